This is an optimization exercise on Yosys and OpenROAD, whose aim is small area, a short achievable clock period and few clock cycles, not a production implementation. Where RTL was checked, it was by simulation tests only, not by an equivalence proof against the original. The runs stand in the order in which they began. Some may have run side by side, so a run need not build on the results above it, and the first need not be the original design. Some runs may be left out. An edit can pass the tests and still lose a function that they never use. Function not checked in runs 2 to 7: the RTL went through the layout flow alone.

--- design.v ---
module spdy_fhd #(
    parameter [32:0] BUF_CAP  = 33'd4096,
    parameter [23:0] LEN_CAP  = 24'd2048,
    parameter integer PRI_BITS = 3,
    parameter [7:0]  SS_OFF   = 8'd10,
    parameter [7:0]  SR_OFF   = 8'd4,
    parameter [7:0]  HD_OFF   = 8'd4
) (
    input  wire        clk,
    input  wire        rst,
    input  wire        cmd_valid,
    output wire        cmd_ready,
    input  wire [7:0]  cmd_op,
    input  wire [31:0] cmd_arg,
    output reg         done,
    output reg         mem_en,
    output reg  [31:0] mem_addr,
    input  wire [7:0]  mem_rdata,
    input  wire [5:0]  reg_addr,
    output reg  [31:0] reg_rdata
);
    localparam [7:0] OP_TRYRD  = 8'h01, OP_RDU8   = 8'h02, OP_RDU16 = 8'h03,
                     OP_RDU24  = 8'h04, OP_RDU32  = 8'h05, OP_SEEK  = 8'h06,
                     OP_SETLIM = 8'h07, OP_DECHDR = 8'h10, OP_CLSFY = 8'h11,
                     OP_XPAY   = 8'h12, OP_SENTRY = 8'h13, OP_DECFRM = 8'h14;
    localparam [3:0] ST_OK = 4'd0, ST_SHORT = 4'd1, ST_MALFORMED = 4'd2,
                     ST_NOHDR = 4'd3, ST_RANGE = 4'd4, ST_BADCMD = 4'd5;
    localparam [3:0] K_DATA = 4'd0, K_SYN_STREAM = 4'd1, K_SYN_REPLY = 4'd2,
                     K_RST_STREAM = 4'd3, K_SETTINGS = 4'd4, K_PING = 4'd6,
                     K_HEADERS = 4'd8, K_UNKNOWN = 4'd15;
    localparam [3:0] S_IDLE    = 4'd0,  S_EXEC    = 4'd1,  S_FETCH   = 4'd2,
                     S_RDU     = 4'd3,  S_HDR     = 4'd4,  S_PAYCHK  = 4'd5,
                     S_PAYDONE = 4'd6,  S_SENTRY  = 4'd7,  S_FRMHDR  = 4'd8,
                     S_COMMIT  = 4'd9;
    reg [31:0] r_pos, r_lim, r_val, r_sl_off, r_sl_len;
    reg [3:0]  r_st;
    reg        r_fr_ctrl;
    reg [14:0] r_fr_version;
    reg [15:0] r_fr_type;
    reg [30:0] r_fr_sid;
    reg [7:0]  r_fr_flags;
    reg [23:0] r_fr_len;
    reg [3:0]  r_fr_kind;
    reg        r_fr_over;
    reg        r_fr_v;
    reg [3:0]  r_pl_kind;
    reg [31:0] r_pl_sid;
    reg [30:0] r_pl_assoc;
    reg [7:0]  r_pl_pri;
    reg [31:0] r_pl_status, r_pl_id, r_pl_count, r_pl_ent_off, r_pl_rest_off;
    reg [23:0] r_pl_rest_len;
    reg [7:0]  r_se_flags;
    reg [23:0] r_se_id;
    reg [31:0] r_se_value;
    reg [3:0]  state;
    reg [3:0]  ret_state;      
    reg [7:0]  op_q;
    reg [31:0] arg_q;
    reg [31:0] f_addr;         
    reg [3:0]  f_issue;        
    reg [3:0]  f_recv;         
    reg        rd_pend;        
    reg [71:0] fb;             
    reg [63:0] hdr_q;          
    reg [31:0] base_q;         
    reg [3:0]  w_kind;
    reg [23:0] w_len;
    reg [30:0] w_hsid;
    function [3:0] classify;
        input        c;
        input [15:0] t;
        begin
            if (!c)                classify = K_DATA;
            else if (t == 16'd1)   classify = K_SYN_STREAM;
            else if (t == 16'd2)   classify = K_SYN_REPLY;
            else if (t == 16'd3)   classify = K_RST_STREAM;
            else if (t == 16'd4)   classify = K_SETTINGS;
            else if (t == 16'd6)   classify = K_PING;
            else if (t == 16'd8)   classify = K_HEADERS;
            else                   classify = K_UNKNOWN;
        end
    endfunction
    function [7:0] fix_size;
        input [3:0] k;
        begin
            case (k)
                K_SYN_STREAM: fix_size = SS_OFF;
                K_SYN_REPLY:  fix_size = SR_OFF;
                K_RST_STREAM: fix_size = 8'd8;
                K_SETTINGS:   fix_size = 8'd4;
                K_PING:       fix_size = 8'd4;
                K_HEADERS:    fix_size = HD_OFF;
                default:      fix_size = 8'd0;
            endcase
        end
    endfunction
    function [3:0] read_size;
        input [3:0] k;
        begin
            case (k)
                K_SYN_STREAM: read_size = 4'd9;
                K_SYN_REPLY:  read_size = 4'd4;
                K_RST_STREAM: read_size = 4'd8;
                K_SETTINGS:   read_size = 4'd4;
                K_PING:       read_size = 4'd4;
                K_HEADERS:    read_size = 4'd4;
                default:      read_size = 4'd0;
            endcase
        end
    endfunction
    wire [31:0] avail = r_lim - r_pos;
    assign cmd_ready = (state == S_IDLE);
    wire [63:0] hw = fb[63:0];
    wire [35:0] se_addr  = {4'd0, r_pl_ent_off} + {arg_q, 3'b000};
    wire [36:0] se_end   = {1'b0, se_addr} + 37'd8;
    wire [7:0]  pay_fix  = fix_size(w_kind);
    wire        pay_mal0 = (w_len < {16'd0, pay_fix});
    wire [31:0] set_count = fb[31:0];
    wire [35:0] set_fix   = {1'b0, set_count, 3'b000} + 36'd4;
    wire        set_mal   = ({12'd0, w_len} < set_fix);
    always @(*) begin
        mem_en   = 1'b0;
        mem_addr = f_addr;
        if (state == S_FETCH && f_issue != 4'd0)
            mem_en = 1'b1;
    end
    always @(posedge clk) begin
        if (rst) begin
            state         <= S_IDLE;
            ret_state     <= S_IDLE;
            done          <= 1'b0;
            op_q          <= 8'd0;
            arg_q         <= 32'd0;
            f_addr        <= 32'd0;
            f_issue       <= 4'd0;
            f_recv        <= 4'd0;
            rd_pend       <= 1'b0;
            fb            <= 72'd0;
            hdr_q         <= 64'd0;
            base_q        <= 32'd0;
            w_kind        <= 4'd0;
            w_len         <= 24'd0;
            w_hsid        <= 31'd0;
            r_pos         <= 32'd0;
            r_lim         <= 32'd0;
            r_st          <= ST_OK;
            r_val         <= 32'd0;
            r_sl_off      <= 32'd0;
            r_sl_len      <= 32'd0;
            r_fr_ctrl     <= 1'b0;
            r_fr_version  <= 15'd0;
            r_fr_type     <= 16'd0;
            r_fr_sid      <= 31'd0;
            r_fr_flags    <= 8'd0;
            r_fr_len      <= 24'd0;
            r_fr_kind     <= K_UNKNOWN;
            r_fr_over     <= 1'b0;
            r_fr_v        <= 1'b0;
            r_pl_kind     <= K_UNKNOWN;
            r_pl_sid      <= 32'd0;
            r_pl_assoc    <= 31'd0;
            r_pl_pri      <= 8'd0;
            r_pl_status   <= 32'd0;
            r_pl_id       <= 32'd0;
            r_pl_count    <= 32'd0;
            r_pl_ent_off  <= 32'd0;
            r_pl_rest_off <= 32'd0;
            r_pl_rest_len <= 24'd0;
            r_se_flags    <= 8'd0;
            r_se_id       <= 24'd0;
            r_se_value    <= 32'd0;
        end else begin
            done    <= 1'b0;
            rd_pend <= mem_en;
            case (state)
            S_IDLE: begin
                if (cmd_valid) begin
                    op_q  <= cmd_op;
                    arg_q <= cmd_arg;
                    state <= S_EXEC;
                end
            end
            S_EXEC: begin
                state <= S_COMMIT;
                case (op_q)
                OP_TRYRD: begin
                    if (arg_q > avail) r_st <= ST_SHORT;
                    else begin
                        r_sl_off <= r_pos;
                        r_sl_len <= arg_q;
                        r_pos    <= r_pos + arg_q;
                        r_st     <= ST_OK;
                    end
                end
                OP_RDU8, OP_RDU16, OP_RDU24, OP_RDU32: begin
                    if ({24'd0, op_q - 8'd1} > avail) r_st <= ST_SHORT;
                    else begin
                        f_addr    <= r_pos;
                        f_issue   <= op_q[3:0] - 4'd1;
                        f_recv    <= op_q[3:0] - 4'd1;
                        fb        <= 72'd0;
                        ret_state <= S_RDU;
                        state     <= S_FETCH;
                    end
                end
                OP_SEEK: begin
                    if (arg_q > r_lim) r_st <= ST_RANGE;
                    else begin
                        r_pos <= arg_q;
                        r_st  <= ST_OK;
                    end
                end
                OP_SETLIM: begin
                    if (arg_q < r_pos || {1'b0, arg_q} > BUF_CAP) r_st <= ST_RANGE;
                    else begin
                        r_lim <= arg_q;
                        r_st  <= ST_OK;
                    end
                end
                OP_CLSFY: begin
                    r_val <= {28'd0, classify(arg_q[31], arg_q[15:0])};
                    r_st  <= ST_OK;
                end
                OP_DECHDR, OP_DECFRM: begin
                    if (avail < 32'd8) r_st <= ST_SHORT;
                    else begin
                        f_addr    <= r_pos;
                        f_issue   <= 4'd8;
                        f_recv    <= 4'd8;
                        fb        <= 72'd0;
                        ret_state <= (op_q == OP_DECHDR) ? S_HDR : S_FRMHDR;
                        state     <= S_FETCH;
                    end
                end
                OP_XPAY: begin
                    if (!r_fr_v) r_st <= ST_NOHDR;
                    else if ({8'd0, r_fr_len} > avail) r_st <= ST_SHORT;
                    else begin
                        w_kind <= r_fr_kind;
                        w_len  <= r_fr_len;
                        w_hsid <= r_fr_sid;
                        base_q <= r_pos;
                        state  <= S_PAYCHK;
                    end
                end
                OP_SENTRY: begin
                    if (r_pl_kind != K_SETTINGS) r_st <= ST_RANGE;
                    else if (arg_q >= r_pl_count) r_st <= ST_RANGE;
                    else if (se_end > {5'd0, r_lim}) r_st <= ST_RANGE;
                    else begin
                        f_addr    <= se_addr[31:0];
                        f_issue   <= 4'd8;
                        f_recv    <= 4'd8;
                        fb        <= 72'd0;
                        ret_state <= S_SENTRY;
                        state     <= S_FETCH;
                    end
                end
                default: r_st <= ST_BADCMD;
                endcase
            end
            S_FETCH: begin
                if (mem_en) begin
                    f_addr  <= f_addr + 32'd1;
                    f_issue <= f_issue - 4'd1;
                end
                if (rd_pend) begin
                    fb     <= {fb[63:0], mem_rdata};
                    f_recv <= f_recv - 4'd1;
                    if (f_recv == 4'd1)
                        state <= ret_state;
                end
            end
            S_RDU: begin
                r_val <= fb[31:0];
                r_pos <= r_pos + {28'd0, op_q[3:0] - 4'd1};
                r_st  <= ST_OK;
                state <= S_COMMIT;
            end
            S_HDR: begin
                r_fr_ctrl    <= hw[63];
                r_fr_version <= hw[63] ? hw[62:48] : 15'd0;
                r_fr_type    <= hw[63] ? hw[47:32] : 16'd0;
                r_fr_sid     <= hw[63] ? 31'd0 : hw[62:32];
                r_fr_flags   <= hw[31:24];
                r_fr_len     <= hw[23:0];
                r_fr_kind    <= classify(hw[63], hw[47:32]);
                r_fr_over    <= (hw[23:0] > LEN_CAP);
                r_fr_v       <= 1'b1;
                r_pos        <= r_pos + 32'd8;
                r_st         <= ST_OK;
                state        <= S_COMMIT;
            end
            S_FRMHDR: begin
                hdr_q  <= hw;
                w_kind <= classify(hw[63], hw[47:32]);
                w_len  <= hw[23:0];
                w_hsid <= hw[63] ? 31'd0 : hw[62:32];
                base_q <= r_pos + 32'd8;
                if ({8'd0, hw[23:0]} > avail - 32'd8) begin
                    r_st  <= ST_SHORT;
                    state <= S_COMMIT;
                end else
                    state <= S_PAYCHK;
            end
            S_PAYCHK: begin
                if (pay_mal0) begin
                    r_st  <= ST_MALFORMED;
                    state <= S_COMMIT;
                end else if (read_size(w_kind) == 4'd0)
                    state <= S_PAYDONE;
                else begin
                    f_addr    <= base_q;
                    f_issue   <= read_size(w_kind);
                    f_recv    <= read_size(w_kind);
                    fb        <= 72'd0;
                    ret_state <= S_PAYDONE;
                    state     <= S_FETCH;
                end
            end
            S_PAYDONE: begin
                state <= S_COMMIT;
                if (w_kind == K_SETTINGS && set_mal)
                    r_st <= ST_MALFORMED;
                else begin
                    r_pl_kind     <= w_kind;
                    r_pl_sid      <= 32'd0;
                    r_pl_assoc    <= 31'd0;
                    r_pl_pri      <= 8'd0;
                    r_pl_status   <= 32'd0;
                    r_pl_id       <= 32'd0;
                    r_pl_count    <= 32'd0;
                    r_pl_ent_off  <= 32'd0;
                    r_pl_rest_off <= base_q + {24'd0, pay_fix};
                    r_pl_rest_len <= w_len - {16'd0, pay_fix};
                    case (w_kind)
                    K_DATA: r_pl_sid <= {1'b0, w_hsid};
                    K_SYN_STREAM: begin
                        r_pl_sid   <= {1'b0, fb[70:40]};
                        r_pl_assoc <= fb[38:8];
                        r_pl_pri   <= {5'd0, fb[7:8-PRI_BITS]};
                    end
                    K_SYN_REPLY, K_HEADERS: r_pl_sid <= {1'b0, fb[30:0]};
                    K_RST_STREAM: begin
                        r_pl_sid    <= fb[63:32];
                        r_pl_status <= fb[31:0];
                    end
                    K_SETTINGS: begin
                        r_pl_count    <= set_count;
                        r_pl_ent_off  <= base_q + 32'd4;
                        r_pl_rest_off <= base_q + 32'd4 + {set_count[28:0], 3'b000};
                        r_pl_rest_len <= w_len - 24'd4 - {set_count[20:0], 3'b000};
                    end
                    K_PING: r_pl_id <= fb[31:0];
                    default: ;
                    endcase
                    if (op_q == OP_DECFRM) begin
                        r_fr_ctrl    <= hdr_q[63];
                        r_fr_version <= hdr_q[63] ? hdr_q[62:48] : 15'd0;
                        r_fr_type    <= hdr_q[63] ? hdr_q[47:32] : 16'd0;
                        r_fr_sid     <= hdr_q[63] ? 31'd0 : hdr_q[62:32];
                        r_fr_flags   <= hdr_q[31:24];
                        r_fr_len     <= hdr_q[23:0];
                        r_fr_kind    <= w_kind;
                        r_fr_over    <= (hdr_q[23:0] > LEN_CAP);
                    end
                    r_fr_v <= 1'b0;
                    r_pos  <= base_q + {8'd0, w_len};
                    r_st   <= ST_OK;
                end
            end
            S_SENTRY: begin
                r_se_flags <= fb[63:56];
                r_se_id    <= fb[55:32];
                r_se_value <= fb[31:0];
                r_st       <= ST_OK;
                state      <= S_COMMIT;
            end
            S_COMMIT: begin
                done  <= 1'b1;
                state <= S_IDLE;
            end
            default: state <= S_IDLE;
            endcase
        end
    end
    always @(*) begin
        case (reg_addr)
            6'd0:  reg_rdata = r_pos;
            6'd1:  reg_rdata = r_lim;
            6'd2:  reg_rdata = {28'd0, r_st};
            6'd3:  reg_rdata = r_val;
            6'd4:  reg_rdata = r_sl_off;
            6'd5:  reg_rdata = r_sl_len;
            6'd6:  reg_rdata = {31'd0, r_fr_ctrl};
            6'd7:  reg_rdata = {17'd0, r_fr_version};
            6'd8:  reg_rdata = {16'd0, r_fr_type};
            6'd9:  reg_rdata = {1'b0, r_fr_sid};
            6'd10: reg_rdata = {24'd0, r_fr_flags};
            6'd11: reg_rdata = {8'd0, r_fr_len};
            6'd12: reg_rdata = {28'd0, r_fr_kind};
            6'd13: reg_rdata = {31'd0, r_fr_over};
            6'd14: reg_rdata = {31'd0, r_fr_v};
            6'd15: reg_rdata = {28'd0, r_pl_kind};
            6'd16: reg_rdata = r_pl_sid;
            6'd17: reg_rdata = {1'b0, r_pl_assoc};
            6'd18: reg_rdata = {24'd0, r_pl_pri};
            6'd19: reg_rdata = r_pl_status;
            6'd20: reg_rdata = r_pl_id;
            6'd21: reg_rdata = r_pl_count;
            6'd22: reg_rdata = r_pl_ent_off;
            6'd23: reg_rdata = r_pl_rest_off;
            6'd24: reg_rdata = {8'd0, r_pl_rest_len};
            6'd25: reg_rdata = {24'd0, r_se_flags};
            6'd26: reg_rdata = {8'd0, r_se_id};
            6'd27: reg_rdata = r_se_value;
            default: reg_rdata = 32'd0;
        endcase
    end
endmodule
--- run.sh ---
#!/bin/bash
# synth_recipe.tcl (not shown) runs the flow's synth.tcl, then flattens the netlist and writes it again
# the make line also repeats each setting of config.mk as NAME=value (left out here)
make -C /OpenROAD-flow-scripts/flow DESIGN_CONFIG=/design/flow/config.mk WORK_HOME=/design/flow/orfs CLKGATE_MAP_FILE= SYNTH_SCRIPT=/design/flow/synth_recipe.tcl finish
--- constraint.sdc ---
create_clock -name core_clock -period 10.0 [get_ports {clk}]
set_input_delay 2.0000 -clock core_clock [delete_from_list [all_inputs] [get_ports {clk}]]
set_output_delay 2.0000 -clock core_clock [all_outputs]
set_load 0.01 [all_outputs]
--- config.mk ---
export PLATFORM = sky130hd
export DESIGN_NAME = spdy_fhd
export DESIGN_NICKNAME = spdy_fhd
export VERILOG_FILES = /design/flow/design.v
export SDC_FILE = /design/flow/constraint.sdc
export NUM_CORES = 4
export LEC_CHECK = 0
export CAP_MARGIN = 35
export CORE_MARGIN = 2
export CORE_UTILIZATION = 30
export SLEW_MARGIN = 35
==> flow_summary_export.csv, run 1 <==
group,metric,value,unit
run_status,outcome,"no timing/DRC/antenna violations",
placement,io_buffers,123,
synth,syn_inst,7871,
placement,dpl.cell_count,10206,
sta,fin_skew,60.2,ps
global_route,grt_overflow,0,
floorplanning,core,0.198,sq mm
sta,fin_tns_setup,0,ps
floorplanning,rows,163,
detailed_routing,drcViolationCount,0,
clocking,clk_pin_slew,60,ps
clocking,clkSinkCount,898,
detailed_routing,antenna_left,0,
global_route,track_usage,32.2,%
critical_path,crit_path_frequent_cell,"clkdlybuf4s50_1",
clocking,clockBufferDepth,3,
synth,synthFlopType,"dfxtp_1",
placement,dpl_worst_slack,1970,ps
sta,setup_viol,0,
clocking,cts_tree,"done",
critical_path,cp_max_fo,20,
synth,synth_seq_cells,898,
layout,final_nets,8187,
critical_path,cp-end-kind,"primary output",
sta,slew_headroom,28.7,%
detailed_routing,viasPerCell,6.34,
detailed_routing,vias,66040,
detailed_routing,wl_met2,136000,um
global_route,grt_pass1_vias,59808,
detailed_routing,met1_length,133000,um
layout,finalNonFillerCells,10411,
critical_path,startpoint_type,"input port",
critical_path,crit_slowest_cell,"clkdlybuf4s50_1",
detailed_routing,drt-wirelength-per-cell,32.9,um
sta,layout_min_cycle_time,8380,ps
synth,syn_area,0.0598,sq mm
critical_path,cp_num_buf_inv,3,
global_route,grt_pass1_wl,471000,um
sta,slew_violations,0,
critical_path,cp.depth,8,
detailed_routing,dr.pass1.iters,8,
detailed_routing,first_iter_violations,10831,
layout,fin_area,0.0679,sq mm
sta,worstMarginPinSlew,1060,ps
sta,final_hold_viol_count,0,
critical_path,cp_cell_sequence,"clkdlybuf4s50_1 -> nand2b_1 -> nor2_4 -> buf_4 -> a221oi_2 -> and3_1 -> nand4_1 -> clkdlybuf4s50_1",
critical_path,r2r_cells,27,
synth,ys_seq_area_share,30.0,%
layout,syn_to_final_growth,13.5,%
synth,synth_warnings,1,
placement,dpl.hpwl,250000,um
min_path,worstHoldPathCells,2,
global_route,grt_max_degree,199,
layout,drive_gt1_share,7.13,%
clocking,h-tree-depth,3,
synth,synthSimpleGateAreaFrac,22.1,%
floorplanning,dieHeight,451,um
detailed_routing,wl,343000,um
critical_path,max_stage_delay,860,ps
synth,synth-async-reset-ratio,0,%
clocking,hold_buffers,0,
detailed_routing,routed-wl-met3,45900,um
clocking,numCtsBuffers,103,
synth,syn_area_per_cell,7.60,sq um
synth,synth.area.mux_share,2.26,%
placement,dpl_cell_area,0.0642,sq mm
sta,rsz0062_at_grt,"false",
sta,worst_slack,1620,ps
synth,synth_compound_area_share,25.6,%
floorplanning,io_pins,124,
critical_path,cp_data_arrival_time,6380,ps
critical_path,required,8000,ps
floorplanning,initial_core_util,30.2,%
clocking,insertion_delay,810,ps
clocking,cts_resized,0,
clocking,postCtsSetupBuffers,0,
critical_path,cp_top_family,"buffers and inverters",
run,cap_violations,0,
min_path,hp-class,"reg -> reg",
synth,synth-xor-area-share,4.48,%
synth,yosys.area_share.adder,9.57,%
floorplanning,dieWidth,451,um
synth,synth.distinct_cells,110,
floorplanning,die-area,0.203,sq mm
sta,fmax,0.119,GHz
sta,min_period_over_period,83.8,%
synth,synth_edf_count,0,
global_route,grt_antenna_before_repair,44,
detailed_routing,dr.max_layer_used,"met5",
placement,place.gp.congestion,1.09,
synth,synth_comb_area_leader,"compound AO/OA/AOI/OAI gates",
clocking,root_buffer,"clkbuf_16",
critical_path,crit_type,"in -> out",
synth_stat cells (all sizes together), types with 39 or more instances:
master / instances / area, sq um
a211oi: 206 / 1560
a21o: 109 / 818
a21oi: 819 / 4110
a221oi: 96 / 847
a222oi: 54 / 541
a22o: 42 / 368
a22oi: 205 / 1540
a311oi: 102 / 893
and3: 74 / 463
buf: 81 / 393
clkbuf: 563 / 2110
dfxtp: 898 / 18000
ha: 445 / 5570
inv: 277 / 1040
mux2i: 100 / 1000
nand2: 1022 / 3840
nand3: 331 / 1660
nand3b: 67 / 503
nand4: 166 / 1040
nor2: 733 / 2760
nor2b: 48 / 300
nor3: 156 / 802
nor3b: 46 / 345
nor4: 60 / 390
o211ai: 48 / 379
o21a: 46 / 347
o21ai: 266 / 1330
o31ai: 42 / 320
or3: 39 / 249
xnor2: 193 / 1690
xor2: 111 / 987
registers in the layout, summed over array words and instances (netlist names), 31 cells and up:
register and cells:
arg_q 32, base_q 32, f_addr 32, fb 71, hdr_q 64, r_fr_sid 31, r_lim 32, r_pl_assoc 31
r_pl_count 32, r_pl_ent_off 32, r_pl_id 32, r_pl_rest_off 32, r_pl_sid 32, r_pl_status 32, r_pos 32, r_se_value 32
r_sl_len 32, r_sl_off 32, r_val 32, w_hsid 31
layer usage:
| metal | global-route usage [%] | vias to the layer above |
|---|---|---|
| met4 | 21.3 | 44 |
| met2 | 45.3 | 4716 |
| li1 | - | 28226 |
| met5 | 0 | - |
| met3 | 10.5 | 1048 |
| met1 | 41.6 | 32006 |
layout make-up:
| class | instances | area, sq um |
|---|---|---|
| fill | 20941 | 130000 |
| multi-input combinational | 6046 | 38700 |
| sequential | 898 | 18000 |
| tap | 2640 | 3300 |
| timing repair buffer | 345 | 3300 |
| clock buffer | 147 | 2910 |
| inverter | 283 | 1060 |
| clock inverter | 40 | 641 |
| antenna | 12 | 30.0 |
tightest hold or removal path, stage by stage, from the launching register on:
cell     delay [ps]
dfxtp_1         310
nand2_1          50
a21oi_1          50
final timing paths:
check,startpoint,endpoint,slack (ps)
max,reg_addr[2],reg_rdata[6],1620
max reg2reg,arg_q[0]$_SDFFE_PP0P_,fb[58]$_SDFFE_PP0P_,2170
min reg2reg,r_pl_status[27]$_SDFFE_PP0P_,r_pl_status[27]$_SDFFE_PP0P_,450
min,r_pl_status[27]$_SDFFE_PP0P_,r_pl_status[27]$_SDFFE_PP0P_,450
kinds of logic (layout without fill, tap and decap cells):
family	Yosys count	count (layout)
AO/OA/AOI/OAI	2297	2297
XOR/XNOR	304	304
adder cells (fa/ha/maj)	453	453
buffers and inverters	927	815
flip-flops	898	898
multiplexers	131	131
other	0	12
AND/OR/NAND/NOR	2861	2861
placed cells by master, fill, tap and decap left out, types with 93 or more instances in the layout:
master           Yosys  final
o21ai_0            203    203
dfxtp_1            898    891
inv_1              277    277
buf_4                3    191
a221oi_1            95     93
clkbuf_16            0    103
a22oi_1            204    204
nand2_1           1022   1014
xnor2_1            193    191
mux2i_1            100     99
nand4_1            165    165
a311oi_1           102    101
a21oi_1            816    812
nand3_1            330    326
clkdlybuf4s50_1      0    122
a21o_1             109    109
nor2_1             731    704
nor3_1             153    151
ha_1               445    445
xor2_1             109    109
a211oi_1           204    202
stage by stage:
| stage | utilization (%) | hold WS (ps) |
|---|---|---|
| CTS | 34.2 | 451 |
| finish | 34.3 | 451 |
| floorplan | - | 425 |
| global placement | 32.3 | 437 |
| detailed placement | 32.4 | 443 |
| global route | 34.3 | 464 |
Testbench counts, summed over its fixed seeds: cycles 102,729.
Power of run 1 is not shown: the default activity estimate is doubtful for this run.
==> run 2, diff against run 1 <==
==> design.v (replaced) <==
module spdy_fhd #(
    parameter [32:0] BUF_CAP  = 33'd4096,
    parameter [23:0] LEN_CAP  = 24'd2048,
    parameter integer PRI_BITS = 3,
    parameter [7:0]  SS_OFF   = 8'd10,
    parameter [7:0]  SR_OFF   = 8'd4,
    parameter [7:0]  HD_OFF   = 8'd4
) (
    input  wire        clk,
    input  wire        rst,
    input  wire        cmd_valid,
    output wire        cmd_ready,
    input  wire [7:0]  cmd_op,
    input  wire [31:0] cmd_arg,
    output reg         done,
    output reg         mem_en,
    output reg  [31:0] mem_addr,
    input  wire [7:0]  mem_rdata,
    input  wire [5:0]  reg_addr,
    output reg  [31:0] reg_rdata
);
    localparam [7:0] OP_TRYRD  = 8'h01, OP_SEEK   = 8'h06, OP_SETLIM = 8'h07,
                     OP_DECHDR = 8'h10, OP_CLSFY  = 8'h11, OP_XPAY   = 8'h12,
                     OP_SENTRY = 8'h13, OP_DECFRM = 8'h14;
    localparam [2:0] ST_OK = 3'd0, ST_SHORT = 3'd1, ST_MALFORMED = 3'd2,
                     ST_NOHDR = 3'd3, ST_RANGE = 3'd4, ST_BADCMD = 3'd5;
    localparam [3:0] K_DATA = 4'd0, K_SYN_STREAM = 4'd1, K_SYN_REPLY = 4'd2,
                     K_RST_STREAM = 4'd3, K_SETTINGS = 4'd4, K_PING = 4'd6,
                     K_HEADERS = 4'd8, K_UNKNOWN = 4'd15;
    localparam [2:0] M_RDU = 3'd0, M_HDR = 3'd1, M_FRM = 3'd2, M_PAY = 3'd3,
                     M_SE = 3'd4, M_FRM2 = 3'd5;
    reg [12:0] pos, lim;
    reg [2:0]  st;
    reg        val_ok;
    reg [31:0] val;
    reg        sl_ok;
    reg [12:0] sl_off, sl_len;
    reg        fr_init, fr_v, fr_ctrl;
    reg [30:0] fr_w;                  
    reg [7:0]  fr_flags;
    reg [23:0] fr_len;
    reg        pl_init;
    reg [3:0]  pl_kind;
    reg [31:0] pa;                    
    reg [31:0] pb;                    
    reg [2:0]  pri;
    reg [12:0] rest_off, rest_len;
    reg        se_ok;
    reg [63:0] se;                    
    reg        busy;
    reg [2:0]  mode;
    reg [4:0]  t;
    reg [1:0]  kq;                    
    reg        d8;                    
    reg        fs;                    
    reg [55:0] hb;                    
    function [3:0] classify;
        input        c;
        input [15:0] ty;
        begin
            if (!c)
                classify = K_DATA;
            else if (ty[15:4] == 12'd0 &&
                     (ty[3:0] == 4'd1 || ty[3:0] == 4'd2 || ty[3:0] == 4'd3 ||
                      ty[3:0] == 4'd4 || ty[3:0] == 4'd6 || ty[3:0] == 4'd8))
                classify = ty[3:0];
            else
                classify = K_UNKNOWN;
        end
    endfunction
    function [3:0] fix_size;
        input [3:0] k;
        begin
            case (k)
                K_SYN_STREAM: fix_size = SS_OFF[3:0];
                K_SYN_REPLY:  fix_size = SR_OFF[3:0];
                K_RST_STREAM: fix_size = 4'd8;
                K_SETTINGS:   fix_size = 4'd4;
                K_PING:       fix_size = 4'd4;
                K_HEADERS:    fix_size = HD_OFF[3:0];
                default:      fix_size = 4'd0;
            endcase
        end
    endfunction
    function [3:0] read_size;
        input [3:0] k;
        begin
            case (k)
                K_SYN_STREAM: read_size = 4'd9;
                K_RST_STREAM: read_size = 4'd8;
                K_SYN_REPLY, K_SETTINGS, K_PING, K_HEADERS: read_size = 4'd4;
                default:      read_size = 4'd0;
            endcase
        end
    endfunction
    wire [63:0] w64 = {hb, mem_rdata};
    wire [31:0] w32 = w64[31:0];
    wire [12:0] avail = lim - pos;
    wire [12:0] pos8  = pos + 13'd8;
    wire        av8   = (avail >= 13'd8);
    wire        av9   = (avail >= 13'd9);
    wire [11:0] am8   = avail[11:0] - 12'd8;
    assign cmd_ready = !busy;
    wire acc = cmd_valid && !busy;
    wire [3:0] fr_kind = classify(fr_ctrl, fr_w[15:0]);
    wire        fsb   = busy && fs;
    wire        d8b   = busy && d8;
    wire [3:0]  pk    = fsb ? K_SETTINGS : fr_kind;
    wire [3:0]  prs   = read_size(pk);
    wire [12:0] plen  = fsb ? {1'b0, hb[35:24]} : fr_len[12:0];
    wire [12:0] p     = d8b ? pos8 : pos;
    wire [12:0] s8    = {1'b0, w32[8:0], 3'b100};          
    wire        cbad  = (w32[31:9] != 23'd0) || (s8 > plen);
    wire [12:0] fixp  = (pk == K_SETTINGS) ? s8 : {9'd0, fix_size(pk)};
    wire        pay_end = busy && (mode == M_PAY) &&
                          (t[3:0] == ((prs == 4'd0) ? 4'd1 : prs));
    wire        xp_short = (fr_len > {11'd0, avail});
    wire        xp_mal   = (fr_len < {20'd0, fix_size(fr_kind)});
    wire        xp_go    = fr_v && !xp_short && !xp_mal;
    wire        xp_rd    = (read_size(fr_kind) != 4'd0);
    wire [3:0]  hk       = classify(w64[63], w64[47:32]);
    wire        h_short  = (w64[23:12] != 12'd0) || (w64[11:0] > am8);
    wire        h_mal    = (w64[23:0] < {20'd0, fix_size(hk)});
    wire [13:0] se_room  = {1'b0, lim} - {1'b0, pb[12:0]};
    wire [9:0]  se_lim1  = se_room[13] ? 10'd0 : se_room[12:3];
    wire [9:0]  se_max   = ({1'b0, pa[8:0]} < se_lim1) ? {1'b0, pa[8:0]} : se_lim1;
    wire        se_okc   = (pl_kind == K_SETTINGS) && (cmd_arg[31:9] == 23'd0) &&
                           ({1'b0, cmd_arg[8:0]} < se_max);
    wire [2:0]  rk       = cmd_op[2:0] - 3'd1;
    wire        is_rdu   = (cmd_op >= 8'h02) && (cmd_op <= 8'h05);
    wire        rdu_ok   = ({10'd0, rk} <= avail);
    wire        en0 = acc && ((is_rdu && rdu_ok) ||
                              ((cmd_op == OP_DECHDR || cmd_op == OP_DECFRM) && av8) ||
                              (cmd_op == OP_XPAY && xp_go && xp_rd));
    wire        m_se  = busy && (mode == M_SE);
    wire [12:0] a_b   = m_se ? pb[12:0] : p;
    wire [12:0] a_o   = m_se ? {1'b0, se[8:0], t[2:0]} : busy ? {8'd0, t} : 13'd0;
    always @(*) begin
        mem_addr = {19'd0, a_b + a_o};
        if (!busy)
            mem_en = en0;
        else case (mode)
            M_RDU:  mem_en = (t[2:0] < {1'b0, kq} + 3'd1);
            M_HDR, M_FRM2, M_SE: mem_en = (t[3:0] < 4'd8);
            M_FRM:  mem_en = (t[3:0] < 4'd8) || av9;
            M_PAY:  mem_en = (t[3:0] < prs);
            default: mem_en = 1'b0;
        endcase
    end
    reg         pos_ld;
    reg  [12:0] pos_a, pos_b;
    wire [12:0] pos_sum = pos_a + pos_b;
    wire        x0   = acc && cmd_op == OP_XPAY && xp_go && !xp_rd;
    wire        pc   = x0 || (pay_end && !(pk == K_SETTINGS && cbad));
    always @(*) begin
        pos_a = pos;
        pos_b = 13'd0;
        if (busy) begin
            case (mode)
                M_RDU:  pos_b = {10'd0, kq} + 13'd1;
                M_HDR:  pos_a = pos8;
                M_FRM2: begin pos_a = pos8; pos_b = {1'b0, w64[11:0]}; end
                default: begin pos_a = p; pos_b = plen; end
            endcase
        end else if (cmd_op == OP_XPAY)
            pos_b = plen;
        else
            pos_b = cmd_arg[12:0];
    end
    always @(posedge clk) begin
        hb <= {hb[47:0], mem_rdata};
        if (rst) begin
            busy    <= 1'b0;
            done    <= 1'b0;
            mode    <= M_RDU;
            t       <= 5'd0;
            kq      <= 2'd0;
            d8      <= 1'b0;
            fs      <= 1'b0;
            pos     <= 13'd0;
            lim     <= 13'd0;
            st      <= ST_OK;
            val_ok  <= 1'b0;
            sl_ok   <= 1'b0;
            fr_init <= 1'b0;
            fr_v    <= 1'b0;
            pl_init <= 1'b0;
            pl_kind <= K_UNKNOWN;
            se_ok   <= 1'b0;
        end else begin
            done <= 1'b0;
            if (!busy) begin
                t  <= 5'd1;
                d8 <= 1'b0;
                fs <= 1'b0;
                if (cmd_valid) begin
                    st <= ST_OK;
                    case (cmd_op)
                    OP_TRYRD: begin
                        done <= 1'b1;
                        if (cmd_arg > {19'd0, avail}) st <= ST_SHORT;
                        else begin
                            sl_ok  <= 1'b1;
                            sl_off <= pos;
                            sl_len <= cmd_arg[12:0];
                            pos    <= pos_sum;
                        end
                    end
                    8'h02, 8'h03, 8'h04, 8'h05: begin
                        kq <= cmd_op[1:0] - 2'd2;
                        if (!rdu_ok) begin
                            st   <= ST_SHORT;
                            done <= 1'b1;
                        end else begin
                            busy <= 1'b1;
                            mode <= M_RDU;
                        end
                    end
                    OP_SEEK: begin
                        done <= 1'b1;
                        if (cmd_arg > {19'd0, lim}) st <= ST_RANGE;
                        else pos <= cmd_arg[12:0];
                    end
                    OP_SETLIM: begin
                        done <= 1'b1;
                        if (cmd_arg < {19'd0, pos} || cmd_arg > 32'd4096) st <= ST_RANGE;
                        else lim <= cmd_arg[12:0];
                    end
                    OP_CLSFY: begin
                        done   <= 1'b1;
                        val_ok <= 1'b1;
                        val    <= {28'd0, classify(cmd_arg[31], cmd_arg[15:0])};
                    end
                    OP_DECHDR, OP_DECFRM: begin
                        if (!av8) begin
                            st   <= ST_SHORT;
                            done <= 1'b1;
                        end else begin
                            busy <= 1'b1;
                            mode <= (cmd_op == OP_DECHDR) ? M_HDR : M_FRM;
                        end
                    end
                    OP_XPAY: begin
                        if (!fr_v) begin
                            st   <= ST_NOHDR;
                            done <= 1'b1;
                        end else if (xp_short) begin
                            st   <= ST_SHORT;
                            done <= 1'b1;
                        end else if (xp_mal) begin
                            st   <= ST_MALFORMED;
                            done <= 1'b1;
                        end else if (!xp_rd) begin
                            fr_v <= 1'b0;
                            pos  <= pos_sum;
                            done <= 1'b1;
                        end else begin
                            busy <= 1'b1;
                            mode <= M_PAY;
                        end
                    end
                    OP_SENTRY: begin
                        t <= 5'd0;
                        if (!se_okc) begin
                            st   <= ST_RANGE;
                            done <= 1'b1;
                        end else begin
                            se[8:0] <= cmd_arg[8:0];
                            busy    <= 1'b1;
                            mode    <= M_SE;
                        end
                    end
                    default: begin
                        st   <= ST_BADCMD;
                        done <= 1'b1;
                    end
                    endcase
                end
            end else begin
                t <= t + 5'd1;
                case (mode)
                M_RDU: begin
                    if (t[2:0] == {1'b0, kq} + 3'd1) begin
                        val_ok <= 1'b1;
                        val    <= w32 & {{8{kq == 2'd3}}, {8{kq >= 2'd2}},
                                         {8{kq != 2'd0}}, 8'hff};
                        pos    <= pos_sum;
                        busy   <= 1'b0;
                        done   <= 1'b1;
                    end
                end
                M_HDR, M_FRM2: begin
                    if (t[3:0] == 4'd8) begin
                        fr_init  <= 1'b1;
                        fr_v     <= (mode == M_HDR);
                        fr_ctrl  <= w64[63];
                        fr_w     <= w64[62:32];
                        fr_flags <= w64[31:24];
                        fr_len   <= w64[23:0];
                        pos      <= pos_sum;
                        busy     <= 1'b0;
                        done     <= 1'b1;
                    end
                end
                M_FRM: begin
                    if (t[3:0] == 4'd8) begin
                        if (h_short) begin
                            st   <= ST_SHORT;
                            busy <= 1'b0;
                            done <= 1'b1;
                        end else if (h_mal) begin
                            st   <= ST_MALFORMED;
                            busy <= 1'b0;
                            done <= 1'b1;
                        end else begin
                            if (hk != K_SETTINGS) begin
                                fr_init  <= 1'b1;
                                fr_v     <= 1'b0;
                                fr_ctrl  <= w64[63];
                                fr_w     <= w64[62:32];
                                fr_flags <= w64[31:24];
                                fr_len   <= w64[23:0];
                            end
                            fs   <= (hk == K_SETTINGS);
                            d8   <= 1'b1;
                            mode <= M_PAY;
                            t    <= 5'd1;
                        end
                    end
                end
                M_PAY: begin
                    if (t[3:0] == 4'd4 && pk != K_SETTINGS)
                        pa <= {w32[31] & (pk == K_RST_STREAM || pk == K_PING), w32[30:0]};
                    if (t[3:0] == 4'd8)
                        pb <= w32;
                    if (t[3:0] == 4'd9)
                        pri <= w32[7:5];
                    if (pay_end) begin
                        if (pk == K_SETTINGS && cbad) begin
                            st   <= ST_MALFORMED;
                            busy <= 1'b0;
                            done <= 1'b1;
                        end else if (fs) begin
                            d8   <= 1'b0;
                            mode <= M_FRM2;
                            t    <= 5'd0;
                        end else begin
                            fr_v <= 1'b0;
                            pos  <= pos_sum;
                            busy <= 1'b0;
                            done <= 1'b1;
                        end
                    end
                end
                M_SE: begin
                    if (t[3:0] == 4'd8) begin
                        se_ok <= 1'b1;
                        se    <= w64;
                        busy  <= 1'b0;
                        done  <= 1'b1;
                    end
                end
                default: busy <= 1'b0;
                endcase
            end
            if (pc) begin
                pl_init  <= 1'b1;
                pl_kind  <= pk;
                rest_off <= p + fixp;
                rest_len <= plen - fixp;
                if (pk == K_SETTINGS) begin
                    pa <= w32;
                    pb <= {19'd0, p + 13'd4};
                end else if (read_size(pk) == 4'd0)
                    pa <= {1'b0, fr_w};
            end
        end
    end
    wire fr_c = fr_init && fr_ctrl;
    wire fr_d = fr_init && !fr_ctrl;
    wire pk_sid = (pl_kind == K_DATA) || (pl_kind == K_SYN_STREAM) ||
                  (pl_kind == K_SYN_REPLY) || (pl_kind == K_RST_STREAM) ||
                  (pl_kind == K_HEADERS);
    wire [3:0] fr_kind_r = fr_init ? fr_kind : K_UNKNOWN;
    wire fr_over = fr_init && (fr_len > LEN_CAP);
    always @(*) begin
        case (reg_addr)
            6'd0:  reg_rdata = {19'd0, pos};
            6'd1:  reg_rdata = {19'd0, lim};
            6'd2:  reg_rdata = {29'd0, st};
            6'd3:  reg_rdata = val_ok ? val : 32'd0;
            6'd4:  reg_rdata = sl_ok ? {19'd0, sl_off} : 32'd0;
            6'd5:  reg_rdata = sl_ok ? {19'd0, sl_len} : 32'd0;
            6'd6:  reg_rdata = {31'd0, fr_c};
            6'd7:  reg_rdata = fr_c ? {17'd0, fr_w[30:16]} : 32'd0;
            6'd8:  reg_rdata = fr_c ? {16'd0, fr_w[15:0]} : 32'd0;
            6'd9:  reg_rdata = fr_d ? {1'b0, fr_w} : 32'd0;
            6'd10: reg_rdata = fr_init ? {24'd0, fr_flags} : 32'd0;
            6'd11: reg_rdata = fr_init ? {8'd0, fr_len} : 32'd0;
            6'd12: reg_rdata = {28'd0, fr_kind_r};
            6'd13: reg_rdata = {31'd0, fr_over};
            6'd14: reg_rdata = {31'd0, fr_v};
            6'd15: reg_rdata = {28'd0, pl_kind};
            6'd16: reg_rdata = pk_sid ? pa : 32'd0;
            6'd17: reg_rdata = (pl_kind == K_SYN_STREAM) ? {1'b0, pb[30:0]} : 32'd0;
            6'd18: reg_rdata = (pl_kind == K_SYN_STREAM) ? {29'd0, pri} : 32'd0;
            6'd19: reg_rdata = (pl_kind == K_RST_STREAM) ? pb : 32'd0;
            6'd20: reg_rdata = (pl_kind == K_PING) ? pa : 32'd0;
            6'd21: reg_rdata = (pl_kind == K_SETTINGS) ? pa : 32'd0;
            6'd22: reg_rdata = (pl_kind == K_SETTINGS) ? {19'd0, pb[12:0]} : 32'd0;
            6'd23: reg_rdata = pl_init ? {19'd0, rest_off} : 32'd0;
            6'd24: reg_rdata = pl_init ? {19'd0, rest_len} : 32'd0;
            6'd25: reg_rdata = se_ok ? {24'd0, se[63:56]} : 32'd0;
            6'd26: reg_rdata = se_ok ? {8'd0, se[55:32]} : 32'd0;
            6'd27: reg_rdata = se_ok ? se[31:0] : 32'd0;
            default: reg_rdata = 32'd0;
        endcase
    end
endmodule
==> flow_summary_export.csv, run 2 <==
group,metric,value,unit
critical_path,cp_cell_sequence,"inv_1 -> ha_1 -> a22o_1 -> or4_4 -> nor3_4 -> o21ai_1 -> xnor2_2 -> ha_1 -> a21oi_1 -> o21ai_1 -> a2111oi_0 -> o2bb2ai_1 -> nand3_1 -> o41ai_1 -> o21ai_0 -> o21ai_0 -> clkdlybuf4s50_1",
layout,nFillCells,8087,
sta,final_hold_viol_count,0,
sta,setup_viol,0,
floorplanning,dieHeight,290,um
synth,synth_warnings,1,
clocking,h-tree-depth,2,
sta,fin_tns_setup,0,ps
critical_path,cp_num_buf_inv,2,
placement,dpl.hpwl,74700,um
detailed_routing,first_iter_violations,3063,
critical_path,crit_slowest_cell,"dfxtp_1",
global_route,track_usage,23.2,%
placement,place.gp.congestion,0.962,
layout,reg_top3,"se: 64 flops, hb: 56 flops",
clocking,insertion_delay,600,ps
detailed_routing,viasPerCell,5.84,
floorplanning,initial_core_util,30.4,%
clocking,clk_pin_slew,70,ps
layout,regMostFlops,"se",
layout,syn_to_final_growth,15.6,%
synth,synth_top_cell_by_area,"edfxtp_1",
global_route,grt_max_degree,62,
critical_path,cp_max_fo,9,
global_route,grtUsageMet2,36.1,%
layout,largest_register_ffs,64,
placement,io_buffers,104,
critical_path,required,8000,ps
clocking,cts_tree,"done",
detailed_routing,wl,101000,um
sta,layout_min_cycle_time,8370,ps
clocking,numCtsBuffers,41,
floorplanning,dieWidth,290,um
floorplanning,core,0.0808,sq mm
synth,syn_area_per_cell,9.58,sq um
sta,worstMarginPinSlew,963,ps
floorplanning,io_pins,124,
detailed_routing,vias,21894,
synth,synth_edf_count,279,
clocking,clkSinkCount,388,
synth,yosysMostFrequentCell,"edfxtp_1",
synth,synth_seq_cells,388,
layout,final_common_cell,"edfxtp_1",
run_status,outcome,"no timing/DRC/antenna violations",
detailed_routing,dr.pass1.iters,8,
synth,yosys-top-cells-area,"edfxtp_1, ha_1, dfxtp_1",
global_route,grt_pass1_wl,145000,um
sta,rsz0062_at_grt,"false",
synth,synth-async-reset-ratio,0,%
global_route,grt_most_used_layer,"met2",
detailed_routing,drt-wirelength-per-cell,26.9,um
critical_path,crit_type,"reg -> out",
clocking,hold_buffers,0,
synth,syn_inst,2566,
synth,synth.distinct_cells,95,
clocking,root_buffer,"clkbuf_16",
floorplanning,die-area,0.0842,sq mm
run,cap_violations,0,
global_route,grt_use_met3,4.83,%
min_path,hp-class,"reg -> reg",
floorplanning,rows,104,
global_route,grt_overflow,0,
synth,synth.cells.most_frequent,"edfxtp_1, nand2_1, a21oi_1",
layout,most-common-layout-cells,"edfxtp_1, nand2_1, a21oi_1, ha_1, nor2_1",
critical_path,cp-end-kind,"primary output",
sta,fmax,0.119,GHz
synth,synthFlopType,"edfxtp_1",
clocking,cts_resized,0,
critical_path,cp_data_arrival_time,6370,ps
detailed_routing,drcViolationCount,0,
critical_path,startpoint_type,"flop",
synth,ys_seq_area_share,43.0,%
critical_path,max_stage_delay,620,ps
global_route,grt_pass1_vias,20282,
global_route,use_met1,30.1,%
clocking,clockBufferDepth,3,
synth,synth.top_cell.area_share,34.1,%
clocking,postCtsSetupBuffers,0,
synth,syn_area,0.0246,sq mm
sta,slew_violations,0,
detailed_routing,antenna_left,0,
sta,min_period_over_period,83.7,%
layout,drive_gt1_share,7.48,%
sta,fin_skew,27.7,ps
layout,final_nets,2902,
critical_path,cp_top_family,"compound AO/OA/AOI/OAI gates",
sta,slew_headroom,35.6,%
global_route,grt_antenna_before_repair,3,
==> run 2: cell types whose count changed after synthesis, sizes merged, moves of 155 or more <==
cell | previous run | this run
a22oi | 205 | 50
clkbuf | 563 | 83
ha | 445 | 185
nand2 | 1022 | 278
a211oi | 206 | 20
a21oi | 819 | 191
nor2 | 733 | 171
edfxtp | 0 | 279
dfxtp | 898 | 109
nand3 | 331 | 82
==> run 2: worst register-to-register path, stage by stage, from the launching register on <==
cell and delay [ps]:
edfxtp_1 470, inv_1 70, ha_1 320, a2111oi_2 760, o31ai_2 210, a31o_2 290, a21oi_1 220, inv_1 70
a21oi_1 180, xnor2_1 170, nand2_1 80, ha_1 340, nand4_1 120, nor3_1 200, a311oi_1 110, a21oi_2 520
nor2b_1 100, a31oi_1 280, ha_1 320, a2111oi_0 410, nand3_1 150, nor3_1 600, o22ai_1 180, or3b_1 460
o31a_1 290, a2111oi_1 340, nor3_1 80
==> run 2: layout make-up <==
cell class                      instances  area (sq um)  area share [%]
Antenna cell                            1          2.50         0.00881
Clock buffer                           54          1140            4.00
Clock inverter                         22           243           0.854
Inverter                              134           504            1.78
Multi-Input combinational cell       1925         13100            46.1
Sequential cell                       388         10600            37.2
Tap cell                             1060          1330            4.67
Timing Repair Buffer                  165          1530            5.37
==> run 2: logic make-up after synthesis <==
kind of cell,after synthesis,share of synthesized area (%)
multiplexers,67,2.75
buffers and inverters,271,4.72
AND/OR/NAND/NOR,836,16.5
adder cells (fa/ha/maj),190,9.82
AO/OA/AOI/OAI,717,19.7
XOR/XNOR,96,3.45
other,1,0.0153
flip-flops,388,43.0
==> run 2: worst paths after layout <==
check	start	endpoint	slack (ps)	cells past startpoint
setup / recovery	pos[8]$_SDFFE_PP0P_	mem_en	1630	17
hold / removal	hb[47]$_DFF_P_	hb[55]$_DFF_P_	370	0
setup reg to reg	pb[1]$_DFFE_PN_	mode[2]$_SDFFE_PP0P_	2550	26
hold reg to reg	hb[47]$_DFF_P_	hb[55]$_DFF_P_	370	0
==> run 2: per-stage QoR <==
| stage | worst slack [ps] | cells | util, % | cell area (sq um) | hold slack (ps) |
|---|---|---|---|---|---|
| final | 1630 | 3749 | 35.2 | 28400 | 368 |
| after global routing | 1200 | 3748 | 35.2 | 28400 | 377 |
| after CTS | 1660 | 3747 | 35.1 | 28400 | 367 |
| after detailed placement | 2230 | 3671 | 33.4 | 27000 | 365 |
| after global placement | 2270 | 3669 | 33.3 | 26900 | 364 |
| after floorplan | 1370 | 2584 | - | 24700 | 342 |
==> run 2: routing by layer <==
| layer | wire (um) | share of wire (%) |
|---|---|---|
| met5 | 53 | 0.053 |
| met4 | 6220 | 6.2 |
| met3 | 10000 | 9.9 |
| met2 | 44400 | 44 |
| met1 | 40200 | 40 |
Power of run 2 is not shown: the default activity estimate is doubtful for this run.
==> run 3, diff against run 2 <==
==> design.v (replaced) <==
module spdy_fhd #(
    parameter [32:0] BUF_CAP  = 33'd4096,
    parameter [23:0] LEN_CAP  = 24'd2048,
    parameter integer PRI_BITS = 3,
    parameter [7:0]  SS_OFF   = 8'd10,
    parameter [7:0]  SR_OFF   = 8'd4,
    parameter [7:0]  HD_OFF   = 8'd4
) (
    input  wire        clk,
    input  wire        rst,
    input  wire        cmd_valid,
    output wire        cmd_ready,
    input  wire [7:0]  cmd_op,
    input  wire [31:0] cmd_arg,
    output reg         done,
    output reg         mem_en,
    output reg  [31:0] mem_addr,
    input  wire [7:0]  mem_rdata,
    input  wire [5:0]  reg_addr,
    output reg  [31:0] reg_rdata
);
    localparam [7:0] OP_TRYRD  = 8'h01, OP_SEEK   = 8'h06, OP_SETLIM = 8'h07,
                     OP_DECHDR = 8'h10, OP_CLSFY  = 8'h11, OP_XPAY   = 8'h12,
                     OP_SENTRY = 8'h13, OP_DECFRM = 8'h14;
    localparam [2:0] ST_OK = 3'd0, ST_SHORT = 3'd1, ST_MALFORMED = 3'd2,
                     ST_NOHDR = 3'd3, ST_RANGE = 3'd4, ST_BADCMD = 3'd5;
    localparam [3:0] K_DATA = 4'd0, K_SYN_STREAM = 4'd1, K_SYN_REPLY = 4'd2,
                     K_RST_STREAM = 4'd3, K_SETTINGS = 4'd4, K_PING = 4'd6,
                     K_HEADERS = 4'd8, K_UNKNOWN = 4'd15;
    localparam [2:0] M_RDU = 3'd0, M_HDR = 3'd1, M_FRM = 3'd2, M_PAY = 3'd3,
                     M_SE = 3'd4, M_FRM2 = 3'd5, M_SCNT = 3'd6;
    reg [12:0] pos, lim;
    reg [2:0]  st;
    reg        val_ok;
    reg [31:0] val;
    reg        sl_ok;
    reg [12:0] sl_off, sl_len;
    reg        fr_init, fr_v, fr_ctrl;
    reg [30:0] fr_w;                  
    reg [7:0]  fr_flags;
    reg [23:0] fr_len;
    reg        pl_init;
    reg [3:0]  pl_kind;
    reg [31:0] pa;                    
    reg [31:0] pb;                    
    reg [2:0]  pri;
    reg [12:0] rest_off, rest_len;
    reg        se_ok;
    reg [63:0] se;                    
    reg        busy;
    reg [2:0]  mode;
    reg [3:0]  t;
    reg [1:0]  kq;                    
    reg        d8;                    
    reg [55:0] hb;                    
    function [3:0] classify;
        input        c;
        input [15:0] ty;
        begin
            if (!c)
                classify = K_DATA;
            else if (ty[15:4] == 12'd0 &&
                     (ty[3:0] == 4'd1 || ty[3:0] == 4'd2 || ty[3:0] == 4'd3 ||
                      ty[3:0] == 4'd4 || ty[3:0] == 4'd6 || ty[3:0] == 4'd8))
                classify = ty[3:0];
            else
                classify = K_UNKNOWN;
        end
    endfunction
    function [3:0] fix_size;
        input [3:0] k;
        begin
            case (k)
                K_SYN_STREAM: fix_size = SS_OFF[3:0];
                K_SYN_REPLY:  fix_size = SR_OFF[3:0];
                K_RST_STREAM: fix_size = 4'd8;
                K_SETTINGS:   fix_size = 4'd4;
                K_PING:       fix_size = 4'd4;
                K_HEADERS:    fix_size = HD_OFF[3:0];
                default:      fix_size = 4'd0;
            endcase
        end
    endfunction
    function [3:0] read_size;
        input [3:0] k;
        begin
            case (k)
                K_SYN_STREAM: read_size = 4'd9;
                K_RST_STREAM: read_size = 4'd8;
                K_SYN_REPLY, K_SETTINGS, K_PING, K_HEADERS: read_size = 4'd4;
                default:      read_size = 4'd0;
            endcase
        end
    endfunction
    wire [63:0] w64 = {hb, mem_rdata};
    wire [31:0] w32 = w64[31:0];
    reg  [12:0] av;
    wire [12:0] pos8  = pos + 13'd8;
    wire        avnz  = (av != 13'd0);
    wire        av8   = (av[12:3] != 10'd0);
    wire        av9   = av8 && (av[12:4] != 9'd0 || av[2:0] != 3'd0);
    wire [11:0] am8   = av[11:0] - 12'd8;
    assign cmd_ready = !busy;
    wire acc = cmd_valid && !busy;
    wire m_rdu  = busy && (mode == M_RDU);
    wire m_hdr  = busy && (mode == M_HDR);
    wire m_frm  = busy && (mode == M_FRM);
    wire m_pay  = busy && (mode == M_PAY);
    wire m_se   = busy && (mode == M_SE);
    wire m_frm2 = busy && (mode == M_FRM2);
    wire m_scnt = busy && (mode == M_SCNT);
    reg  [3:0] fr_kind;
    wire        d8b   = busy && d8;
    wire [3:0]  pk    = m_scnt ? K_SETTINGS : fr_kind;
    wire [3:0]  prs   = read_size(pk);
    wire [12:0] plen  = m_scnt ? {1'b0, w64[43:32]} : fr_len[12:0];
    wire [12:0] p     = d8b ? pos8 : pos;
    wire [12:0] s8    = {1'b0, w32[8:0], 3'b100};          
    wire        cbad  = (w32[31:9] != 23'd0) || (s8 > plen);
    wire [12:0] fixp  = (pk == K_SETTINGS) ? s8 : {9'd0, fix_size(pk)};
    wire        pay_end = m_pay && (t == ((prs == 4'd0) ? 4'd1 : prs));
    wire        scnt_end = m_scnt && (t == 4'd7);
    wire        xp_short = (fr_len[23:13] != 11'd0) || (fr_len[12:0] > av);
    wire        xp_mal   = (fr_len[23:4] == 20'd0) && (fr_len[3:0] < fix_size(fr_kind));
    wire        xp_go    = fr_v && !xp_short && !xp_mal;
    wire        xp_rd    = (read_size(fr_kind) != 4'd0);
    wire        h_short  = (w64[23:12] != 12'd0) || (w64[11:0] > am8);
    wire [3:0]  hk       = classify(w64[39], w64[23:8]);
    wire        h_mal    = (w64[63:44] == 20'd0) && (w64[43:40] < fix_size(hk));
    wire [13:0] se_room  = {1'b0, lim} - {1'b0, pb[12:0]};
    wire        se_okc   = (pl_kind == K_SETTINGS) && (cmd_arg[31:9] == 23'd0) &&
                           (cmd_arg[8:0] < pa[8:0]) && !se_room[13] &&
                           ({1'b0, cmd_arg[8:0]} < se_room[12:3]);
    wire        is_rdu   = (cmd_op >= 8'h02) && (cmd_op <= 8'h05);
    wire        rdu_ok   = ({10'd0, cmd_op[2:0] - 3'd1} <= av);
    wire        is_hdr = (cmd_op == OP_DECHDR || cmd_op == OP_DECFRM);
    wire        en0 = acc && (((is_rdu || cmd_op == OP_XPAY) && avnz) || (is_hdr && av8));
    wire        tr_short  = (cmd_arg[31:13] != 19'd0) || (cmd_arg[12:0] > av);
    wire        seek_bad  = (cmd_arg[31:13] != 19'd0) || (cmd_arg[12:0] > lim);
    wire        lim_bad   = (cmd_arg[31:13] != 19'd0) || (cmd_arg[12:0] < pos) ||
                            (cmd_arg[12] && cmd_arg[11:0] != 12'd0);
    reg  [4:0]  off;
    always @(*) begin
        off = 5'd0;
        if (busy) case (mode)
            M_HDR, M_FRM, M_FRM2: off = t[3] ? 5'd8 : {2'b00, t[2:0] + 3'd5};
            M_PAY:  off = {1'b0, t} + {1'b0, d8, 3'b000};
            M_SCNT: off = {1'b0, t} + 5'd5;
            default: off = {1'b0, t};
        endcase
    end
    wire [12:0] a_b   = m_se ? pb[12:0] : pos;
    wire [12:0] a_o   = m_se ? {1'b0, se[8:0], t[2:0]} : {8'd0, off};
    always @(*) begin
        if (!busy && cmd_op[7:5] == 3'd0 && cmd_op[4] && !cmd_op[3] && cmd_op[1:0] == 2'd0)
            mem_addr = {19'd0, pos + 13'd5};
        else
            mem_addr = {19'd0, a_b + a_o};
        if (!busy)
            mem_en = en0;
        else case (mode)
            M_RDU:  mem_en = (t[2:0] < {1'b0, kq} + 3'd1);
            M_HDR, M_FRM2, M_SE: mem_en = !t[3];
            M_FRM:  mem_en = !t[3] || av9;
            M_PAY:  mem_en = (t < prs);
            M_SCNT: mem_en = (t < 4'd7);
            default: mem_en = 1'b0;
        endcase
    end
    reg  [12:0] pos_b;
    wire [12:0] pos_a   = (m_hdr || m_frm2 || d8b) ? pos8 : pos;
    wire [12:0] pos_sum = pos_a + pos_b;
    always @(*) begin
        if (!busy)
            pos_b = (cmd_op == OP_XPAY) ? plen : cmd_arg[12:0];
        else case (mode)
            M_RDU:  pos_b = {10'd0, kq} + 13'd1;
            M_HDR:  pos_b = 13'd0;
            M_FRM2: pos_b = {1'b0, w64[51:40]};
            default: pos_b = plen;
        endcase
    end
    wire        x0   = acc && cmd_op == OP_XPAY && xp_go && !xp_rd;
    wire        pc   = x0 || ((pay_end || scnt_end) && !(pk == K_SETTINGS && cbad));
    wire        rdu_end = m_rdu && (t[2:0] == {1'b0, kq} + 3'd1);
    wire        pos_ld  = (acc && cmd_op == OP_TRYRD && !tr_short) || x0 || rdu_end ||
                          ((m_hdr || m_frm2) && t[3]) ||
                          (pay_end && !(pk == K_SETTINGS && cbad));
    wire        pos_sk  = acc && cmd_op == OP_SEEK && !seek_bad;
    wire        lim_ld  = acc && cmd_op == OP_SETLIM && !lim_bad;
    wire [12:0] pos_nx  = rst ? 13'd0 : pos_sk ? cmd_arg[12:0] : pos_ld ? pos_sum : pos;
    wire [12:0] lim_nx  = rst ? 13'd0 : lim_ld ? cmd_arg[12:0] : lim;
    always @(posedge clk) begin
        hb  <= {hb[47:0], mem_rdata};
        pos <= pos_nx;
        lim <= lim_nx;
        av  <= lim_nx - pos_nx;
        if (rst) begin
            busy    <= 1'b0;
            done    <= 1'b0;
            mode    <= M_RDU;
            t       <= 4'd0;
            kq      <= 2'd0;
            d8      <= 1'b0;
            st      <= ST_OK;
            val_ok  <= 1'b0;
            sl_ok   <= 1'b0;
            fr_init <= 1'b0;
            fr_kind <= K_UNKNOWN;
            fr_v    <= 1'b0;
            pl_init <= 1'b0;
            pl_kind <= K_UNKNOWN;
            se_ok   <= 1'b0;
        end else begin
            done <= 1'b0;
            if (!busy) begin
                t  <= 4'd1;
                d8 <= 1'b0;
                if (cmd_valid) begin
                    st <= ST_OK;
                    case (cmd_op)
                    OP_TRYRD: begin
                        done <= 1'b1;
                        if (tr_short) st <= ST_SHORT;
                        else begin
                            sl_ok  <= 1'b1;
                            sl_off <= pos;
                            sl_len <= cmd_arg[12:0];
                        end
                    end
                    8'h02, 8'h03, 8'h04, 8'h05: begin
                        kq <= cmd_op[1:0] - 2'd2;
                        if (!rdu_ok) begin
                            st   <= ST_SHORT;
                            done <= 1'b1;
                        end else begin
                            busy <= 1'b1;
                            mode <= M_RDU;
                        end
                    end
                    OP_SEEK: begin
                        done <= 1'b1;
                        if (seek_bad) st <= ST_RANGE;
                    end
                    OP_SETLIM: begin
                        done <= 1'b1;
                        if (lim_bad) st <= ST_RANGE;
                    end
                    OP_CLSFY: begin
                        done   <= 1'b1;
                        val_ok <= 1'b1;
                        val    <= {28'd0, classify(cmd_arg[31], cmd_arg[15:0])};
                    end
                    OP_DECHDR, OP_DECFRM: begin
                        if (!av8) begin
                            st   <= ST_SHORT;
                            done <= 1'b1;
                        end else begin
                            busy <= 1'b1;
                            mode <= (cmd_op == OP_DECHDR) ? M_HDR : M_FRM;
                        end
                    end
                    OP_XPAY: begin
                        if (!fr_v) begin
                            st   <= ST_NOHDR;
                            done <= 1'b1;
                        end else if (xp_short) begin
                            st   <= ST_SHORT;
                            done <= 1'b1;
                        end else if (xp_mal) begin
                            st   <= ST_MALFORMED;
                            done <= 1'b1;
                        end else if (!xp_rd) begin
                            fr_v <= 1'b0;
                            done <= 1'b1;
                        end else begin
                            busy <= 1'b1;
                            mode <= M_PAY;
                        end
                    end
                    OP_SENTRY: begin
                        t <= 4'd0;
                        if (!se_okc) begin
                            st   <= ST_RANGE;
                            done <= 1'b1;
                        end else begin
                            se[8:0] <= cmd_arg[8:0];
                            busy    <= 1'b1;
                            mode    <= M_SE;
                        end
                    end
                    default: begin
                        st   <= ST_BADCMD;
                        done <= 1'b1;
                    end
                    endcase
                end
            end else begin
                t <= t + 4'd1;
                case (mode)
                M_RDU: begin
                    if (t[2:0] == {1'b0, kq} + 3'd1) begin
                        val_ok <= 1'b1;
                        val    <= w32 & {{8{kq == 2'd3}}, {8{kq >= 2'd2}},
                                         {8{kq != 2'd0}}, 8'hff};
                        busy   <= 1'b0;
                        done   <= 1'b1;
                    end
                end
                M_HDR, M_FRM2: begin
                    if (t[3]) begin
                        fr_init  <= 1'b1;
                        fr_kind  <= hk;
                        fr_v     <= (mode == M_HDR);
                        fr_len   <= w64[63:40];
                        fr_ctrl  <= w64[39];
                        fr_w     <= w64[38:8];
                        fr_flags <= w64[7:0];
                        busy     <= 1'b0;
                        done     <= 1'b1;
                    end
                end
                M_FRM: begin
                    if (t == 4'd3 && h_short) begin
                        st   <= ST_SHORT;
                        busy <= 1'b0;
                        done <= 1'b1;
                    end
                    if (t[3]) begin
                        if (h_mal) begin
                            st   <= ST_MALFORMED;
                            busy <= 1'b0;
                            done <= 1'b1;
                        end else if (hk == K_SETTINGS) begin
                            d8   <= 1'b1;
                            mode <= M_SCNT;
                            t    <= 4'd0;
                        end else begin
                            fr_init  <= 1'b1;
                            fr_kind  <= hk;
                            fr_v     <= 1'b0;
                            fr_len   <= w64[63:40];
                            fr_ctrl  <= w64[39];
                            fr_w     <= w64[38:8];
                            fr_flags <= w64[7:0];
                            d8   <= 1'b1;
                            mode <= M_PAY;
                            t    <= 4'd1;
                        end
                    end
                end
                M_PAY: begin
                    if (t == 4'd4 && pk != K_SETTINGS)
                        pa <= {w32[31] & (pk == K_RST_STREAM || pk == K_PING), w32[30:0]};
                    if (t == 4'd8)
                        pb <= w32;
                    if (t == 4'd9)
                        pri <= w32[7:5];
                    if (pay_end) begin
                        busy <= 1'b0;
                        done <= 1'b1;
                        if (pk == K_SETTINGS && cbad)
                            st <= ST_MALFORMED;
                        else begin
                            fr_v <= 1'b0;
                        end
                    end
                end
                M_SCNT: begin
                    if (scnt_end) begin
                        if (cbad) begin
                            st   <= ST_MALFORMED;
                            busy <= 1'b0;
                            done <= 1'b1;
                        end else begin
                            d8   <= 1'b0;
                            mode <= M_FRM2;
                            t    <= 4'd0;
                        end
                    end
                end
                M_SE: begin
                    if (t[3]) begin
                        se_ok <= 1'b1;
                        se    <= w64;
                        busy  <= 1'b0;
                        done  <= 1'b1;
                    end
                end
                default: busy <= 1'b0;
                endcase
            end
            if (pc) begin
                pl_init  <= 1'b1;
                pl_kind  <= pk;
                rest_off <= p + fixp;
                rest_len <= plen - fixp;
                if (pk == K_SETTINGS) begin
                    pa <= w32;
                    pb <= {19'd0, p + 13'd4};
                end else if (read_size(pk) == 4'd0)
                    pa <= {1'b0, fr_w};
            end
        end
    end
    wire [63:0] ra;
    genvar gi;
    generate for (gi = 0; gi < 64; gi = gi + 1) begin : g_ra
        assign ra[gi] = (reg_addr == gi);
    end endgenerate
    wire fr_c = fr_init && fr_ctrl;
    wire fr_d = fr_init && !fr_ctrl;
    wire k_ss = (pl_kind == K_SYN_STREAM);
    wire k_rs = (pl_kind == K_RST_STREAM);
    wire k_st = (pl_kind == K_SETTINGS);
    wire k_pg = (pl_kind == K_PING);
    wire k_sid = (pl_kind == K_DATA) || k_ss || (pl_kind == K_SYN_REPLY) ||
                 k_rs || (pl_kind == K_HEADERS);
    wire fr_over = fr_init && ((fr_len[23:12] != 12'd0) ||
                               (fr_len[11] && fr_len[10:0] != 11'd0));
    wire s_pa = (ra[16] && k_sid) || (ra[20] && k_pg) || (ra[21] && k_st);
    wire s_pb = (ra[17] && k_ss) || (ra[19] && k_rs) || (ra[22] && k_st);
    wire [31:0] pb_r = {pb[31] & k_rs, pb[30:13], pb[12:0]};
    always @(*) begin
        reg_rdata =
            ({32{ra[0]}}  & {19'd0, pos}) |
            ({32{ra[1]}}  & {19'd0, lim}) |
            ({32{ra[2]}}  & {29'd0, st}) |
            ({32{ra[3]  && val_ok}} & val) |
            ({32{ra[4]  && sl_ok}}  & {19'd0, sl_off}) |
            ({32{ra[5]  && sl_ok}}  & {19'd0, sl_len}) |
            ({32{ra[6]}}  & {31'd0, fr_c}) |
            ({32{ra[7]  && fr_c}}   & {17'd0, fr_w[30:16]}) |
            ({32{ra[8]  && fr_c}}   & {16'd0, fr_w[15:0]}) |
            ({32{ra[9]  && fr_d}}   & {1'b0, fr_w}) |
            ({32{ra[10] && fr_init}} & {24'd0, fr_flags}) |
            ({32{ra[11] && fr_init}} & {8'd0, fr_len}) |
            ({32{ra[12]}} & {28'd0, fr_kind}) |
            ({32{ra[13]}} & {31'd0, fr_over}) |
            ({32{ra[14]}} & {31'd0, fr_v}) |
            ({32{ra[15]}} & {28'd0, pl_kind}) |
            ({32{s_pa}} & pa) |
            ({32{s_pb}} & pb_r) |
            ({32{ra[18] && k_ss}}   & {29'd0, pri}) |
            ({32{ra[23] && pl_init}} & {19'd0, rest_off}) |
            ({32{ra[24] && pl_init}} & {19'd0, rest_len}) |
            ({32{ra[25] && se_ok}}  & {24'd0, se[63:56]}) |
            ({32{ra[26] && se_ok}}  & {8'd0, se[55:32]}) |
            ({32{ra[27] && se_ok}}  & se[31:0]);
    end
endmodule
--- a/config.mk
+++ b/config.mk
@@ -5,7 +5,9 @@
 export SDC_FILE = /design/flow/constraint.sdc
 export NUM_CORES = 4
 export LEC_CHECK = 0
+export ABC_CLOCK_PERIOD_IN_PS = 5000
 export CAP_MARGIN = 35
 export CORE_MARGIN = 2
 export CORE_UTILIZATION = 30
+export SETUP_SLACK_MARGIN = 4.0
 export SLEW_MARGIN = 35
==> flow_summary_export.csv, run 3 <==
group,metric,value,unit
synth,synth_edf_count,279,
layout,reg_top3,"se: 64 flops, hb: 56 flops",
placement,dpl.hpwl,73000,um
floorplanning,dieHeight,290,um
sta,slew_headroom,36.9,%
clocking,clockBufferDepth,3,
clocking,root_buffer,"clkbuf_16",
detailed_routing,drt-wirelength-per-cell,27.0,um
clocking,hold_buffers,0,
synth,yosysMostFrequentCell,"edfxtp_1",
synth,synth.distinct_cells,90,
detailed_routing,drcViolationCount,0,
synth,synth_warnings,1,
floorplanning,core,0.0807,sq mm
sta,rsz0062_at_grt,"true",
global_route,grt_pass1_wl,149000,um
synth,synth.top_cell.area_share,34.2,%
sta,layout_min_cycle_time,6110,ps
critical_path,cp_data_arrival_time,4110,ps
floorplanning,die-area,0.0840,sq mm
synth,synth-async-reset-ratio,0,%
placement,io_buffers,104,
layout,final_common_cell,"edfxtp_1",
detailed_routing,antenna_left,0,
clocking,numCtsBuffers,44,
sta,slew_violations,0,
critical_path,startpoint_type,"flop",
detailed_routing,wl,104000,um
placement,dpl_worst_slack,2380,ps
global_route,track_usage,24.2,%
layout,syn_to_final_growth,25.7,%
synth,synth.cells.most_frequent,"edfxtp_1, nand2_1, nor2_1",
synth,syn_inst,2514,
synth,synth_top_cell_by_area,"edfxtp_1",
sta,worst_slack,3890,ps
synth,syn_area,0.0245,sq mm
critical_path,crit_type,"reg -> out",
synth,synth_seq_cells,403,
layout,drive_gt1_share,18.7,%
synth,syn_area_per_cell,9.74,sq um
global_route,grt_max_degree,65,
floorplanning,io_pins,124,
layout,regMostFlops,"se",
run,cap_violations,0,
floorplanning,rows,104,
run_status,outcome,"no timing/DRC/antenna violations",
clocking,cts_tree,"done",
synth,yosys-top-cells-area,"edfxtp_1, dfxtp_1, ha_1",
synth,ys_seq_area_share,44.3,%
synth,synthFlopType,"edfxtp_1",
layout,largest_register_ffs,64,
placement,place.gp.congestion,0.968,
layout,most-common-layout-cells,"edfxtp_1, nand2_1, nor2_1, ha_1, buf_4",
sta,fmax,0.164,GHz
detailed_routing,vias,22481,
clocking,insertion_delay,620,ps
sta,final_hold_viol_count,0,
global_route,grt_pass1_vias,21024,
critical_path,reg2reg_slack,3980,ps
critical_path,cp-end-kind,"primary output",
global_route,grt_antenna_before_repair,5,
clocking,h-tree-depth,2,
clocking,clkSinkCount,403,
detailed_routing,viasPerCell,5.84,
sta,min_period_over_period,61.1,%
layout,final_nets,3002,
detailed_routing,first_iter_violations,3135,
sta,fin_skew,42.3,ps
min_path,hp-class,"reg -> reg",
sta,fin_tns_setup,0,ps
floorplanning,initial_core_util,30.4,%
global_route,grt_overflow,0,
sta,worstMarginPinSlew,938,ps
critical_path,required,8000,ps
floorplanning,dieWidth,290,um
detailed_routing,dr.pass1.iters,8,
sta,setup_viol,0,
critical_path,cp_max_fo,5,
clocking,clk_pin_slew,60,ps
-- run 3: changes by cell type after synthesis, sizes merged, moves of 14 or more --
cell / previous run / this run
a22oi: 50 / 35
a22o: 21 / 6
a222oi: 33 / 55
nand3: 82 / 59
nand2: 278 / 256
dfxtp: 109 / 124
buf: 54 / 40
nor2: 171 / 192
o21ai: 151 / 134
a21oi: 191 / 176
-- run 3: logic make-up (layout without fill, tap and decap cells) --
logic type / after synthesis / count (layout) / share of synthesized area [%]
adder cells (fa/ha/maj): 191 / 191 / 9.91
other: 1 / 21 / 0.0153
buffers and inverters: 274 / 528 / 4.62
AND/OR/NAND/NOR: 819 / 821 / 16.2
AO/OA/AOI/OAI: 645 / 647 / 18.0
flip-flops: 403 / 403 / 44.3
XOR/XNOR: 105 / 105 / 3.75
multiplexers: 76 / 76 / 3.15
-- run 3: worst max-delay path, cell delays in order, from the launching register on --
cell	delay, ps
dfxtp_4	380
buf_4	160
ha_4	180
nand2b_1	140
a21oi_1	80
nor3_4	420
ha_4	280
a21oi_2	160
nand2b_4	150
a21boi_2	50
o311a_1	320
o21a_1	200
o21a_1	180
o41a_1	320
xnor2_1	130
o21ai_1	170
buf_2	160
-- run 3: final cells by class --
| class | instances | area (sq um) |
|---|---|---|
| diodes | 2 | 5.00 |
| clock buffers | 60 | 1240 |
| clock inverters | 22 | 299 |
| fillers | 7995 | 49900 |
| inverters | 140 | 547 |
| multi-input cells | 1859 | 13700 |
| flip-flops and latches | 403 | 10900 |
| well taps | 1060 | 1330 |
| repair buffers | 305 | 2790 |
| repair inverters | 1 | 5.00 |
-- run 3: worst paths after layout --
kind / start / endpoint / cells after the start
setup / recovery: t[0]$_SDFF_PP0_ / mem_addr[11] / 16
hold / removal: hb[44]$_DFF_P_ / hb[52]$_DFF_P_ / 0
setup reg to reg: busy$_SDFF_PP0_ / av[12]$_DFF_P_ / 26
hold reg to reg: hb[44]$_DFF_P_ / hb[52]$_DFF_P_ / 0
-- run 3: layer usage --
layer	global-route usage, %	vias to the layer above	share of wire [%]
li1	-	9873	-
met1	33.5	10996	41
met2	36.7	1357	43
met3	5.64	249	11
met4	9.08	6	4.4
met5	0	-	0.044
-- run 3: through the flow --
| stage | hold slack, ps | utilization, % | area (sq um) | cells |
|---|---|---|---|---|
| after floorplan | 357 | - | 24700 | 2532 |
| after global placement | 389 | 33.5 | 27000 | 3625 |
| after detailed placement | 385 | 33.6 | 27100 | 3627 |
| after CTS | 395 | 37.6 | 30300 | 3824 |
| after global routing | 412 | 38.2 | 30800 | 3851 |
| final | 398 | 38.2 | 30800 | 3852 |
-- run 3: timing repair --
item | 4_1_cts | 5_1_grt
endpoints found under the setup margin | 54 | 48
gates cloned | 7 | 1
gates resized for setup | 319 | 97
setup buffers | 108 | 25
pin swaps | 127 | 63
Power of run 3 is not shown: the default activity estimate is doubtful for this run.
==> run 4, diff against run 3 <==
--- a/design.v
+++ b/design.v
@@ -29,7 +29,7 @@
                      K_HEADERS = 4'd8, K_UNKNOWN = 4'd15;
     localparam [2:0] M_RDU = 3'd0, M_HDR = 3'd1, M_FRM = 3'd2, M_PAY = 3'd3,
                      M_SE = 3'd4, M_FRM2 = 3'd5, M_SCNT = 3'd6;
-    reg [12:0] pos, lim;
+    reg [12:0] pos;
     reg [2:0]  st;
     reg        val_ok;
     reg [31:0] val;
@@ -95,11 +95,12 @@
     wire [63:0] w64 = {hb, mem_rdata};
     wire [31:0] w32 = w64[31:0];
     reg  [12:0] av;
+    wire [12:0] lim   = pos + av;
     wire [12:0] pos8  = pos + 13'd8;
+    wire [12:0] am8   = av - 13'd8;
     wire        avnz  = (av != 13'd0);
     wire        av8   = (av[12:3] != 10'd0);
     wire        av9   = av8 && (av[12:4] != 9'd0 || av[2:0] != 3'd0);
-    wire [11:0] am8   = av[11:0] - 12'd8;
     assign cmd_ready = !busy;
     wire acc = cmd_valid && !busy;
     wire m_rdu  = busy && (mode == M_RDU);
@@ -116,15 +117,16 @@
     wire [12:0] plen  = m_scnt ? {1'b0, w64[43:32]} : fr_len[12:0];
     wire [12:0] p     = d8b ? pos8 : pos;
     wire [12:0] s8    = {1'b0, w32[8:0], 3'b100};          
-    wire        cbad  = (w32[31:9] != 23'd0) || (s8 > plen);
     wire [12:0] fixp  = (pk == K_SETTINGS) ? s8 : {9'd0, fix_size(pk)};
+    wire [13:0] rlen  = {1'b0, plen} - {1'b0, fixp};
+    wire        cbad  = (w32[31:9] != 23'd0) || rlen[13];
     wire        pay_end = m_pay && (t == ((prs == 4'd0) ? 4'd1 : prs));
     wire        scnt_end = m_scnt && (t == 4'd7);
-    wire        xp_short = (fr_len[23:13] != 11'd0) || (fr_len[12:0] > av);
+    wire        xp_short = (fr_len[23:13] != 11'd0) || dif[13];
     wire        xp_mal   = (fr_len[23:4] == 20'd0) && (fr_len[3:0] < fix_size(fr_kind));
     wire        xp_go    = fr_v && !xp_short && !xp_mal;
     wire        xp_rd    = (read_size(fr_kind) != 4'd0);
-    wire        h_short  = (w64[23:12] != 12'd0) || (w64[11:0] > am8);
+    wire        h_short  = (w64[23:12] != 12'd0) || dif[13];
     wire [3:0]  hk       = classify(w64[39], w64[23:8]);
     wire        h_mal    = (w64[63:44] == 20'd0) && (w64[43:40] < fix_size(hk));
     wire [13:0] se_room  = {1'b0, lim} - {1'b0, pb[12:0]};
@@ -132,13 +134,32 @@
                            (cmd_arg[8:0] < pa[8:0]) && !se_room[13] &&
                            ({1'b0, cmd_arg[8:0]} < se_room[12:3]);
     wire        is_rdu   = (cmd_op >= 8'h02) && (cmd_op <= 8'h05);
-    wire        rdu_ok   = ({10'd0, cmd_op[2:0] - 3'd1} <= av);
+    wire        rdu_ok   = !dif[13];
     wire        is_hdr = (cmd_op == OP_DECHDR || cmd_op == OP_DECFRM);
     wire        en0 = acc && (((is_rdu || cmd_op == OP_XPAY) && avnz) || (is_hdr && av8));
-    wire        tr_short  = (cmd_arg[31:13] != 19'd0) || (cmd_arg[12:0] > av);
-    wire        seek_bad  = (cmd_arg[31:13] != 19'd0) || (cmd_arg[12:0] > lim);
-    wire        lim_bad   = (cmd_arg[31:13] != 19'd0) || (cmd_arg[12:0] < pos) ||
-                            (cmd_arg[12] && cmd_arg[11:0] != 12'd0);
+    wire        op_sk = !busy && cmd_op == OP_SEEK;
+    wire        op_sl = !busy && cmd_op == OP_SETLIM;
+    wire        hi8   = busy && (mode == M_HDR || mode == M_FRM || mode == M_FRM2 || d8);
+    reg  [12:0] y;
+    always @(*) begin
+        if (!busy)
+            y = (cmd_op == OP_XPAY) ? fr_len[12:0] :
+                is_rdu ? {10'd0, cmd_op[2:0] - 3'd1} : cmd_arg[12:0];
+        else case (mode)
+            M_RDU:  y = {10'd0, kq} + 13'd1;
+            M_HDR:  y = 13'd0;
+            M_FRM:  y = {1'b0, w64[11:0]};
+            M_FRM2: y = {1'b0, w64[51:40]};
+            default: y = plen;
+        endcase
+    end
+    wire [12:0] dif_a = op_sk ? lim : op_sl ? cmd_arg[12:0] : hi8 ? am8 : av;
+    wire [12:0] dif_b = op_sl ? pos : y;
+    wire [13:0] dif   = {1'b0, dif_a} - {1'b0, dif_b};
+    wire        arg_hi    = (cmd_arg[31:13] != 19'd0);
+    wire        tr_short  = arg_hi || dif[13];
+    wire        seek_bad  = arg_hi || dif[13];
+    wire        lim_bad   = arg_hi || dif[13] || (cmd_arg[12] && cmd_arg[11:0] != 12'd0);
     reg  [4:0]  off;
     always @(*) begin
         off = 5'd0;
@@ -167,19 +188,7 @@
             default: mem_en = 1'b0;
         endcase
     end
-    reg  [12:0] pos_b;
-    wire [12:0] pos_a   = (m_hdr || m_frm2 || d8b) ? pos8 : pos;
-    wire [12:0] pos_sum = pos_a + pos_b;
-    always @(*) begin
-        if (!busy)
-            pos_b = (cmd_op == OP_XPAY) ? plen : cmd_arg[12:0];
-        else case (mode)
-            M_RDU:  pos_b = {10'd0, kq} + 13'd1;
-            M_HDR:  pos_b = 13'd0;
-            M_FRM2: pos_b = {1'b0, w64[51:40]};
-            default: pos_b = plen;
-        endcase
-    end
+    wire [12:0] pos_sum = (hi8 ? pos8 : pos) + y;
     wire        x0   = acc && cmd_op == OP_XPAY && xp_go && !xp_rd;
     wire        pc   = x0 || ((pay_end || scnt_end) && !(pk == K_SETTINGS && cbad));
     wire        rdu_end = m_rdu && (t[2:0] == {1'b0, kq} + 3'd1);
@@ -189,12 +198,11 @@
     wire        pos_sk  = acc && cmd_op == OP_SEEK && !seek_bad;
     wire        lim_ld  = acc && cmd_op == OP_SETLIM && !lim_bad;
     wire [12:0] pos_nx  = rst ? 13'd0 : pos_sk ? cmd_arg[12:0] : pos_ld ? pos_sum : pos;
-    wire [12:0] lim_nx  = rst ? 13'd0 : lim_ld ? cmd_arg[12:0] : lim;
+    wire [12:0] av_nx   = rst ? 13'd0 : (pos_sk || pos_ld || lim_ld) ? dif[12:0] : av;
     always @(posedge clk) begin
         hb  <= {hb[47:0], mem_rdata};
         pos <= pos_nx;
-        lim <= lim_nx;
-        av  <= lim_nx - pos_nx;
+        av  <= av_nx;
         if (rst) begin
             busy    <= 1'b0;
             done    <= 1'b0;
--- a/config.mk
+++ b/config.mk
@@ -5,9 +5,9 @@
 export SDC_FILE = /design/flow/constraint.sdc
 export NUM_CORES = 4
 export LEC_CHECK = 0
-export ABC_CLOCK_PERIOD_IN_PS = 5000
+export ABC_CLOCK_PERIOD_IN_PS = 4000
 export CAP_MARGIN = 35
 export CORE_MARGIN = 2
 export CORE_UTILIZATION = 30
-export SETUP_SLACK_MARGIN = 4.0
+export SETUP_SLACK_MARGIN = 5.0
 export SLEW_MARGIN = 35
==> flow_summary_export.csv, run 4 <==
group,metric,value,unit
run_status,outcome,"no timing/DRC/antenna violations",
detailed_routing,met1_length,41700,um
global_route,track_usage,26.2,%
clocking,clockBufferDepth,3,
detailed_routing,vias,24136,
synth,synth_warnings,1,
floorplanning,rows,103,
clocking,hold_buffers,0,
sta,setup_viol,0,
synth,synth-async-reset-ratio,0,%
sta,layout_min_cycle_time,6100,ps
detailed_routing,routed-wl-met3,14700,um
clocking,cts_tree,"done",
synth,synth.cells.most_frequent,"nand2_1, edfxtp_1, nor2_1",
floorplanning,core,0.0787,sq mm
detailed_routing,dr.pass1.iters,9,
synth,yosysMostFrequentCell,"nand2_1",
floorplanning,die-area,0.0816,sq mm
placement,place.gp.congestion,0.979,
synth,synth_seq_cells,390,
global_route,grt_pass1_wl,158000,um
synth,syn_area_per_cell,9.50,sq um
sta,fin_tns_setup,0,ps
layout,drive_gt1_share,33.5,%
detailed_routing,antenna_left,0,
global_route,grt_overflow,0,
detailed_routing,wl,114000,um
floorplanning,dieWidth,286,um
sta,slew_headroom,35.6,%
layout,syn_to_final_growth,43.5,%
synth,yosys-top-cells-area,"edfxtp_1, dfxtp_1, ha_1",
layout,reg_top3,"se: 64 flops, hb: 56 flops",
layout,multi_input_area,0.0152,sq mm
floorplanning,initial_core_util,30.2,%
critical_path,startpoint_type,"input port",
layout,regMostFlops,"se",
layout,largest_register_ffs,64,
detailed_routing,viasPerCell,6.06,
sta,fin_skew,38.4,ps
global_route,grt_pass1_vias,22313,
layout,most-common-layout-cells,"nand2_1, edfxtp_1, buf_4, nor2_1, ha_1",
min_path,hp-class,"reg -> reg",
sta,fmax,0.164,GHz
run,cap_violations,0,
layout,regArea,0.0106,sq mm
critical_path,cp_max_fo,25,
sta,worstMarginPinSlew,964,ps
layout,final_nets,3080,
layout,final_common_cell,"nand2_1",
critical_path,cp_data_arrival_time,6550,ps
layout,nFillCells,7242,
sta,final_hold_viol_count,0,
detailed_routing,first_iter_violations,3695,
detailed_routing,dr.max_layer_used,"met5",
synth,ys_seq_area_share,44.5,%
placement,io_buffers,104,
clocking,insertion_delay,610,ps
global_route,grt_antenna_before_repair,6,
detailed_routing,drcViolationCount,0,
placement,dpl.hpwl,72100,um
detailed_routing,drt-wirelength-per-cell,28.6,um
critical_path,crit_type,"in -> reg",
clocking,root_buffer,"clkbuf_16",
floorplanning,io_pins,124,
clocking,numCtsBuffers,42,
sta,slew_violations,0,
detailed_routing,wl_met2,48800,um
synth,syn_inst,2506,
floorplanning,dieHeight,286,um
critical_path,required,10440,ps
synth,synth_edf_count,279,
synth,synthFlopType,"edfxtp_1",
synth,syn_area,0.0238,sq mm
global_route,grt_max_degree,74,
clocking,clk_pin_slew,60,ps
synth,synth_top_cell_by_area,"edfxtp_1",
synth,synth.top_cell.area_share,35.2,%
sta,rsz0062_at_grt,"true",
clocking,h-tree-depth,2,
synth,synth.distinct_cells,93,
critical_path,cp-end-kind,"flop",
sta,min_period_over_period,61.0,%
clocking,clkSinkCount,390,
## run 4: cell count changes in the layout (fill, tap and decap cells not counted), sizes merged, moves of 19 or more
| cell | before | now |
|---|---|---|
| buf | 220 | 413 |
| nand2 | 257 | 321 |
| ha | 186 | 124 |
| inv | 138 | 94 |
| nand3 | 59 | 89 |
| a21oi | 176 | 151 |
| o2bb2ai | 1 | 24 |
| a222oi | 55 | 33 |
| a21o | 50 | 30 |
| mux2i | 71 | 51 |
| nand4 | 41 | 21 |
| a31oi | 10 | 29 |
## run 4: worst max-delay path, cell delays in order
cell and delay, ps:
buf_8 100, or4_4 580, nor2_4 180, and3_2 290
nand2_1 90, buf_6 220, nand2_1 90, a21oi_1 80
a21oi_2 160, inv_1 70, ha_1 290, nor2b_2 170
o31a_1 300, a31oi_4 210, a21oi_4 120, buf_6 140
a21oi_4 230, o31ai_4 110, a311o_2 500, buf_12 170
buf_12 120, buf_16 130, o21ai_2 120, a21oi_1 80
## run 4: layout make-up
cell class / instances / area share [%]
sequential: 390 / 31.2
timing repair buffer: 468 / 14.9
multi-input combinational: 1895 / 44.6
clock buffer: 53 / 3.44
tap: 1050 / 3.85
antenna: 3 / 0.0220
inverter: 96 / 1.11
clock inverter: 25 / 0.975
## run 4: cell families after synthesis
family	count (synthesis)	synth area share, %
other	1	0.0158
AOI/OAI and AO/OA	692	20.3
adders and majority gates	130	7.02
buffers and inverters	252	4.41
DFF	390	44.5
muxes	59	2.52
and+or+nand+nor	869	17.1
xor gates and xnor gates	113	4.16
## run 4: path summary, 6_finish.rpt
path,start,endpoint,slack (ps),cells after the start
worst max register to register,mode[1]$_SDFFE_PP0P_,pa[9]$_DFFE_PN_,4160,22
worst max-delay path,cmd_op[5],av[9]$_SDFFE_PP0P_,3900,24
worst min register to register,hb[45]$_DFF_P_,hb[53]$_DFF_P_,400,0
worst min-delay path,hb[45]$_DFF_P_,hb[53]$_DFF_P_,400,0
## run 4: routing by layer
metal / global-route usage [%] / vias up
met3: 7.00 / 484
met2: 39.6 / 1871
li1: - / 10202
met4: 16.1 / 6
met1: 33.5 / 11573
met5: 0 / -
## run 4: repair_timing
| item | CTS | global route |
|---|---|---|
| endpoints found under the setup margin | 212 | 213 |
| cloned | 30 | 6 |
| setup buffers | 214 | 80 |
| gates resized for setup | 721 | 225 |
| pin swaps | 210 | 165 |
## run 4: metrics by stage
step | std cells | hold slack [ps] | setup WS (ps) | area, sq um | utilization [%]
after floorplan | 2524 | 357 | 3780 | 24600 | -
after global placement | 3567 | 385 | 1980 | 26400 | 33.6
after detailed placement | 3569 | 383 | 2040 | 26500 | 33.7
after CTS | 3891 | 398 | 3990 | 32300 | 41.0
after global routing | 3979 | 422 | 3740 | 34100 | 43.4
final | 3980 | 402 | 3900 | 34100 | 43.4
Power of run 4 is not shown: the default activity estimate is doubtful for this run.
==> run 5, diff against run 4 <==
--- a/design.v
+++ b/design.v
@@ -137,14 +137,15 @@
     wire        rdu_ok   = !dif[13];
     wire        is_hdr = (cmd_op == OP_DECHDR || cmd_op == OP_DECFRM);
     wire        en0 = acc && (((is_rdu || cmd_op == OP_XPAY) && avnz) || (is_hdr && av8));
-    wire        op_sk = !busy && cmd_op == OP_SEEK;
-    wire        op_sl = !busy && cmd_op == OP_SETLIM;
+    wire        op_sk = !busy && !cmd_op[4] && cmd_op[2:0] == 3'd6;
+    wire        op_sl = !busy && !cmd_op[4] && cmd_op[2:0] == 3'd7;
     wire        hi8   = busy && (mode == M_HDR || mode == M_FRM || mode == M_FRM2 || d8);
     reg  [12:0] y;
     always @(*) begin
         if (!busy)
-            y = (cmd_op == OP_XPAY) ? fr_len[12:0] :
-                is_rdu ? {10'd0, cmd_op[2:0] - 3'd1} : cmd_arg[12:0];
+            y = cmd_op[4] ? fr_len[12:0] :
+                (cmd_op[2:1] == 2'b01 || cmd_op[2:1] == 2'b10) ? {10'd0, cmd_op[2:0] - 3'd1} :
+                cmd_arg[12:0];
         else case (mode)
             M_RDU:  y = {10'd0, kq} + 13'd1;
             M_HDR:  y = 13'd0;
@@ -160,23 +161,18 @@
     wire        tr_short  = arg_hi || dif[13];
     wire        seek_bad  = arg_hi || dif[13];
     wire        lim_bad   = arg_hi || dif[13] || (cmd_arg[12] && cmd_arg[11:0] != 12'd0);
-    reg  [4:0]  off;
+    reg  [12:0] ma;
+    wire [12:0] pos5  = pos + 13'd5;
+    wire        hdrop = cmd_op[7:5] == 3'd0 && cmd_op[4] && !cmd_op[3] && cmd_op[1:0] == 2'd0;
+    wire        hmode = busy && (mode == M_HDR || mode == M_FRM || mode == M_FRM2);
+    wire [12:0] se_a  = pb[12:0] + {cmd_arg[9:0], 3'b000};
+    wire [12:0] ma_nx = (hmode && t == 4'd2) ? pos :
+                        (hmode && t == 4'd7) ? pos8 :
+                        ((m_frm && t[3] && hk == K_SETTINGS) || scnt_end) ? pos5 :
+                        !busy ? ((cmd_op[4] && cmd_op[0]) ? se_a : mem_addr[12:0] + 13'd1) :
+                        mem_addr[12:0] + 13'd1;
     always @(*) begin
-        off = 5'd0;
-        if (busy) case (mode)
-            M_HDR, M_FRM, M_FRM2: off = t[3] ? 5'd8 : {2'b00, t[2:0] + 3'd5};
-            M_PAY:  off = {1'b0, t} + {1'b0, d8, 3'b000};
-            M_SCNT: off = {1'b0, t} + 5'd5;
-            default: off = {1'b0, t};
-        endcase
-    end
-    wire [12:0] a_b   = m_se ? pb[12:0] : pos;
-    wire [12:0] a_o   = m_se ? {1'b0, se[8:0], t[2:0]} : {8'd0, off};
-    always @(*) begin
-        if (!busy && cmd_op[7:5] == 3'd0 && cmd_op[4] && !cmd_op[3] && cmd_op[1:0] == 2'd0)
-            mem_addr = {19'd0, pos + 13'd5};
-        else
-            mem_addr = {19'd0, a_b + a_o};
+        mem_addr = {19'd0, busy ? ma : hdrop ? pos5 : pos};
         if (!busy)
             mem_en = en0;
         else case (mode)
@@ -201,6 +197,7 @@
     wire [12:0] av_nx   = rst ? 13'd0 : (pos_sk || pos_ld || lim_ld) ? dif[12:0] : av;
     always @(posedge clk) begin
         hb  <= {hb[47:0], mem_rdata};
+        ma  <= ma_nx;
         pos <= pos_nx;
         av  <= av_nx;
         if (rst) begin
@@ -292,7 +289,6 @@
                             st   <= ST_RANGE;
                             done <= 1'b1;
                         end else begin
-                            se[8:0] <= cmd_arg[8:0];
                             busy    <= 1'b1;
                             mode    <= M_SE;
                         end
==> flow_summary_export.csv, run 5 <==
group,metric,value,unit
synth,synth_seq_cells,403,
critical_path,max_stage_delay,650,ps
detailed_routing,viasPerCell,6.02,
clocking,root_buffer,"clkbuf_16",
global_route,grt_pass1_vias,22503,
clocking,clkSinkCount,403,
sta,fin_tns_setup,0,ps
placement,io_buffers,104,
synth,synth.area.mux_share,3.77,%
floorplanning,io_pins,124,
min_path,hp-class,"reg -> reg",
synth,synth_warnings,1,
clocking,clk_pin_slew,60,ps
critical_path,required,8000,ps
critical_path,crit_type,"in -> out",
layout,most-common-layout-cells,"edfxtp_1, buf_4, nand2_1, nor2_1, dfxtp_1",
clocking,insertion_delay,620,ps
detailed_routing,vias,24340,
synth,synth-async-reset-ratio,0,%
critical_path,cp-end-kind,"primary output",
clocking,cts_tree,"done",
floorplanning,die-area,0.0836,sq mm
detailed_routing,dr.pass1.iters,7,
critical_path,r2r_start,"mode[0]$_SDFFE_PP0P_",
floorplanning,core,0.0805,sq mm
synth,synthSimpleGateAreaFrac,16.4,%
layout,regMostFlops,"se",
sta,slew_violations,0,
critical_path,reg2reg_slack,4700,ps
critical_path,r2r_end,"pos[4]$_SDFFE_PP0P_",
min_path,worstHoldPathCells,0,
sta,slew_headroom,35.4,%
floorplanning,dieWidth,289,um
synth,synth_edf_count,279,
clocking,h-tree-depth,2,
critical_path,cp_max_fo,5,
critical_path,r2r_cells,27,
detailed_routing,drcViolationCount,0,
critical_path,cp_top_family,"simple AND/OR/NAND/NOR gates",
synth,synth_comb_area_leader,"compound AO/OA/AOI/OAI gates",
critical_path,cp_cell_sequence,"buf_12 -> buf_4 -> buf_4 -> nor4_2 -> nand2_1 -> a21oi_1 -> a31oi_1 -> o21ai_2 -> a2111o_1 -> buf_2",
synth,synth_top_cell_by_area,"edfxtp_1",
synth,synthFlopType,"edfxtp_1",
clocking,numCtsBuffers,46,
placement,dpl.hpwl,75000,um
critical_path,crit_slowest_cell,"nor4_2",
global_route,track_usage,26.6,%
floorplanning,initial_core_util,30.3,%
layout,nFillCells,7445,
synth,synth.top_cell.area_share,34.3,%
run,cap_violations,0,
placement,place.gp.congestion,0.994,
synth,syn_area_per_cell,9.79,sq um
detailed_routing,wl,118000,um
layout,syn_to_final_growth,42.3,%
min_path,hp-start,"hb[33]$_DFF_P_",
synth,synth.distinct_cells,110,
synth,ys_seq_area_share,44.5,%
layout,reg_top3,"se: 64 flops, hb: 56 flops",
layout,final_common_cell,"edfxtp_1",
synth,syn_area,0.0244,sq mm
clocking,clockBufferDepth,3,
sta,final_hold_viol_count,0,
layout,largest_register_ffs,64,
floorplanning,dieHeight,289,um
min_path,min_to,"hb[41]$_DFF_P_",
sta,worstMarginPinSlew,966,ps
sta,rsz0062_at_grt,"true",
sta,fmax,0.165,GHz
global_route,grt_pass1_wl,160000,um
sta,fin_skew,32.6,ps
detailed_routing,first_iter_violations,3290,
synth,syn_inst,2493,
layout,final_nets,3122,
detailed_routing,antenna_left,0,
floorplanning,rows,104,
sta,setup_viol,0,
synth,synth.cells.most_frequent,"edfxtp_1, nand2_1, nor2_1",
sta,min_period_over_period,60.6,%
critical_path,crit_path_frequent_cell,"buf_4",
global_route,grt_overflow,0,
run_status,outcome,"no timing/DRC/antenna violations",
synth,synth-xor-area-share,4.72,%
critical_path,cp_num_buf_inv,4,
synth,yosys.area_share.adder,6.79,%
global_route,grt_max_degree,66,
critical_path,cp_data_arrival_time,4060,ps
synth,synth_compound_area_share,19.5,%
layout,drive_gt1_share,32.5,%
critical_path,startpoint_type,"input port",
sta,layout_min_cycle_time,6060,ps
synth,yosys-top-cells-area,"edfxtp_1, dfxtp_1, ha_1",
global_route,grt_antenna_before_repair,10,
detailed_routing,drt-wirelength-per-cell,29.1,um
synth,yosysMostFrequentCell,"edfxtp_1",
sta,holdWs,384,ps
==> run 5: cell types whose count changed in the layout (fill, tap and decap cells not counted), sizes merged, moves of 11 or more <==
cell,change
a221o,+14
a22oi,+21
a311oi,-12
buf,+48
dfxtp,+13
mux2i,+33
nand2,-66
nand3,-11
o21a,-19
o22ai,+14
o2bb2ai,-21
xnor2,+11
==> run 5: logic make-up (layout without fill, tap and decap cells) <==
logic type,Yosys count,count (layout)
simple gates,820,829
compound gates,673,674
flops,403,403
buf+inv,246,700
xor+xnor,130,130
fa+ha+maj,129,129
mux,91,91
other cells,1,24
==> run 5: worst max path at each step <==
stage	cells past startpoint	endpoint	start
after floorplan	20	av[11]$_SDFFE_PP0P_	cmd_op[0]
after global placement	17	av[5]$_SDFFE_PP0P_	cmd_op[2]
after detailed placement	17	av[5]$_SDFFE_PP0P_	cmd_op[2]
after CTS	10	reg_rdata[3]	reg_addr[2]
after global routing	10	reg_rdata[3]	reg_addr[2]
final	10	reg_rdata[0]	reg_addr[3]
==> run 5: area by class of cell <==
type	count	area [sq um]	area share [%]
Inverter	101	417	1.20
Multi-Input combinational cell	1872	15200	43.7
Clock inverter	32	334	0.963
Sequential cell	403	10900	31.3
Timing Repair Buffer	513	5390	15.5
Antenna cell	5	12.5	0.0361
Tap cell	1060	1330	3.82
Clock buffer	54	1190	3.43
==> run 5: routing by layer <==
layer / vias to the layer above / wire [um] / global-route usage [%]
met4: 8 / 8140 / 14.6
met3: 493 / 15300 / 7.57
li1: 10284 / - / -
met2: 1770 / 50100 / 39.7
met5: - / 49 / 0
met1: 11785 / 44000 / 34.6
==> run 5: worst reg2reg max path, stage by stage (launching register included) <==
cell      delay [ps]
dfxtp_1          310
buf_4            240
inv_1            220
nand2_1          300
nor2_2           160
buf_4            240
nand2_1           90
nand2_1           90
a222oi_1         550
mux2i_2          240
mux2_4           330
ha_4             160
nand2b_4         130
a21o_1           220
a21oi_4          170
buf_6            120
buf_6            110
o211ai_4         140
buf_6            190
buf_6            110
buf_6            110
nor3_4           190
buf_6            160
buf_6            110
buf_16           130
o21ai_0          110
mux2i_2          170
nor2_1            70
==> run 5: metrics by stage <==
stage / area, sq um / setup slack (ps) / util (%) / cells
floorplan: 25400 / 4370 / - / 2511
global placement: 27300 / 2390 / 33.9 / 3592
detailed placement: 27500 / 2270 / 34.1 / 3596
CTS: 32800 / 4010 / 40.8 / 3935
global route: 34700 / 3970 / 43.1 / 4035
finish: 34700 / 3940 / 43.1 / 4040
==> run 5: timing repair <==
action | in CTS | in global routing
resized for setup | 564 | 276
gates cloned | 19 | 7
hold buffers | 0 | 0
setup buffers | 234 | 93
pin swaps | 177 | 167
endpoints found under the setup margin | 205 | 233
Power of run 5 is not shown: the default activity estimate is doubtful for this run.
==> run 6, diff against run 5 <==
--- a/config.mk
+++ b/config.mk
@@ -5,9 +5,9 @@
 export SDC_FILE = /design/flow/constraint.sdc
 export NUM_CORES = 4
 export LEC_CHECK = 0
-export ABC_CLOCK_PERIOD_IN_PS = 4000
+export ABC_CLOCK_PERIOD_IN_PS = 2500
 export CAP_MARGIN = 35
 export CORE_MARGIN = 2
 export CORE_UTILIZATION = 30
-export SETUP_SLACK_MARGIN = 5.0
+export SETUP_SLACK_MARGIN = 4.0
 export SLEW_MARGIN = 35
==> flow_summary_export.csv, run 6 <==
group,metric,value,unit
layout,nFillCells,7847,
floorplanning,dieHeight,289,um
layout,fin_area,0.0306,sq mm
layout,most-common-layout-cells,"edfxtp_1, nand2_1, nor2_1, buf_4, a21oi_1",
critical_path,crit_type,"in -> out",
sta,rsz0062_at_grt,"true",
global_route,grt_overflow,0,
clocking,h-tree-depth,2,
min_path,hp-class,"reg -> reg",
floorplanning,dieWidth,289,um
clocking,cts_tree,"done",
sta,layout_min_cycle_time,6250,ps
global_route,track_usage,24.3,%
synth,synth.cells.most_frequent,"edfxtp_1, nand2_1, nor2_1",
detailed_routing,vias,22539,
sta,fmax,0.160,GHz
clocking,insertion_delay,630,ps
global_route,grt_pass1_wl,148000,um
synth,synth_edf_count,279,
sta,setup_viol,0,
detailed_routing,antenna_left,0,
sta,slew_headroom,30.3,%
sta,holdWs,393,ps
floorplanning,io_pins,124,
placement,io_buffers,104,
clocking,numCtsBuffers,47,
global_route,grt_antenna_before_repair,2,
detailed_routing,drcViolationCount,0,
layout,syn_to_final_growth,25.5,%
run_status,outcome,"no timing/DRC/antenna violations",
synth,synth_top_cell_by_area,"edfxtp_1",
floorplanning,die-area,0.0836,sq mm
sta,final_hold_viol_count,0,
floorplanning,core,0.0805,sq mm
placement,dpl_cell_area,0.0269,sq mm
sta,min_period_over_period,62.5,%
detailed_routing,dr.pass1.iters,7,
critical_path,cp_max_fo,4,
floorplanning,initial_core_util,30.3,%
synth,ys_seq_area_share,44.5,%
sta,fin_tns_setup,0,ps
layout,finalNonFillerCells,3814,
critical_path,required,8000,ps
layout,largest_register_ffs,64,
synth,synthFlopType,"edfxtp_1",
floorplanning,rows,104,
synth,synth.distinct_cells,110,
clocking,clk_pin_slew,60,ps
sta,worstMarginPinSlew,1040,ps
synth,syn_area,0.0244,sq mm
layout,regMostFlops,"se",
critical_path,cp_data_arrival_time,4250,ps
synth,synth.top_cell.area_share,34.3,%
detailed_routing,viasPerCell,5.91,
detailed_routing,first_iter_violations,3106,
clocking,clkSinkCount,403,
clocking,root_buffer,"clkbuf_16",
global_route,grt_pass1_vias,20615,
global_route,grt_max_degree,66,
detailed_routing,wl,105000,um
synth,synth_seq_cells,403,
critical_path,cp-end-kind,"primary output",
layout,final_nets,2898,
synth,synth_warnings,1,
layout,final_common_cell,"edfxtp_1",
synth,synth-async-reset-ratio,0,%
critical_path,startpoint_type,"input port",
sta,slew_violations,0,
clocking,clockBufferDepth,3,
placement,dpl.hpwl,74000,um
sta,fin_skew,33.9,ps
run,cap_violations,0,
layout,drive_gt1_share,17.5,%
placement,dpl.cell_count,3599,
synth,syn_area_per_cell,9.79,sq um
layout,reg_top3,"se: 64 flops, hb: 56 flops",
synth,yosysMostFrequentCell,"edfxtp_1",
placement,place.gp.congestion,1.00,
synth,syn_inst,2493,
synth,yosys-top-cells-area,"edfxtp_1, dfxtp_1, ha_1",
detailed_routing,drt-wirelength-per-cell,27.5,um
[run 6: cell count changes in the layout (fill, tap and decap cells not counted), sizes merged, moves of 2 or more]
cell / change
buf: -254
dlymetal6s2s: +17
clkbuf: +15
dlygate4sd2: +14
clkinv: -11
clkdlybuf4s50: +8
nor2: -7
inv: -3
bufbuf: -2
diode: -2
nand2: -2
[run 6: kinds of logic after synthesis]
| family | after synthesis | share of synthesized area, % |
|---|---|---|
| compound gates | 673 | 19.5 |
| xor+xnor | 130 | 4.72 |
| fa+ha+maj | 129 | 6.79 |
| buf+inv | 246 | 4.29 |
| flops | 403 | 44.5 |
| mux | 91 | 3.77 |
| other cells | 1 | 0.0154 |
| simple gates | 820 | 16.4 |
[run 6: layout make-up]
class / instances / area, sq um / share of cell area, %
diodes: 3 / 7.51 / 0.0245
clock inverters: 17 / 254 / 0.830
repair buffers: 296 / 2830 / 9.23
clock buffers: 70 / 1370 / 4.49
multi-input cells: 1864 / 13600 / 44.3
well taps: 1060 / 1330 / 4.33
flip-flops and latches: 403 / 10900 / 35.5
inverters: 101 / 392 / 1.28
[run 6: per-stage QoR]
| step | utilization, % | worst slack, ps |
|---|---|---|
| final | 38.0 | 3750 |
| after global routing | 38.0 | 3640 |
| after CTS | 36.8 | 3890 |
| after detailed placement | 33.4 | 1970 |
| after global placement | 33.3 | 1990 |
| after floorplan | - | 4020 |
[run 6: final timing paths]
kind                            slack [ps]  cells after the start                  from               to
worst max-delay path                  3750                     10           reg_addr[2]     reg_rdata[3]
worst min-delay path                   390                      0        hb[26]$_DFF_P_   hb[34]$_DFF_P_
worst max register to register        4140                     19  mode[0]$_SDFFE_PP0P_  pb[1]$_DFFE_PN_
worst min register to register         390                      0        hb[26]$_DFF_P_   hb[34]$_DFF_P_
[run 6: worst max-delay path, cell delays in order]
cell and delay (ps):
buf_12 120, nor2b_4 130, nand4_1 140, nor2_2 60, buf_12 120, a222oi_1 810, nand3_1 170, a221oi_2 280
nand3_2 220, buf_6 180
[run 6: per-layer routing]
metal / track usage [%] / part of all wire (%)
met3: 6.21 / 13
met1: 33.6 / 40
met5: 0 / 0
met2: 35.8 / 42
met4: 10.8 / 5.2
[run 6: repair_timing]
action,in CTS,in global routing
hold buffers,0,0
endpoints found under the setup margin,201,139
gates resized for setup,238,115
setup buffers,64,58
pin swaps,49,49
gates cloned,1,2
Power of run 6 is not shown: the default activity estimate is doubtful for this run.
==> run 7, diff against run 6 <==
--- a/config.mk
+++ b/config.mk
@@ -5,9 +5,9 @@
 export SDC_FILE = /design/flow/constraint.sdc
 export NUM_CORES = 4
 export LEC_CHECK = 0
-export ABC_CLOCK_PERIOD_IN_PS = 2500
+export ABC_CLOCK_PERIOD_IN_PS = 4000
 export CAP_MARGIN = 35
 export CORE_MARGIN = 2
-export CORE_UTILIZATION = 30
+export CORE_UTILIZATION = 50
 export SETUP_SLACK_MARGIN = 4.0
 export SLEW_MARGIN = 35
==> flow_summary_export.csv, run 7 <==
group,metric,value,unit
run_status,outcome,"no timing/DRC/antenna violations",
synth,syn_inst,2493,
critical_path,reg2reg_slack,4110,ps
placement,place.gp.congestion,1.01,
clocking,h-tree-depth,2,
critical_path,cp_data_arrival_time,4000,ps
layout,reg_top3,"se: 64 flops, hb: 56 flops",
sta,fin_tns_setup,0,ps
detailed_routing,first_iter_violations,3204,
critical_path,crit_type,"in -> out",
sta,layout_min_cycle_time,6000,ps
sta,fin_skew,38.3,ps
detailed_routing,antenna_left,0,
detailed_routing,drt-wirelength-per-cell,31.6,um
sta,rsz0062_at_grt,"true",
critical_path,r2r_cells,19,
synth,synth_seq_cells,403,
critical_path,crit_start,"reg_addr[2]",
sta,fmax,0.167,GHz
floorplanning,io_pins,124,
clocking,root_buffer,"clkbuf_16",
synth,ys_seq_area_share,44.5,%
synth,synth_top_cell_by_area,"edfxtp_1",
synth,synth_warnings,1,
layout,multi_input_area,0.0135,sq mm
synth,synthFlopType,"edfxtp_1",
critical_path,startpoint_type,"input port",
critical_path,crit_path_frequent_cell,"nand4_1",
critical_path,max_stage_delay,340,ps
sta,worstMarginPinSlew,983,ps
detailed_routing,vias,22707,
global_route,grt_overflow,0,
clocking,clkSinkCount,403,
clocking,clockBufferDepth,3,
clocking,cts_tree,"done",
layout,nFillCells,4029,
min_path,worstHoldPathCells,0,
layout,largest_register_ffs,64,
sta,slew_violations,0,
synth,synth_edf_count,279,
critical_path,cp_top_family,"compound AO/OA/AOI/OAI gates",
critical_path,crit_slowest_cell,"a221o_1",
critical_path,cp_num_buf_inv,3,
layout,regMostFlops,"se",
floorplanning,die-area,0.0506,sq mm
layout,most-common-layout-cells,"edfxtp_1, nand2_1, nor2_1, a21oi_1",
detailed_routing,viasPerCell,6.81,
critical_path,cp_cell_sequence,"buf_4 -> nor2b_4 -> nand4_1 -> nor2_2 -> buf_12 -> a22o_4 -> a221oi_4 -> nand4_1 -> a221o_1 -> clkdlybuf4s15_2",
min_path,hp-start,"hb[44]$_DFF_P_",
synth,syn_area_per_cell,9.79,sq um
detailed_routing,dr.pass1.iters,6,
layout,final_nets,2862,
clocking,insertion_delay,620,ps
critical_path,cp-end-kind,"primary output",
synth,yosys-top-cells-area,"edfxtp_1, dfxtp_1, ha_1",
global_route,grt_pass1_vias,21417,
floorplanning,core,0.0479,sq mm
min_path,hp-class,"reg -> reg",
placement,io_buffers,104,
synth,synth.cells.most_frequent,"edfxtp_1, nand2_1, nor2_1",
critical_path,r2r_start,"mode[0]$_SDFFE_PP0P_",
min_path,min_to,"hb[52]$_DFF_P_",
critical_path,required,8000,ps
sta,min_period_over_period,60.0,%
synth,synth.top_cell.area_share,34.3,%
floorplanning,initial_core_util,50.9,%
layout,regArea,0.0109,sq mm
clocking,hold_buffers,0,
placement,dpl.hpwl,75800,um
layout,final_common_cell,"edfxtp_1",
layout,syn_to_final_growth,21.5,%
floorplanning,rows,80,
clocking,clk_pin_slew,60,ps
synth,synth.distinct_cells,110,
detailed_routing,wl,105000,um
sta,final_hold_viol_count,0,
sta,slew_headroom,34.2,%
synth,yosysMostFrequentCell,"edfxtp_1",
detailed_routing,drcViolationCount,0,
floorplanning,dieWidth,225,um
critical_path,r2r_end,"pa[0]$_DFFE_PN_",
global_route,track_usage,41.3,%
critical_path,cp_max_fo,15,
global_route,grt_pass1_wl,151000,um
synth,syn_area,0.0244,sq mm
sta,setup_viol,0,
global_route,grt_antenna_before_repair,5,
clocking,numCtsBuffers,46,
run,cap_violations,0,
global_route,grt_max_degree,66,
floorplanning,dieHeight,225,um
layout,drive_gt1_share,16.1,%
synth,synth-async-reset-ratio,0,%
## run 7: changes by cell type in the layout (fill, tap and decap cells not counted), sizes merged, moves of 2 or more
cell	previous run	this run
buf	207	166
bufbuf	0	2
bufinv	3	6
clkbuf	78	64
clkdlybuf4s50	38	43
clkinv	10	12
clkinvlp	7	9
dlygate4sd2	22	29
dlymetal6s2s	17	8
inv	98	103
## run 7: worst register-to-register path, delay by kind of cell, from the launching register on
family,cells,cell delay (ps)
AND/OR/NAND/NOR,7,1510
adder cells (fa/ha/maj),1,200
AO/OA/AOI/OAI,6,1760
flip-flops,1,790
buffers and inverters,3,830
multiplexers,2,550
## run 7: logic make-up (layout without fill, tap and decap cells)
logic type | count (synthesis) | in the layout | share of synthesized area [%]
and+or+nand+nor | 820 | 822 | 16.4
AOI/OAI and AO/OA | 673 | 674 | 19.5
DFF | 403 | 403 | 44.5
buffers and inverters | 246 | 447 | 4.29
xor gates and xnor gates | 130 | 130 | 4.72
adders and majority gates | 129 | 129 | 6.79
muxes | 91 | 91 | 3.77
other | 1 | 21 | 0.0154
## run 7: what timing repair did
| action | CTS | global route |
|---|---|---|
| gates resized for setup | 245 | 62 |
| setup buffers | 51 | 24 |
| cloned | 4 | 1 |
| setup endpoints to repair | 201 | 126 |
| pin swaps | 46 | 27 |
## run 7: layout make-up
type	count	area share, %
Timing Repair Buffer	260	8.33
Sequential cell	403	36.7
Antenna cell	2	0.0169
Inverter	101	1.34
Multi-Input combinational cell	1865	45.5
Clock inverter	29	1.26
Clock buffer	57	4.27
Tap cell	615	2.60
## run 7: routing by layer
metal / part of all wire [%] / track usage, % / up-vias
met4: 7.4 / 24.1 / 6
li1: - / - / 9741
met1: 38 / 53.5 / 10974
met2: 44 / 63.9 / 1613
met3: 11 / 9.08 / 373
met5: 0.038 / 0 / -
## run 7: worst max-delay path by stage
stage | end | cells after the start
after floorplan | pa[11]$_DFFE_PN_ | 17
after global placement | av[5]$_SDFFE_PP0P_ | 17
after detailed placement | av[5]$_SDFFE_PP0P_ | 17
after CTS | pa[0]$_DFFE_PN_ | 15
after global routing | pa[23]$_DFFE_PN_ | 17
final | reg_rdata[5] | 10
## run 7: through the flow
step	worst slack, ps	cell area (sq um)	std cells	util, %	hold slack (ps)
2_1_floorplan	4020	24500	2511	-	357
3_3_place_gp	2140	26300	3159	54.9	370
3_5_place_dp	2010	26400	3164	55.2	377
4_1_cts	3880	29200	3305	60.9	380
5_1_grt	3930	29600	3330	61.8	387
6_report	4000	29600	3332	61.8	379
Power of run 7 is not shown: the default activity estimate is doubtful for this run.
==> run 8, diff against run 7 <==
--- a/design.v
+++ b/design.v
@@ -143,7 +143,7 @@
     reg  [12:0] y;
     always @(*) begin
         if (!busy)
-            y = cmd_op[4] ? fr_len[12:0] :
+            y = cmd_op[4] ? (cmd_op[0] ? {cmd_arg[9:0], 3'b000} : fr_len[12:0]) :
                 (cmd_op[2:1] == 2'b01 || cmd_op[2:1] == 2'b10) ? {10'd0, cmd_op[2:0] - 3'd1} :
                 cmd_arg[12:0];
         else case (mode)
@@ -161,18 +161,21 @@
     wire        tr_short  = arg_hi || dif[13];
     wire        seek_bad  = arg_hi || dif[13];
     wire        lim_bad   = arg_hi || dif[13] || (cmd_arg[12] && cmd_arg[11:0] != 12'd0);
-    reg  [12:0] ma;
-    wire [12:0] pos5  = pos + 13'd5;
     wire        hdrop = cmd_op[7:5] == 3'd0 && cmd_op[4] && !cmd_op[3] && cmd_op[1:0] == 2'd0;
-    wire        hmode = busy && (mode == M_HDR || mode == M_FRM || mode == M_FRM2);
-    wire [12:0] se_a  = pb[12:0] + {cmd_arg[9:0], 3'b000};
-    wire [12:0] ma_nx = (hmode && t == 4'd2) ? pos :
-                        (hmode && t == 4'd7) ? pos8 :
-                        ((m_frm && t[3] && hk == K_SETTINGS) || scnt_end) ? pos5 :
-                        !busy ? ((cmd_op[4] && cmd_op[0]) ? se_a : mem_addr[12:0] + 13'd1) :
-                        mem_addr[12:0] + 13'd1;
+    reg  [4:0]  off;
+    always @(*) begin
+        off = 5'd0;
+        if (busy) case (mode)
+            M_HDR, M_FRM, M_FRM2: off = t[3] ? 5'd8 : {2'b00, t[2:0] + 3'd5};
+            M_PAY:  off = {1'b0, t} + {1'b0, d8, 3'b000};
+            M_SCNT: off = {1'b0, t} + 5'd5;
+            default: off = {1'b0, t};
+        endcase
+    end
+    wire [12:0] a_b   = m_se ? se[12:0] : pos;
+    wire [12:0] pos5  = pos + 13'd5;
     always @(*) begin
-        mem_addr = {19'd0, busy ? ma : hdrop ? pos5 : pos};
+        mem_addr = {19'd0, (!busy && hdrop) ? pos5 : a_b + {8'd0, off}};
         if (!busy)
             mem_en = en0;
         else case (mode)
@@ -184,7 +187,7 @@
             default: mem_en = 1'b0;
         endcase
     end
-    wire [12:0] pos_sum = (hi8 ? pos8 : pos) + y;
+    wire [12:0] pos_sum = (!busy && cmd_op[4] && cmd_op[0]) ? pb[12:0] + y : (hi8 ? pos8 : pos) + y;
     wire        x0   = acc && cmd_op == OP_XPAY && xp_go && !xp_rd;
     wire        pc   = x0 || ((pay_end || scnt_end) && !(pk == K_SETTINGS && cbad));
     wire        rdu_end = m_rdu && (t[2:0] == {1'b0, kq} + 3'd1);
@@ -197,7 +200,6 @@
     wire [12:0] av_nx   = rst ? 13'd0 : (pos_sk || pos_ld || lim_ld) ? dif[12:0] : av;
     always @(posedge clk) begin
         hb  <= {hb[47:0], mem_rdata};
-        ma  <= ma_nx;
         pos <= pos_nx;
         av  <= av_nx;
         if (rst) begin
@@ -289,6 +291,7 @@
                             st   <= ST_RANGE;
                             done <= 1'b1;
                         end else begin
+                            se[12:0] <= pos_sum;
                             busy    <= 1'b1;
                             mode    <= M_SE;
                         end
--- a/config.mk
+++ b/config.mk
@@ -8,6 +8,6 @@
 export ABC_CLOCK_PERIOD_IN_PS = 4000
 export CAP_MARGIN = 35
 export CORE_MARGIN = 2
-export CORE_UTILIZATION = 50
+export CORE_UTILIZATION = 60
 export SETUP_SLACK_MARGIN = 4.0
 export SLEW_MARGIN = 35
==> flow_summary_export.csv, run 8 <==
group,metric,value,unit
run_status,outcome,"no timing/DRC/antenna violations",
detailed_routing,drcViolationCount,0,
critical_path,r2r_end,"fr_flags[6]$_DFFE_PP_",
synth,synth-async-reset-ratio,0,%
clocking,cts_tree,"done",
global_route,grt_most_used_layer,"met2",
sta,min_period_over_period,61.2,%
detailed_routing,first_iter_violations,4853,
critical_path,startpoint_type,"input port",
layout,final_common_cell,"edfxtp_1",
synth,syn_area_per_cell,9.68,sq um
placement,dpl_worst_slack,2310,ps
synth,yosysMostFrequentCell,"edfxtp_1",
floorplanning,dieWidth,205,um
clocking,clk_pin_slew,70,ps
layout,regMostFlops,"se",
synth,synth_seq_cells,390,
critical_path,cp-end-kind,"primary output",
critical_path,crit_type,"in -> out",
synth,yosys-top-cells-area,"edfxtp_1, dfxtp_1, ha_1",
layout,reg_top3,"se: 64 flops, hb: 56 flops",
global_route,use_met1,61.5,%
synth,syn_inst,2498,
detailed_routing,wl,109000,um
placement,io_buffers,104,
clocking,root_buffer,"clkbuf_16",
sta,final_hold_viol_count,0,
layout,drive_gt1_share,17.9,%
clocking,clockBufferDepth,3,
min_path,hp-class,"reg -> reg",
placement,place.gp.congestion,1.06,
layout,largest_register_ffs,64,
clocking,clkSinkCount,390,
floorplanning,dieHeight,205,um
layout,nFillCells,2749,
global_route,grtUsageMet2,72.2,%
critical_path,r2r_cells,12,
floorplanning,io_pins,124,
detailed_routing,dr.pass1.iters,10,
global_route,grt_pass1_wl,153000,um
sta,fin_skew,64.3,ps
layout,syn_to_final_growth,20.0,%
global_route,grt_use_met3,22.2,%
detailed_routing,vias,24231,
synth,synth.cells.most_frequent,"edfxtp_1, nor2_1, nand2_1",
detailed_routing,drt-wirelength-per-cell,33.8,um
synth,synth_warnings,1,
global_route,grt_max_degree,61,
floorplanning,core,0.0397,sq mm
synth,synth.distinct_cells,101,
critical_path,required,8000,ps
clocking,insertion_delay,630,ps
sta,rsz0062_at_grt,"true",
global_route,grt_overflow,0,
sta,fin_tns_setup,0,ps
floorplanning,die-area,0.0419,sq mm
global_route,track_usage,50.5,%
synth,synth.top_cell.area_share,34.7,%
floorplanning,initial_core_util,60.8,%
synth,synth_edf_count,279,
global_route,grt_pass1_vias,22725,
sta,worst_slack,3880,ps
synth,synth_top_cell_by_area,"edfxtp_1",
layout,final_nets,2835,
sta,fmax,0.163,GHz
placement,dpl.hpwl,73800,um
sta,layout_min_cycle_time,6120,ps
min_path,hp-start,"hb[26]$_DFF_P_",
synth,syn_area,0.0242,sq mm
min_path,worstHoldPathCells,0,
clocking,numCtsBuffers,42,
layout,most-common-layout-cells,"edfxtp_1, nand2_1, nor2_1, o21ai_0, ha_1",
floorplanning,rows,73,
run,cap_violations,0,
sta,worstMarginPinSlew,1020,ps
clocking,h-tree-depth,2,
sta,slew_headroom,31.0,%
sta,slew_violations,0,
synth,synthFlopType,"edfxtp_1",
min_path,min_to,"hb[34]$_DFF_P_",
global_route,grt_antenna_before_repair,5,
critical_path,reg2reg_slack,4280,ps
critical_path,cp_data_arrival_time,4120,ps
detailed_routing,viasPerCell,7.54,
critical_path,r2r_start,"hb[4]$_DFF_P_",
detailed_routing,antenna_left,0,
sta,setup_viol,0,
critical_path,cp_max_fo,8,
synth,ys_seq_area_share,43.9,%
[run 8: cell count changes in the layout (fill, tap and decap cells not counted), moves of 11 or more]
cell and delta:
a221o_1 -39, mux2_2 +25, o21ai_0 +23, xor2_1 -17
nor2_1 +50, and2_1 -14, dfxtp_1 -18, clkbuf_2 +13
nor3_1 -11, buf_4 -16, a21oi_1 -24, o21ai_1 -18
a211oi_1 +11
[run 8: worst max-delay path, cell delays in order]
cell,delay (ps)
buf_6,140
nor4_4,80
nor4b_2,210
buf_4,190
a222oi_1,350
nand2_1,180
a221oi_4,260
nand4_1,230
a221o_1,330
buf_2,140
[run 8: logic make-up after synthesis]
group	synth area share, %
buffers and inverters	4.48
adder cells (fa/ha/maj)	6.60
flip-flops	43.9
AND/OR/NAND/NOR	16.5
multiplexers	4.96
XOR/XNOR	3.94
AO/OA/AOI/OAI	19.6
other	0.0155
[run 8: layer usage]
layer  wire length, um  vias up
met3             19300      693
li1                  -     9704
met5                34        -
met2             44000     2508
met1             35600    11320
met4              9560        6
[run 8: worst max-delay path by stage]
| stage | start | end | cells past startpoint |
|---|---|---|---|
| 3_5_place_dp | cmd_op[4] | av[6]$_SDFFE_PP0P_ | 14 |
| 5_1_grt | reg_addr[2] | reg_rdata[7] | 11 |
| 6_report | reg_addr[3] | reg_rdata[1] | 10 |
| 2_1_floorplan | cmd_op[2] | pos[3]$_SDFFE_PP0P_ | 19 |
| 3_3_place_gp | cmd_op[2] | pa[9]$_DFFE_PN_ | 15 |
| 4_1_cts | reg_addr[3] | reg_rdata[16] | 11 |
[run 8: repair_timing]
action | 4_1_cts | 5_1_grt
pin swaps | 35 | 40
gates cloned | 6 | 2
setup endpoints to repair | 218 | 127
setup buffers | 47 | 16
hold buffers | 0 | 0
gates resized for setup | 289 | 119
[run 8: area by class of cell]
class / count / area [sq um] / area share (%)
sequential: 390 / 10600 / 36.6
antenna: 2 / 5.00 / 0.0172
tap: 525 / 657 / 2.26
inverter: 90 / 350 / 1.21
timing repair buffer: 243 / 2270 / 7.82
clock buffer: 52 / 1120 / 3.85
timing repair inverter: 1 / 5.00 / 0.0172
clock inverter: 26 / 329 / 1.13
multi-input combinational: 1886 / 13700 / 47.1
[run 8: metrics by stage]
stage               util, %  hold WS (ps)  cells  area, sq um
floorplan                 -           354   2516        24200
global placement       65.0           383   3060        25800
detailed placement     65.1           395   3062        25900
CTS                    71.7           412   3193        28500
global route           73.0           431   3213        29000
finish                 73.0           425   3215        29000
Testbench counts for the RTL of run 8, summed over its fixed seeds: cycles 54,026.
Power of run 8 is not shown: the default activity estimate is doubtful for this run.

==> afterwards: timing with drivers on the ports <==
How much do the figures lean on ideal ports? The routed layouts below were timed once more, with nothing changed but the port constraints. Step 1 sets driving cells, clkbuf_16 on the clock port and buf_2 on the other inputs (assumed; they add their load-dependent delay and slew). Step 2 times the ports against the registers' clock, not the clock port: input delays grow and output delays shrink by t, the midpoint of the rising clock arrivals with the driver on. Slacks: ideal ports / drivers / drivers and shift; pairs: ideal ports / drivers.
run	shift t [ns]	slack for setup (ns)	worst hold slack (ns)	worst data-port slew with drivers (ns)	cell pins on the clock port's net
run 1	0.873	1.618 / 1.501 / 1.501	0.451 / 0.451 / 0.451	0.17	1
run 2	0.651	1.628 / 1.564 / 2.214	0.368 / 0.368 / 0.368	0.06	1
run 3	0.666	3.891 / 3.828 / 3.268	0.398 / 0.398 / 0.398	0.08	1
run 4	0.651	3.897 / 3.830 / 3.269	0.402 / 0.402 / 0.402	0.17	1
run 5	0.665	3.942 / 3.894 / 3.894	0.384 / 0.384 / 0.384	0.08	1
run 6	0.673	3.755 / 3.658 / 3.348	0.393 / 0.393 / 0.393	0.18	1
run 7	0.665	4.000 / 3.977 / 3.375	0.379 / 0.379 / 0.379	0.06	1
run 8	0.652	3.875 / 3.789 / 3.371	0.425 / 0.425 / 0.425	0.09	1
After both steps setup and hold are still met in every run listed. The setup slack of run 4, which loses most, moves by -0.067 ns with the drivers and by -0.628 ns with both steps.
